This is an optimization exercise on Yosys and OpenROAD, whose aim is small area and a short achievable clock period, not a production implementation. RTL that was checked went through simulation tests only; none was proved equivalent to the original. Order is by start time. A run may have started before the one above it ended, and the first run may already hold edits. Not every run is shown, and edits may drop behaviour that the tests do not exercise. For runs 1 and 3 to 7, only the layout was checked, not whether the RTL still works. No activity file was given, so power comes from the tool's default toggle rates.

## flow/design.v

```verilog
module juletre_encode (
    input  wire [7:0]  b,
    input  wire        polarity,
    output wire [31:0] word
);
    reg [31:0] pre;
    integer i;
    always @* begin
        for (i = 0; i < 8; i = i + 1)
            pre[4*i +: 4] = b[i] ? 4'hE : 4'h8;
    end
    wire [31:0] swapped = {pre[15:0], pre[31:16]};
    assign word = polarity ? ~swapped : swapped;
endmodule
module juletre_sfd #(
    parameter RING_CAP = 32,
    parameter RING_AW  = 5,
    parameter PKT_MAX  = 16,
    parameter PKT_AW   = 4
) (
    input  wire              clk,
    input  wire              rst,
    input  wire              rx_valid,
    input  wire [7:0]        rx_data,
    input  wire              sig_take,
    input  wire [PKT_AW-1:0] pkt_rd_addr,
    output reg  [7:0]        pkt_rd_data,
    output reg               pkt_rd_ok,
    output reg               new_data,
    output wire              evt_commit,
    output wire              evt_crc_fail,
    output wire              evt_rx_overrun
);
    reg [7:0]         ring [0:RING_CAP-1];
    reg [RING_AW-1:0] head;
    reg [RING_AW-1:0] tail;
    reg [RING_AW:0]   count;
    reg [16:0] hdr_idx;
    reg [15:0] hdr_len;
    reg [7:0]  hdr_crc;
    reg [7:0]         pkt [0:PKT_MAX-1];
    reg [PKT_MAX-1:0] pkt_w;
    wire [7:0] head_byte  = ring[head];
    wire       ring_empty = (count == 0);
    wire       ring_full  = (count == RING_CAP);
    wire       push       = rx_valid && !ring_full;
    assign evt_rx_overrun = rx_valid && ring_full;
    reg [7:0]         peek_xor;
    reg [RING_AW-1:0] offs;
    integer i;
    always @* begin
        peek_xor = 8'h00;
        for (i = 0; i < RING_CAP; i = i + 1) begin
            offs = i[RING_AW-1:0] - head;
            if ({11'd0, offs} < hdr_len)
                peek_xor = peek_xor ^ ring[i];
        end
    end
    wire        hdr_phase = (hdr_idx <= 17'd6);
    wire        chk_phase = (hdr_idx == 17'd7);
    wire        enough    = ({10'd0, count} >= hdr_len);
    wire        crc_ok    = (peek_xor == hdr_crc);
    wire [16:0] total     = (hdr_len > PKT_MAX) ? {1'b0, hdr_len} : PKT_MAX;
    wire        pay_step  = (chk_phase && enough && crc_ok) || (hdr_idx >= 17'd8);
    wire [16:0] k         = chk_phase ? 17'd0 : (hdr_idx - 17'd7);
    wire        k_in_pay  = (k < {1'b0, hdr_len});
    wire        pkt_we    = pay_step && (k < PKT_MAX);
    wire [7:0]  pkt_wdata = k_in_pay ? head_byte : 8'h00;
    wire        last      = pay_step && (k + 17'd1 == total);
    wire hdr_pop = hdr_phase && !ring_empty;
    wire pop     = hdr_pop || (pay_step && k_in_pay);
    assign evt_commit   = last;
    assign evt_crc_fail = chk_phase && enough && !crc_ok;
    reg [7:0] magic;
    always @* begin
        case (hdr_idx[1:0])
            2'd0: magic = 8'h55;   
            2'd1: magic = 8'h41;   
            2'd2: magic = 8'h52;   
            default: magic = 8'h54;   
        endcase
    end
    always @(posedge clk) begin
        if (push)
            ring[tail] <= rx_data;
        if (pkt_we)
            pkt[k[PKT_AW-1:0]] <= pkt_wdata;
        pkt_rd_data <= pkt[pkt_rd_addr];
    end
    always @(posedge clk) begin
        if (rst) begin
            head      <= 0;
            tail      <= 0;
            count     <= 0;
            hdr_idx   <= 17'd0;
            hdr_len   <= 16'd0;
            hdr_crc   <= 8'd0;
            pkt_w     <= 0;
            pkt_rd_ok <= 1'b0;
            new_data  <= 1'b0;
        end else begin
            if (push)
                tail <= tail + 1'b1;
            if (pop)
                head <= head + 1'b1;
            count <= count + push - pop;
            if (hdr_pop) begin
                if (hdr_idx <= 17'd3) begin
                    if (head_byte == magic)
                        hdr_idx <= hdr_idx + 17'd1;
                    else
                        hdr_idx <= 17'd0;   
                end else if (hdr_idx == 17'd4) begin
                    hdr_len[7:0] <= head_byte;
                    hdr_idx      <= 17'd5;
                end else if (hdr_idx == 17'd5) begin
                    hdr_len[15:8] <= head_byte;
                    hdr_idx       <= 17'd6;
                end else begin
                    hdr_crc <= head_byte;
                    hdr_idx <= 17'd7;
                end
            end else if (evt_crc_fail) begin
                hdr_idx <= 17'd0;
                hdr_len <= 16'd0;
                hdr_crc <= 8'd0;
            end else if (pay_step) begin
                if (last) begin
                    hdr_idx <= 17'd0;
                    hdr_len <= 16'd0;
                    hdr_crc <= 8'd0;
                end else begin
                    hdr_idx <= 17'd7 + k + 17'd1;
                end
            end
            if (pkt_we)
                pkt_w[k[PKT_AW-1:0]] <= 1'b1;
            pkt_rd_ok <= pkt_w[pkt_rd_addr];
            new_data  <= last || (new_data && !sig_take);
        end
    end
endmodule
module juletre_bse #(
    parameter NUM_PIXELS  = 8,
    parameter NUM_COLORS  = 3,
    parameter PIX_AW      = 5,    
    parameter MAX_RWORDS  = 13,   
    parameter FB_AW       = 6,
    parameter SLOT_CYCLES = 2
) (
    input  wire                    clk,
    input  wire                    rst,
    input  wire [8*NUM_COLORS-1:0] cfg_chan_map,
    input  wire                    cfg_polarity,
    input  wire [7:0]              cfg_reset_delay_us,
    input  wire                    pix_we,
    input  wire [PIX_AW-1:0]       pix_addr,
    input  wire [7:0]              pix_wdata,
    input  wire                    enc_start,
    input  wire [7:0]              enc_byte,
    output wire [31:0]             enc_word,
    input  wire [FB_AW-1:0]        fb_rd_addr,
    output reg  [31:0]             fb_rd_data,
    output reg                     fb_rd_ok,
    input  wire                    tx_start,
    output wire                    tx_out,
    output reg                     tx_busy,
    output reg                     enc_ready,
    output reg                     enc_busy,
    output reg  [1:0]              enc_status
);
    localparam DATA_WORDS = NUM_COLORS * NUM_PIXELS;
    localparam FB_MAX     = 1 + DATA_WORDS + MAX_RWORDS;
    localparam PIX_LEN    = 4 * NUM_PIXELS;
    localparam [1:0] ST_NONE  = 2'd0;
    localparam [1:0] ST_DONE  = 2'd1;
    localparam [1:0] ST_ABORT = 2'd2;
    reg [8*NUM_COLORS-1:0] chan_map;
    reg                    polarity;
    reg [FB_AW-1:0]        fb_len;
    reg [7:0]         pix   [0:PIX_LEN-1];
    reg [PIX_LEN-1:0] pix_w;
    reg [31:0]        fb    [0:FB_MAX-1];
    reg [FB_MAX-1:0]  fb_w;
    reg [FB_AW-1:0] enc_pos;
    wire [8:0]  cfg_rwords = ({1'b0, cfg_reset_delay_us} + 9'd19) / 9'd20;
    reg         cfg_ok;
    integer c;
    always @* begin
        cfg_ok = 1'b1;
        for (c = 0; c < NUM_COLORS; c = c + 1)
            if (cfg_chan_map[8*c +: 8] >= 8'd4)
                cfg_ok = 1'b0;
    end
    wire [31:0] reset_word = polarity ? 32'hFFFFFFFF : 32'h00000000;
    juletre_encode u_enc_byte (.b(enc_byte), .polarity(polarity), .word(enc_word));
    wire             is_data = (enc_pos >= 1) && (enc_pos <= DATA_WORDS);
    wire [FB_AW-1:0] kk      = enc_pos - 1'b1;
    wire [FB_AW-1:0] px      = kk / NUM_COLORS;
    wire [FB_AW-1:0] ch      = kk % NUM_COLORS;
    wire [7:0]       chan_id = chan_map[8*ch +: 8];
    wire             bad_id  = is_data && (chan_id >= 8'd4);
    wire [PIX_AW-1:0] pj     = {px[PIX_AW-3:0], 2'b00} + chan_id[1:0] - 1'b1;
    wire [7:0]       pval    = (chan_id == 8'd0) ? 8'h00 :
                               (pix_w[pj] ? pix[pj] : 8'h00);
    wire [31:0]      data_word;
    juletre_encode u_enc_pix (.b(pval), .polarity(polarity), .word(data_word));
    wire [31:0]      step_word = is_data ? data_word : reset_word;
    wire             step_wr   = enc_busy && !bad_id;
    wire             step_last = (enc_pos + 1'b1 == fb_len);
    reg [FB_AW-1:0] tx_word;
    reg [4:0]       tx_slot;
    reg [1:0]       tx_div;
    wire [31:0]     tx_w     = fb[tx_word];
    wire [31:0]     tx_unsw  = {tx_w[15:0], tx_w[31:16]};
    wire            tx_level = tx_unsw[5'd31 - tx_slot];
    assign tx_out = tx_busy ? tx_level : polarity;
    always @(posedge clk) begin
        if (pix_we)
            pix[pix_addr] <= pix_wdata;
        if (step_wr)
            fb[enc_pos] <= step_word;
        fb_rd_data <= fb[fb_rd_addr];
    end
    always @(posedge clk) begin
        if (rst) begin
            chan_map   <= cfg_chan_map;
            polarity   <= cfg_polarity;
            fb_len     <= 1 + DATA_WORDS + cfg_rwords[FB_AW-1:0];
            enc_ready  <= cfg_ok;
            pix_w      <= 0;
            fb_w       <= 0;
            enc_busy   <= 1'b0;
            enc_pos    <= 0;
            enc_status <= ST_NONE;
            fb_rd_ok   <= 1'b0;
            tx_busy    <= 1'b0;
            tx_word    <= 0;
            tx_slot    <= 5'd0;
            tx_div     <= 2'd0;
        end else begin
            if (pix_we)
                pix_w[pix_addr] <= 1'b1;
            if (enc_busy) begin
                if (bad_id) begin
                    enc_busy   <= 1'b0;
                    enc_pos    <= 0;
                    enc_status <= ST_ABORT;
                end else begin
                    fb_w[enc_pos] <= 1'b1;
                    if (step_last) begin
                        enc_busy   <= 1'b0;
                        enc_pos    <= 0;
                        enc_status <= ST_DONE;
                    end else begin
                        enc_pos <= enc_pos + 1'b1;
                    end
                end
            end else if (enc_start && enc_ready) begin
                enc_busy   <= 1'b1;
                enc_pos    <= 0;
                enc_status <= ST_NONE;
            end
            fb_rd_ok <= enc_ready && (fb_rd_addr < fb_len) && fb_w[fb_rd_addr];
            if (tx_busy) begin
                if (tx_div == SLOT_CYCLES - 1) begin
                    tx_div <= 2'd0;
                    if (tx_slot == 5'd31) begin
                        tx_slot <= 5'd0;
                        if (tx_word + 1'b1 == fb_len)
                            tx_busy <= 1'b0;
                        else
                            tx_word <= tx_word + 1'b1;
                    end else begin
                        tx_slot <= tx_slot + 1'b1;
                    end
                end else begin
                    tx_div <= tx_div + 1'b1;
                end
            end else if (tx_start && enc_status == ST_DONE) begin
                tx_busy <= 1'b1;
                tx_word <= 0;
                tx_slot <= 5'd0;
                tx_div  <= 2'd0;
            end
        end
    end
endmodule
module juletre (
    input  wire        clk,
    input  wire        rst,
    input  wire [23:0] cfg_chan_map,
    input  wire        cfg_polarity,
    input  wire [7:0]  cfg_reset_delay_us,
    input  wire        rx_valid,
    input  wire [7:0]  rx_data,
    input  wire        sig_take,
    input  wire [3:0]  pkt_rd_addr,
    output wire [7:0]  pkt_rd_data,
    output wire        pkt_rd_ok,
    output wire        new_data,
    output wire        evt_commit,
    output wire        evt_crc_fail,
    output wire        evt_rx_overrun,
    input  wire        pix_we,
    input  wire [4:0]  pix_addr,
    input  wire [7:0]  pix_wdata,
    input  wire        enc_start,
    input  wire [7:0]  enc_byte,
    output wire [31:0] enc_word,
    input  wire [5:0]  fb_rd_addr,
    output wire [31:0] fb_rd_data,
    output wire        fb_rd_ok,
    input  wire        tx_start,
    output wire        tx_out,
    output wire        tx_busy,
    output wire        enc_ready,
    output wire        enc_busy,
    output wire [1:0]  enc_status
);
    juletre_sfd u_sfd (
        .clk(clk), .rst(rst),
        .rx_valid(rx_valid), .rx_data(rx_data), .sig_take(sig_take),
        .pkt_rd_addr(pkt_rd_addr), .pkt_rd_data(pkt_rd_data), .pkt_rd_ok(pkt_rd_ok),
        .new_data(new_data), .evt_commit(evt_commit), .evt_crc_fail(evt_crc_fail),
        .evt_rx_overrun(evt_rx_overrun)
    );
    juletre_bse u_bse (
        .clk(clk), .rst(rst),
        .cfg_chan_map(cfg_chan_map), .cfg_polarity(cfg_polarity),
        .cfg_reset_delay_us(cfg_reset_delay_us),
        .pix_we(pix_we), .pix_addr(pix_addr), .pix_wdata(pix_wdata),
        .enc_start(enc_start), .enc_byte(enc_byte), .enc_word(enc_word),
        .fb_rd_addr(fb_rd_addr), .fb_rd_data(fb_rd_data), .fb_rd_ok(fb_rd_ok),
        .tx_start(tx_start), .tx_out(tx_out), .tx_busy(tx_busy),
        .enc_ready(enc_ready), .enc_busy(enc_busy), .enc_status(enc_status)
    );
endmodule
```

## flow/run.sh

```bash
#!/bin/bash
# synth_recipe.tcl (not shown) runs the flow's synth.tcl, then flattens the netlist and writes it again
# the make line also repeats each setting of config.mk as NAME=value (left out here)
make -C /OpenROAD-flow-scripts/flow DESIGN_CONFIG=/design/flow/config.mk WORK_HOME=/design/flow/orfs CLKGATE_MAP_FILE= SYNTH_SCRIPT=/design/flow/synth_recipe.tcl finish
```

## flow/config.mk

```make
export PLATFORM = sky130hd
export DESIGN_NAME = juletre
export DESIGN_NICKNAME = juletre
export VERILOG_FILES = /design/flow/design.v
export SDC_FILE = /design/flow/constraint.sdc
export NUM_CORES = 4
export LEC_CHECK = 0
export CAP_MARGIN = 20
export CORE_MARGIN = 2
export CORE_UTILIZATION = 30
export PLACE_DENSITY = 0.5
export SLEW_MARGIN = 20
```

## flow/constraint.sdc

```tcl
create_clock -name core_clock -period 10.0 [get_ports {clk}]
set_input_delay 2.0000 -clock core_clock [delete_from_list [all_inputs] [get_ports {clk}]]
set_output_delay 2.0000 -clock core_clock [all_outputs]
set_load 0.01 [all_outputs]
```

==> impl_metrics.json, run 1 <==
{
  "cts_hold_buf": 0,
  "area_growth_pct": 15.16,
  "fin_skew_ns": 0.05172,
  "syn_inst": 4920,
  "antenna_found_initial": 8,
  "relSlewSlack_pct": 22.76,
  "first_global_vias": 42988,
  "hold_start": "u_bse.fb_w[11]",
  "clkLatencyLatePin_ns": 0.82,
  "switching_share_pct": 38.79,
  "synth-seq-cells": 1250,
  "async_flop_share_pct": 0,
  "drv_cap": 0,
  "intPower_w": 0.01307,
  "max_stage_delay_ns": 0.56,
  "gp_congestion": 0.9270,
  "synth.lib_cells_used.distinct": 114,
  "rsz0062_at_grt": "false",
  "syn_avg_cell_area_um2": 13.17,
  "dr.pass1.iters": 8,
  "final_util_pct": 34.76,
  "cpMostUsedCell": "ha_1",
  "cts_max_level": 4,
  "core_mm2": 0.2146,
  "ir_drop_v": 0.0004732,
  "top_usage_layer": "met2",
  "nNetsFinal": 5298,
  "synth_flop_cell": "edfxtp_1",
  "power.density_mw_per_mm2": 286.2,
  "cts_tree": "done",
  "crit_type": "flop to flop",
  "yosysWarningCount": 3,
  "critPathMaxFanout": 38,
  "final_cells": 8030,
  "clkSinkCount": 1250,
  "dp_hpwl_um": 144300,
  "path_clk_slew_ns": 0.06,
  "die_width_um": 468.7,
  "drtIter0Drc": 5335,
  "seqPwrFrac_pct": 30.5,
  "syn_area_mm2": 0.06477,
  "synth_edf_count": 1052,
  "clock.fmax_mhz": 108.1,
  "placed_cells": 7770,
  "cp_data_arrival_time_ns": 9.80,
  "wl_um": 211700,
  "crit_family": "simple AND/OR/NAND/NOR gates",
  "root_buffer": "clkbuf_16",
  "timing.final.crit_share_pct": 92.49,
  "required_ns": 10.55,
  "use_met1_pct": 26.03,
  "startpoint": "u_bse.enc_pos[1]",
  "finalSetupViolCount": 0,
  "pin_count": 163,
  "critPathSlowestCell": "a2111oi_2",
  "grt_max_degree": 128,
  "endpoint_kind": "flop",
  "status": "no timing/DRC/antenna violations",
  "drive_gt1_share_pct": 17.03,
  "holdWs_ns": 0.4640,
  "crit_buf_inv": 5,
  "startpoint_type": "flop",
  "hp-class": "flop to flop",
  "antenna_left": 0,
  "grt_remaining_overflow": 0,
  "drv_slew": 0,
  "grt_use_met3_pct": 3.089,
  "setup_tns_ns": 0,
  "clkPwrFrac_pct": 24.7,
  "fp.dieH_um": 468.7,
  "vias": 44757,
  "grt_pass1_wl_um": 305300,
  "synth.net_count": 5143,
  "ys_seq_area_share_pct": 54.89,
  "rows": 170,
  "route.detailed.vias_per_inst": 5.574,
  "start_util_pct": 30.18,
  "grt_usage_pct": 18.87,
  "hold_viol": 0,
  "combPwrFrac_pct": 44.8,
  "numCtsBuffers": 140,
  "drc_errors": 0,
  "regToRegStartpoint": "u_bse.enc_pos[1]",
  "p_leak_nw": 24.58,
  "use_met2_pct": 30.04,
  "io_buffers": 162,
  "period_needed_ns": 9.249,
  "post_drt_wl_per_cell_um": 26.36,
  "dieArea_mm2": 0.2196,
  "tightest_slew_ns": 1.154,
  "p_switching_w": 0.008282,
  "clock_path_buffers": 3,
  "power.total_w": 0.02135
}
## cells by family after synthesis
kind of cell,count (synthesis),share of synthesized area [%]
AND/OR/NAND/NOR,1199,8.980
flip-flops,1250,54.89
multiplexers,547,15.31
adder cells (fa/ha/maj),145,2.809
XOR/XNOR,241,3.917
buffers and inverters,436,3.031
AO/OA/AOI/OAI,1102,11.06
## area by class of cell
cell class	instances	area (µm²)
multi-input cells	3234	27390
fillers	20649	140000
clock buffers	181	3737
diodes	2	5.005
clock inverters	76	978.4
inverters	126	473.0
well taps	2838	3551
flip-flops and latches	1250	35570
repair buffers	323	2884
## worst paths after layout
kind	slack, ns	to	depth (start not counted)
worst min-delay path	0.46	u_bse.fb_w[11]	2
worst max-delay path	0.75	u_bse.fb[16][14]	34
worst max register to register	0.75	u_bse.fb[16][14]	34
worst min register to register	0.46	u_bse.fb_w[11]	2
## cell usage in the layout, fill, tap and decap left out, types with 21 or more instances in the layout
cell type	instances
inv_1	123
o21ai_1	37
a21o_1	33
or3_1	36
xor2_1	57
clkinv_1	24
or2_2	24
clkbuf_16	140
mux4_2	351
dfxtp_1	190
mux2_2	40
mux2i_1	155
nand2b_1	33
a21oi_1	283
and3_1	68
xnor3_1	31
clkbuf_1	33
a31oi_1	53
xnor2_1	142
a211oi_1	56
buf_4	157
o21a_1	26
a311oi_1	22
edfxtp_1	1052
clkdlybuf4s50_1	156
o22ai_1	71
nand3_1	131
nor4_1	21
nand2_1	213
o31ai_1	21
o21ai_0	259
ha_1	142
o221ai_1	25
nand4_1	43
nor2_1	438
nor3_1	52
nor2b_1	28
and2_1	30
## timing repair
item	4_1_cts	5_1_grt
setup buffers	0	1
endpoints found under the setup margin	0	304
resized for setup	0	4
## registers in the layout, summed over array words and instances, names as in the netlist, 8 cells and up, named ones only
register,count
u_bse.pix,256
u_bse.fb_rd_data,10
u_bse.fb_w,38
u_sfd.hdr_crc,8
u_sfd.ring,256
u_bse.fb,380
u_sfd.pkt_w,16
u_sfd.hdr_len,16
u_bse.chan_map,24
u_sfd.pkt,128
u_sfd.pkt_rd_data,8
u_sfd.hdr_idx,17
u_bse.pix_w,32
## worst register-to-register path, delay by kind of cell, from the launching register on
family | cells | cell delay [ns]
adder cells (fa/ha/maj) | 4 | 1.09
multiplexers | 1 | 0.28
XOR/XNOR | 2 | 0.52
buffers and inverters | 5 | 0.89
AND/OR/NAND/NOR | 16 | 4.41
AO/OA/AOI/OAI | 6 | 1.48
flip-flops | 1 | 0.30
## layer usage
layer  vias to the layer above  routed length (µm)
met5                         -                   7
met4                         2                7234
met3                       320               15180
met2                      1924               98220
met1                     22923               91030
li1                      19588                   -
## cells in the mapped netlist, types with 12 or more instances
| cell type | n | area share, % |
|---|---|---|
| nor2b_1 | 28 | 0.27 |
| nor3_1 | 53 | 0.41 |
| o211ai_1 | 12 | 0.14 |
| inv_1 | 123 | 0.71 |
| dfxtp_1 | 198 | 6.1 |
| clkbuf_1 | 159 | 0.92 |
| nor2_1 | 447 | 2.6 |
| a21oi_1 | 283 | 2.2 |
| nand2b_1 | 33 | 0.32 |
| o21a_1 | 26 | 0.30 |
| or2_2 | 24 | 0.23 |
| buf_1 | 40 | 0.23 |
| a211oi_1 | 56 | 0.65 |
| a222oi_1 | 15 | 0.23 |
| o21ai_0 | 260 | 2.0 |
| a221oi_1 | 20 | 0.27 |
| nand3b_1 | 13 | 0.15 |
| xnor3_1 | 31 | 1.1 |
| nor4_1 | 23 | 0.22 |
| o2bb2ai_1 | 14 | 0.19 |
| buf_2 | 47 | 0.36 |
| xnor2_1 | 152 | 2.1 |
| mux4_2 | 351 | 12 |
| o21ai_1 | 37 | 0.29 |
| or3_1 | 36 | 0.35 |
| nand2_1 | 213 | 1.2 |
| a32oi_1 | 12 | 0.16 |
| buf_4 | 56 | 0.65 |
| mux2_2 | 40 | 0.70 |
| o22ai_1 | 71 | 0.69 |
| nand4_1 | 43 | 0.42 |
| a21o_1 | 33 | 0.38 |
| a311oi_1 | 23 | 0.31 |
| a41oi_1 | 18 | 0.24 |
| edfxtp_1 | 1052 | 49 |
| nand3_1 | 131 | 1.0 |
| o31ai_1 | 21 | 0.24 |
| xor2_1 | 58 | 0.78 |
| o221ai_1 | 25 | 0.34 |
| a31oi_1 | 53 | 0.51 |
| and2_1 | 30 | 0.29 |
| and3_1 | 68 | 0.66 |
| mux2i_1 | 155 | 2.4 |
| ha_1 | 143 | 2.8 |
## power by group through the flow
| stage | clock network (W) | logic [W] | registers (W) |
|---|---|---|---|
| after detailed placement | 0 | 0.00940 | 0.00662 |
| after floorplan | 0 | 0.00657 | 0.00655 |
| after global placement | 0 | 0.00929 | 0.00661 |
| after global routing | 0.00558 | 0.0102 | 0.00652 |
| final | 0.00527 | 0.00957 | 0.00651 |
| after CTS | 0.00539 | 0.00944 | 0.00651 |
## stage by stage
stage                     area, µm²  worst slack (ns)
after floorplan               64770            0.6611
after global placement        69800            0.6527
after detailed placement      69810            0.4899
after CTS                     74530            0.4426
after global routing          74590           0.08238
final                         74590            0.7505
==> inputs of run 2 (changes only) <==
==> flow/design.v (replaced) <==
module juletre_encode (
    input  wire [7:0]  b,
    input  wire        polarity,
    output wire [31:0] word
);
    reg [31:0] pre;
    integer i;
    always @* begin
        for (i = 0; i < 8; i = i + 1)
            pre[4*i +: 4] = b[i] ? 4'hE : 4'h8;
    end
    wire [31:0] swapped = {pre[15:0], pre[31:16]};
    assign word = polarity ? ~swapped : swapped;
endmodule
module juletre_sfd (
    input  wire       clk,
    input  wire       rst,
    input  wire       rx_valid,
    input  wire [7:0] rx_data,
    input  wire       sig_take,
    input  wire [3:0] pkt_rd_addr,
    output reg  [7:0] pkt_rd_data,
    output reg        pkt_rd_ok,
    output reg        new_data,
    output wire       evt_commit,
    output wire       evt_crc_fail,
    output wire       evt_rx_overrun
);
    reg [7:0] ring [0:31];
    reg [4:0] head;
    reg [4:0] tail;
    reg [5:0] count;
    reg [7:0] sxor;       
    reg [7:0] pxor;       
    reg [2:0] hidx;       
    reg       chk;        
    reg       pay;        
    reg [5:0] len;        
    reg [7:0] want;       
    reg [4:0] k;          
    reg       k_pop;      
    reg       k_last;     
    reg       enough;     
    reg       crc_bad;    
    reg [7:0] pkt [0:15];
    reg       pkt_all;    
    wire       full       = count[5];
    wire       empty      = (count == 6'd0);
    wire       push       = rx_valid && !full;
    wire [7:0] head_byte  = ring[head] ^ pxor;
    wire       hdr        = !chk && !pay;
    wire       hdr_pop    = hdr && !empty;
    wire       chk_pass   = chk && enough && !crc_bad;
    wire       step       = pay || chk_pass;
    wire       pop        = hdr_pop || (step && k_pop);
    wire       pkt_we     = step && !k[4];
    wire [7:0] pkt_wdata  = k_pop ? head_byte : 8'h00;
    assign evt_rx_overrun = rx_valid && full;
    assign evt_commit     = k_last;
    assign evt_crc_fail   = crc_bad;
    reg [7:0] magic;
    always @* begin
        case (hidx[1:0])
            2'd0: magic = 8'h55;   
            2'd1: magic = 8'h41;   
            2'd2: magic = 8'h52;   
            default: magic = 8'h54;   
        endcase
    end
    wire       enter_chk = hdr_pop && (hidx == 3'd6);
    wire       chk_n     = enter_chk || (chk && !enough);
    wire [4:0] head_n    = head + pop;
    wire [5:0] count_n   = count + push - pop;
    wire [7:0] pxor_n    = enter_chk ? ring[head] : pxor;
    wire [7:0] want_n    = enter_chk ? pxor : want;
    wire [4:0] last_slot = head_n + len[4:0] - 5'd1;
    wire [7:0] last_val  = (push && tail == last_slot) ? (sxor ^ rx_data) : ring[last_slot];
    wire [7:0] win_xor   = (len == 6'd0) ? pxor_n : last_val;
    wire       enough_n  = chk_n && (count_n >= len);
    wire       crc_bad_n = enough_n && (win_xor != want_n);
    wire [5:0] total_m2  = (len > 6'd16) ? len - 6'd2 : 6'd14;
    always @(posedge clk) begin
        if (push)
            ring[tail] <= sxor ^ rx_data;
        if (pkt_we)
            pkt[k[3:0]] <= pkt_wdata;
        pkt_rd_data <= pkt[pkt_rd_addr];
    end
    always @(posedge clk) begin
        if (rst) begin
            head     <= 5'd0;
            tail     <= 5'd0;
            count    <= 6'd0;
            sxor     <= 8'h00;
            pxor     <= 8'h00;
            hidx     <= 3'd0;
            chk      <= 1'b0;
            pay      <= 1'b0;
            k        <= 5'd0;
            k_pop    <= 1'b0;
            k_last   <= 1'b0;
            enough   <= 1'b0;
            crc_bad  <= 1'b0;
            pkt_all  <= 1'b0;
            pkt_rd_ok <= 1'b0;
            new_data <= 1'b0;
        end else begin
            if (push) begin
                tail <= tail + 5'd1;
                sxor <= sxor ^ rx_data;
            end
            if (pop) begin
                head <= head + 5'd1;
                pxor <= ring[head];
            end
            count   <= count_n;
            enough  <= enough_n;
            crc_bad <= crc_bad_n;
            if (hdr_pop) begin
                case (hidx)
                    3'd4: begin
                        len  <= (head_byte > 8'd32) ? 6'd63 : head_byte[5:0];
                        hidx <= 3'd5;
                    end
                    3'd5: begin
                        if (head_byte != 8'h00)
                            len <= 6'd63;
                        hidx <= 3'd6;
                    end
                    3'd6: begin
                        want  <= pxor;
                        chk   <= 1'b1;
                        hidx  <= 3'd0;
                        k_pop <= (len != 6'd0);
                    end
                    default: begin
                        if (head_byte == magic)
                            hidx <= hidx + 3'd1;
                        else
                            hidx <= 3'd0;   
                    end
                endcase
            end else if (chk) begin
                if (crc_bad) begin
                    chk <= 1'b0;
                end else if (enough) begin
                    chk    <= 1'b0;
                    pay    <= 1'b1;
                    k      <= 5'd1;
                    k_pop  <= (len > 6'd1);
                    k_last <= 1'b0;
                end
            end else if (pay) begin
                if (k_last) begin
                    pay    <= 1'b0;
                    k      <= 5'd0;
                    k_last <= 1'b0;
                end else begin
                    k      <= k + 5'd1;
                    k_pop  <= ({1'b0, k} + 6'd1 < len);
                    k_last <= ({1'b0, k} == total_m2);
                end
            end
            if (pkt_we && k[3:0] == 4'd15)
                pkt_all <= 1'b1;
            pkt_rd_ok <= pkt_all || (pay && {1'b0, pkt_rd_addr} < k);
            new_data  <= k_last || (new_data && !sig_take);
        end
    end
endmodule
module juletre_bse (
    input  wire        clk,
    input  wire        rst,
    input  wire [23:0] cfg_chan_map,
    input  wire        cfg_polarity,
    input  wire [7:0]  cfg_reset_delay_us,
    input  wire        pix_we,
    input  wire [4:0]  pix_addr,
    input  wire [7:0]  pix_wdata,
    input  wire        enc_start,
    input  wire [7:0]  enc_byte,
    output wire [31:0] enc_word,
    input  wire [5:0]  fb_rd_addr,
    output wire [31:0] fb_rd_data,
    output reg         fb_rd_ok,
    input  wire        tx_start,
    output reg         tx_out,
    output reg         tx_busy,
    output reg         enc_ready,
    output reg         enc_busy,
    output wire [1:0]  enc_status
);
    reg       polarity;
    reg [5:0] ids;         
    reg [5:0] fb_len;      
    reg [191:0] pixv;
    reg [7:0] fbb [1:24];
    reg [5:0] enc_pos;
    reg [2:0] a_px;        
    reg [1:0] a_ch;        
    reg [1:0] a_id;        
    reg       st_done;
    reg       fb_done;     
    reg [7:0] rd_b;        
    reg       rd_s;
    reg [11:0] tx_nxt;     
    assign enc_status = {1'b0, st_done};
    function [3:0] rwords(input [7:0] d);
        begin
            if (d == 8'd0)        rwords = 4'd0;
            else if (d <= 8'd20)  rwords = 4'd1;
            else if (d <= 8'd40)  rwords = 4'd2;
            else if (d <= 8'd60)  rwords = 4'd3;
            else if (d <= 8'd80)  rwords = 4'd4;
            else if (d <= 8'd100) rwords = 4'd5;
            else if (d <= 8'd120) rwords = 4'd6;
            else if (d <= 8'd140) rwords = 4'd7;
            else if (d <= 8'd160) rwords = 4'd8;
            else if (d <= 8'd180) rwords = 4'd9;
            else if (d <= 8'd200) rwords = 4'd10;
            else if (d <= 8'd220) rwords = 4'd11;
            else if (d <= 8'd240) rwords = 4'd12;
            else                  rwords = 4'd13;
        end
    endfunction
    juletre_encode u_enc_byte (.b(enc_byte), .polarity(polarity), .word(enc_word));
    wire [23:0] prow = pixv[24*a_px +: 24];
    reg  [7:0]  a_val;
    always @* begin
        case (a_id)
            2'd1: a_val = prow[7:0];
            2'd2: a_val = prow[15:8];
            2'd3: a_val = prow[23:16];
            default: a_val = 8'h00;   
        endcase
    end
    wire a_last = (enc_pos + 6'd1 == fb_len);
    wire       rd_data = (fb_rd_addr >= 6'd1) && (fb_rd_addr <= 6'd24);
    wire [7:0] rd_byte = rd_data ? fbb[fb_rd_addr] : 8'h00;
    genvar g;
    generate
        for (g = 0; g < 8; g = g + 1) begin : g_rd
            assign fb_rd_data[4*g+3] = rd_s;
            assign fb_rd_data[4*g+2] = rd_b[(g + 4) % 8];
            assign fb_rd_data[4*g+1] = rd_b[(g + 4) % 8];
            assign fb_rd_data[4*g]   = polarity;
        end
    endgenerate
    wire [5:0] tx_w    = tx_nxt[11:6];
    wire [4:0] tx_s    = tx_nxt[5:1];
    wire       tx_end  = (tx_w == fb_len) && (tx_nxt[5:0] == 6'd0);
    wire       tx_data = (tx_w >= 6'd1) && (tx_w <= 6'd24);
    wire [7:0] tx_byte = (enc_busy && enc_pos == tx_w) ? a_val : fbb[tx_w];
    reg        tx_bit;
    always @* begin
        case (tx_s[1:0])
            2'd0: tx_bit = 1'b1;
            2'd3: tx_bit = 1'b0;
            default: tx_bit = tx_byte[~tx_s[4:2]];
        endcase
    end
    integer i;
    always @(posedge clk) begin
        for (i = 0; i < 24; i = i + 1) begin
            if (rst)
                pixv[8*i +: 8] <= 8'h00;
            else if (pix_we && pix_addr[4:2] == i / 3 && pix_addr[1:0] == i % 3)
                pixv[8*i +: 8] <= pix_wdata;
        end
        for (i = 1; i <= 24; i = i + 1)
            if (enc_busy && enc_pos == i)
                fbb[i] <= a_val;
    end
    always @(posedge clk) begin
        if (rst) begin
            polarity  <= cfg_polarity;
            ids       <= {cfg_chan_map[17:16], cfg_chan_map[9:8], cfg_chan_map[1:0]};
            fb_len    <= 6'd25 + rwords(cfg_reset_delay_us);
            enc_ready <= (cfg_chan_map[7:2] == 6'd0) && (cfg_chan_map[15:10] == 6'd0) &&
                         (cfg_chan_map[23:18] == 6'd0);
            enc_busy  <= 1'b0;
            enc_pos   <= 6'd0;
            a_px      <= 3'd0;
            a_ch      <= 2'd0;
            a_id      <= 2'd0;
            st_done   <= 1'b0;
            fb_done   <= 1'b0;
            fb_rd_ok  <= 1'b0;
            rd_b      <= 8'h00;
            rd_s      <= 1'b0;
            tx_busy   <= 1'b0;
            tx_nxt    <= 12'd1;
            tx_out    <= cfg_polarity;
        end else begin
            if (enc_busy) begin
                if (a_last) begin
                    enc_busy <= 1'b0;
                    enc_pos  <= 6'd0;
                    st_done  <= 1'b1;
                    fb_done  <= 1'b1;
                end else begin
                    enc_pos <= enc_pos + 6'd1;
                end
                if (enc_pos != 6'd0) begin
                    if (a_ch == 2'd2) begin
                        a_ch <= 2'd0;
                        a_px <= a_px + 3'd1;
                        a_id <= ids[1:0];
                    end else begin
                        a_ch <= a_ch + 2'd1;
                        a_id <= (a_ch == 2'd0) ? ids[3:2] : ids[5:4];
                    end
                end
            end else if (enc_start && enc_ready) begin
                enc_busy <= 1'b1;
                enc_pos  <= 6'd0;
                st_done  <= 1'b0;
                a_px     <= 3'd0;
                a_ch     <= 2'd0;
                a_id     <= ids[1:0];
            end
            fb_rd_ok <= fb_done ? (fb_rd_addr < fb_len) : (enc_busy && fb_rd_addr < enc_pos);
            rd_b     <= rd_byte ^ {8{polarity}};
            rd_s     <= rd_data ^ polarity;
            if (tx_busy) begin
                if (tx_end) begin
                    tx_busy <= 1'b0;
                    tx_nxt  <= 12'd1;
                end else begin
                    tx_nxt  <= tx_nxt + 12'd1;
                end
            end else if (tx_start && st_done) begin
                tx_busy <= 1'b1;
            end
            tx_out <= (tx_busy && !tx_end) ? (polarity ^ (tx_data && tx_bit)) : polarity;
        end
    end
endmodule
module juletre (
    input  wire        clk,
    input  wire        rst,
    input  wire [23:0] cfg_chan_map,
    input  wire        cfg_polarity,
    input  wire [7:0]  cfg_reset_delay_us,
    input  wire        rx_valid,
    input  wire [7:0]  rx_data,
    input  wire        sig_take,
    input  wire [3:0]  pkt_rd_addr,
    output wire [7:0]  pkt_rd_data,
    output wire        pkt_rd_ok,
    output wire        new_data,
    output wire        evt_commit,
    output wire        evt_crc_fail,
    output wire        evt_rx_overrun,
    input  wire        pix_we,
    input  wire [4:0]  pix_addr,
    input  wire [7:0]  pix_wdata,
    input  wire        enc_start,
    input  wire [7:0]  enc_byte,
    output wire [31:0] enc_word,
    input  wire [5:0]  fb_rd_addr,
    output wire [31:0] fb_rd_data,
    output wire        fb_rd_ok,
    input  wire        tx_start,
    output wire        tx_out,
    output wire        tx_busy,
    output wire        enc_ready,
    output wire        enc_busy,
    output wire [1:0]  enc_status
);
    juletre_sfd u_sfd (
        .clk(clk), .rst(rst),
        .rx_valid(rx_valid), .rx_data(rx_data), .sig_take(sig_take),
        .pkt_rd_addr(pkt_rd_addr), .pkt_rd_data(pkt_rd_data), .pkt_rd_ok(pkt_rd_ok),
        .new_data(new_data), .evt_commit(evt_commit), .evt_crc_fail(evt_crc_fail),
        .evt_rx_overrun(evt_rx_overrun)
    );
    juletre_bse u_bse (
        .clk(clk), .rst(rst),
        .cfg_chan_map(cfg_chan_map), .cfg_polarity(cfg_polarity),
        .cfg_reset_delay_us(cfg_reset_delay_us),
        .pix_we(pix_we), .pix_addr(pix_addr), .pix_wdata(pix_wdata),
        .enc_start(enc_start), .enc_byte(enc_byte), .enc_word(enc_word),
        .fb_rd_addr(fb_rd_addr), .fb_rd_data(fb_rd_data), .fb_rd_ok(fb_rd_ok),
        .tx_start(tx_start), .tx_out(tx_out), .tx_busy(tx_busy),
        .enc_ready(enc_ready), .enc_busy(enc_busy), .enc_status(enc_status)
    );
endmodule
==> run 2 against run 1 <==
Wire length down 39%. Count of clock-buffer cells in the layout shrank 41. Cell count shrank 35%. Clock skew decreased by 0.012 ns. Global-route usage down 1.1 points.
==> impl_metrics.json, run 2 <==
{
  "grt_max_degree": 89,
  "ys_top_cells_by_area": "edfxtp_1 (43%), dfxtp_1 (14%), mux4_2 (12%), mux2i_1 (6.1%), nor2_1 (3.7%)",
  "cts_tree": "done",
  "startpoint_type": "flop",
  "top_register": "u_sfd.ring",
  "synth.net_count": 3287,
  "mostFrequentLayoutCells": "edfxtp_1 (604), nor2_1 (409), dfxtp_1 (289), mux2i_1 (257), mux4_2 (230)",
  "clkSinkCount": 898,
  "drive_gt1_share_pct": 16.26,
  "grt_pass1_wl_um": 188600,
  "synth-seq-cells": 898,
  "reg_top3": "u_sfd.ring x256, u_bse.fbb x192, u_bse.pixv x192",
  "drc_errors": 0,
  "fin_skew_ns": 0.03977,
  "hold_viol": 0,
  "synth_compound_area_share_pct": 6.793,
  "yosys.area.top_type_share_pct": 42.89,
  "dieArea_mm2": 0.1440,
  "synthAdderAreaFrac_pct": 1.988,
  "core_mm2": 0.1397,
  "drv_cap": 0,
  "io_buffers": 161,
  "area_growth_pct": 16.12,
  "required_ns": 10.57,
  "setup_tns_ns": 0,
  "status": "no timing/DRC/antenna violations",
  "clkLatencyLatePin_ns": 0.72,
  "antenna_found_initial": 2,
  "wl_um": 129500,
  "largest_register_ff_count": 256,
  "grt_usage_pct": 17.73,
  "dp_hpwl_um": 84800,
  "vias": 27958,
  "yosysWarningCount": 12,
  "synth_flop_cell": "edfxtp_1",
  "hp-class": "flop to flop",
  "critPathMaxFanout": 36,
  "synth_comb_area_leader": "multiplexers",
  "endpoint_kind": "flop",
  "period_needed_ns": 6.328,
  "cts_hold_buf": 0,
  "yosys-top-cells-count": "edfxtp_1 (604), nor2_1 (415), dfxtp_1 (294)",
  "async_flop_share_pct": 0,
  "cts_max_level": 3,
  "power.density_mw_per_mm2": 229.6,
  "grt_remaining_overflow": 0,
  "multiInputGateArea_mm2": 0.01700,
  "clock.fmax_mhz": 158.0,
  "first_global_vias": 26885,
  "clock_path_buffers": 3,
  "antenna_left": 0,
  "dr.pass1.iters": 9,
  "nNetsFinal": 3400,
  "ir_drop_v": 0.0002344,
  "timing.final.crit_share_pct": 63.28,
  "post-cts-setup-buffers": 0,
  "synth_edf_count": 604,
  "root_buffer": "clkbuf_16",
  "drtIter0Drc": 3250,
  "tightest_slew_ns": 1.321,
  "crit_type": "flop to flop",
  "syn_inst": 3142,
  "final_common_cell": "edfxtp_1",
  "route.detailed.vias_per_inst": 5.360,
  "rsz0062_at_grt": "false",
  "synth.most_common_cell": "edfxtp_1",
  "syn_avg_cell_area_um2": 13.46,
  "ys_seq_area_share_pct": 56.81,
  "n_antenna_cell": 0,
  "relSlewSlack_pct": 11.58,
  "drv_slew": 0,
  "synthMuxAreaShare_pct": 18.88,
  "pin_count": 163,
  "synth-simple-area-share_pct": 9.367,
  "die_width_um": 379.4,
  "regArea_mm2": 0.02404,
  "cp_data_arrival_time_ns": 6.90,
  "post_drt_wl_per_cell_um": 24.83,
  "p_leak_nw": 16.98,
  "numCtsBuffers": 102,
  "finalSetupViolCount": 0,
  "syn_area_mm2": 0.04229,
  "fp.dieH_um": 379.4,
  "cts_resized": 0,
  "rows": 137,
  "holdWs_ns": 0.4494,
  "synth_xor_area_share_pct": 2.645,
  "n_fill_cell": 13453,
  "path_clk_slew_ns": 0.06,
  "gp_congestion": 0.9482,
  "synth.lib_cells_used.distinct": 86,
  "start_util_pct": 30.27,
  "synth_top_cell_by_area": "edfxtp_1"
}
-- run 2: worst max-delay path: stages (launching register included) --
cell	delay [ns]
dfxtp_1	0.32
inv_1	0.06
ha_1	0.14
nand2_1	0.06
nor3_1	0.36
nor2_1	0.13
nand2_1	0.25
o21ai_2	0.08
buf_4	0.22
inv_1	0.08
ha_1	0.21
inv_1	0.11
ha_4	0.14
inv_1	0.04
fa_4	1.18
buf_4	0.52
xor2_1	0.19
nand3_1	0.09
nor2_1	0.17
nand2_1	0.21
or4_1	0.55
o211a_1	0.16
xnor2_1	0.15
nand3_1	0.10
a2111oi_0	0.50
a31oi_1	0.14
-- run 2: path summary, 6_finish.rpt --
kind | from | slack (ns) | depth (start not counted) | to
max | u_sfd.count[5] | 3.67 | 25 | u_sfd.crc_bad
min | u_bse.pixv[7] | 0.45 | 2 | u_bse.pixv[7]
max reg2reg | u_sfd.count[5] | 3.67 | 25 | u_sfd.crc_bad
min reg2reg | u_bse.pixv[7] | 0.45 | 2 | u_bse.pixv[7]
-- run 2: power by group --
part | internal (W) | total [W] | switching, W
Clock | 0.00206 | 0.00362 | 0.00156
Combinational | 0.00160 | 0.00338 | 0.00178
Sequential | 0.00409 | 0.00427 | 0.000184
-- run 2: area by class of cell --
type | instances | share of cell area (%)
clock buffers | 140 | 5.659
flip-flops and latches | 898 | 48.95
clock inverters | 49 | 0.8689
repair buffers | 247 | 4.548
inverters | 74 | 0.5657
multi-input cells | 1932 | 34.63
well taps | 1876 | 4.780
-- run 2: cells by family (layout without fill, tap and decap cells) --
kind of cell | count (synthesis) | in the layout
AOI/OAI and AO/OA | 387 | 387
xor gates and xnor gates | 122 | 122
adders and majority gates | 66 | 66
buffers and inverters | 312 | 510
DFF | 898 | 898
muxes | 501 | 501
other | 1 | 1
and+or+nand+nor | 855 | 855
-- run 2: layer usage --
layer	part of all wire, %	global-route usage [%]	vias to the layer above
li1	-	-	12253
met1	44	25.34	14023
met2	44	26.51	1357
met3	8.2	3.643	323
met4	3.8	6.297	2
met5	0.0054	0	-
-- run 2: metrics by stage --
| stage | power (W) | area, µm² | std cells | utilization (%) | setup slack, ns |
|---|---|---|---|---|---|
| 4_1_cts | 0.01141 | 49100 | 5214 | 35.14 | 3.643 |
| 2_1_floorplan | 0.006734 | 42290 | 3142 | - | 4.993 |
| 3_5_place_dp | 0.007766 | 45890 | 5025 | 32.85 | 3.664 |
| 6_report | 0.01128 | 49100 | 5216 | 35.15 | 3.672 |
| 3_3_place_gp | 0.007753 | 45880 | 5022 | 32.84 | 3.711 |
| 5_1_grt | 0.01179 | 49100 | 5216 | 35.15 | 3.170 |
==> inputs of run 3 (changes only) <==
--- a/flow/design.v
+++ b/flow/design.v
@@ -69,14 +69,20 @@
     end
     wire       enter_chk = hdr_pop && (hidx == 3'd6);
     wire       chk_n     = enter_chk || (chk && !enough);
-    wire [4:0] head_n    = head + pop;
     wire [5:0] count_n   = count + push - pop;
     wire [7:0] pxor_n    = enter_chk ? ring[head] : pxor;
     wire [7:0] want_n    = enter_chk ? pxor : want;
-    wire [4:0] last_slot = head_n + len[4:0] - 5'd1;
-    wire [7:0] last_val  = (push && tail == last_slot) ? (sxor ^ rx_data) : ring[last_slot];
-    wire [7:0] win_xor   = (len == 6'd0) ? pxor_n : last_val;
-    wire       enough_n  = chk_n && (count_n >= len);
+    reg  [4:0] lslot;
+    wire [4:0] last_slot = chk ? lslot : head + len[4:0];
+    wire       last_new  = push && (tail == last_slot);
+    wire [7:0] win_xor   = (len == 6'd0) ? pxor_n :
+                           last_new ? (sxor ^ rx_data) : ring[last_slot];
+    wire       c_ge      = (count >= len);
+    wire       c_gt      = (count > len);
+    wire       c_eq      = (count == len);
+    wire       c_eqm1    = (count + 6'd1 == len);
+    wire       enough_n  = chk ? (!enough && (c_ge || (push && c_eqm1)))
+                               : (enter_chk && (c_gt || (push && c_eq)));
     wire       crc_bad_n = enough_n && (win_xor != want_n);
     wire [5:0] total_m2  = (len > 6'd16) ? len - 6'd2 : 6'd14;
     always @(posedge clk) begin
@@ -129,6 +135,7 @@
                     end
                     3'd6: begin
                         want  <= pxor;
+                        lslot <= head + len[4:0];
                         chk   <= 1'b1;
                         hidx  <= 3'd0;
                         k_pop <= (len != 6'd0);
@@ -259,14 +266,18 @@
             default: tx_bit = tx_byte[~tx_s[4:2]];
         endcase
     end
+    reg  [23:0] pix_ld;
+    wire [7:0]  pix_d = pix_wdata & {8{~rst}};
+    integer j;
+    always @* begin
+        for (j = 0; j < 24; j = j + 1)
+            pix_ld[j] = rst || (pix_we && pix_addr[4:2] == j / 3 && pix_addr[1:0] == j % 3);
+    end
     integer i;
     always @(posedge clk) begin
-        for (i = 0; i < 24; i = i + 1) begin
-            if (rst)
-                pixv[8*i +: 8] <= 8'h00;
-            else if (pix_we && pix_addr[4:2] == i / 3 && pix_addr[1:0] == i % 3)
-                pixv[8*i +: 8] <= pix_wdata;
-        end
+        for (i = 0; i < 24; i = i + 1)
+            if (pix_ld[i])
+                pixv[8*i +: 8] <= pix_d;
         for (i = 1; i <= 24; i = i + 1)
             if (enc_busy && enc_pos == i)
                 fbb[i] <= a_val;
--- a/flow/config.mk
+++ b/flow/config.mk
@@ -7,6 +7,7 @@
 export LEC_CHECK = 0
 export CAP_MARGIN = 20
 export CORE_MARGIN = 2
-export CORE_UTILIZATION = 30
-export PLACE_DENSITY = 0.5
+export CORE_UTILIZATION = 45
+export PLACE_DENSITY = 0.6
+export SETUP_SLACK_MARGIN = 5
 export SLEW_MARGIN = 20
==> run 3 against run 2 <==
Count of clock-buffer cells in the layout down 13. Sequential cell count up 5. Worst setup slack better by 1.3 ns. Combinational power down about 20%. Wire length up 5.2%. Final area down 1.7%.
==> impl_metrics.json, run 3 <==
{
  "reg2reg_slack_ns": 5.37,
  "met2_length_um": 61510,
  "ys_top_cells_by_area": "edfxtp_1 (57%), mux4_2 (7.1%), dfxtp_1 (4.9%), nand2_1 (3.0%), mux2i_1 (2.8%)",
  "drv_slew": 0,
  "dp_hpwl_um": 90240,
  "nNetsFinal": 3444,
  "drc_errors": 0,
  "clock_path_buffers": 3,
  "synth.most_common_cell": "edfxtp_1",
  "startpoint_type": "input port",
  "crit_family": "buffers and inverters",
  "rsz0062_at_grt": "true",
  "synth_edf_count": 801,
  "critPathSlowestCell": "clkdlybuf4s50_1",
  "antenna_found_initial": 1,
  "synth.net_count": 3278,
  "gp_congestion": 0.9928,
  "cp_cell_sequence": "clkdlybuf4s50_1, xor2_1, dlygate4sd2_1",
  "crit_type": "input port to primary output",
  "p_leak_nw": 16.01,
  "grt_pass1_wl_um": 195400,
  "io_buffers": 161,
  "pin_count": 163,
  "ys_seq_area_share_pct": 62.19,
  "synth-seq-cells": 903,
  "post_drt_wl_per_cell_um": 29.40,
  "cp_data_arrival_time_ns": 2.98,
  "syn_area_mm2": 0.04196,
  "ir_drop_v": 0.0001557,
  "syn_avg_cell_area_um2": 13.40,
  "path_clk_slew_ns": 0.07,
  "grt_usage_pct": 28.24,
  "clkLatencyLatePin_ns": 0.69,
  "top_register": "u_sfd.ring",
  "async_flop_share_pct": 0,
  "max_stage_delay_ns": 0.49,
  "relSlewSlack_pct": 19.87,
  "cts_hold_buf": 0,
  "finalSetupViolCount": 0,
  "final_util_pct": 51.94,
  "final_common_cell": "edfxtp_1",
  "yosysWarningCount": 12,
  "mostFrequentLayoutCells": "edfxtp_1 (801), nand2_1 (334), nor2_1 (235), nand3_1 (150), clkdlybuf4s50_1 (142)",
  "crit_buf_inv": 2,
  "dr.max_layer_used": "met4",
  "clock.fmax_mhz": 200.7,
  "setup_tns_ns": 0,
  "largest_register_ff_count": 256,
  "numCtsBuffers": 96,
  "rows": 112,
  "hp-class": "flop to flop",
  "routed-wl-met3_um": 13120,
  "yosys.area.top_type_share_pct": 57.32,
  "final_cells": 4634,
  "timing.final.crit_share_pct": 49.81,
  "fp.dieH_um": 309.4,
  "cts_tree": "done",
  "syn_inst": 3131,
  "synth_top_cell_by_area": "edfxtp_1",
  "placed_cells": 4451,
  "antenna_left": 0,
  "yosys-top-cells-count": "edfxtp_1 (801), nand2_1 (334), nor2_1 (250)",
  "start_util_pct": 45.16,
  "vias": 28872,
  "period_needed_ns": 4.981,
  "synth.lib_cells_used.distinct": 78,
  "hold_viol": 0,
  "critPathMaxFanout": 2,
  "drv_cap": 0,
  "wl_um": 136200,
  "route.detailed.vias_per_inst": 6.230,
  "reg_top3": "u_sfd.ring x256, u_bse.fbb x192, u_bse.pixv x192",
  "root_buffer": "clkbuf_16",
  "n_fill_cell": 7837,
  "clkSinkCount": 903,
  "wl_met1_um": 56870,
  "grt_remaining_overflow": 0,
  "die_width_um": 309.4,
  "core_mm2": 0.09291,
  "grt_max_degree": 67,
  "endpoint_kind": "primary output",
  "dr.pass1.iters": 7,
  "regArea_mm2": 0.02611,
  "required_ns": 8.00,
  "drive_gt1_share_pct": 13.32,
  "area_growth_pct": 15.00,
  "first_global_vias": 27976,
  "cts_max_level": 3,
  "tightest_slew_ns": 1.198,
  "status": "no timing/DRC/antenna violations",
  "power.density_mw_per_mm2": 222.4,
  "synth_flop_cell": "edfxtp_1",
  "holdWs_ns": 0.4940,
  "multiInputGateArea_mm2": 0.01488,
  "drtIter0Drc": 3759,
  "dieArea_mm2": 0.09570,
  "fin_skew_ns": 0.03118
}
==> run 3: cell types whose count changed after synthesis, sizes merged, moves of 73 or more <==
cell	delta
edfxtp	+197
nor2	-165
nand2	+221
mux4	-96
mux2i	-138
dfxtp	-192
nand3	+73
==> run 3: cell families after synthesis <==
| group | count (synthesis) | share of synthesized area [%] |
|---|---|---|
| xor+xnor | 118 | 2.481 |
| mux | 263 | 10.53 |
| other cells | 1 | 0.008937 |
| fa+ha+maj | 69 | 2.087 |
| flops | 903 | 62.19 |
| compound gates | 507 | 8.528 |
| simple gates | 1009 | 11.23 |
| buf+inv | 261 | 2.952 |
==> run 3: final timing paths <==
kind | from | to | depth (start not counted)
setup / recovery | enc_byte[0] | enc_word[18] | 3
hold / removal | u_sfd.pkt_all | u_sfd.pkt_all | 2
setup reg to reg | flop | u_sfd.hidx[1] | 11
hold reg to reg | u_sfd.pkt_all | u_sfd.pkt_all | 2
==> run 3: metrics by stage <==
| step | worst slack, ns | power [W] | cell area [µm²] |
|---|---|---|---|
| finish | 5.019 | 0.01073 | 48250 |
| global route | 4.980 | 0.01111 | 48250 |
| CTS | 4.996 | 0.01074 | 48190 |
| detailed placement | 4.700 | 0.007214 | 45120 |
| global placement | 4.767 | 0.007163 | 45100 |
| floorplan | 5.568 | 0.006232 | 41960 |
==> run 3: report_power, final <==
part	switching (W)	internal (W)
combinational	0.00174	0.000962
clock	0.00153	0.00201
sequential	0.000149	0.00433
==> run 3: repair_timing <==
action                                  CTS  global route
setup buffers                             0             0
endpoints found under the hold margin     0             0
gates cloned                              0             0
endpoints found under the setup margin   17            16
gates resized for setup                  18            12
==> run 3: layer usage <==
metal,track usage (%),vias up
li1,-,12361
met1,39.49,14689
met2,43.21,1543
met3,6.558,279
met4,10.33,0
met5,0,-
==> run 3: worst reg2reg max path, delay by kind of cell (launching register included) <==
kind	cells	cell delay, ns
compound gates	2	0.26
xor+xnor	2	0.52
buf+inv	1	0.68
simple gates	3	0.69
mux	3	1.61
flops	1	0.80
==> run 3: cell type report <==
type	count	area share [%]
diodes	1	0.005186
clock buffers	127	5.367
clock inverters	53	1.040
inverters	66	0.5134
multi-input cells	1967	30.83
flip-flops and latches	903	54.10
well taps	1254	3.252
repair buffers	263	4.890
==> inputs of run 4 (changes only) <==
==> flow/flow/run.sh (new file) <==
#!/bin/bash
set -euo pipefail
bash standard.sh SETUP_SLACK_MARGIN=5.7 finish > flow_make.log 2>&1
==> flow/standard.sh (new file) <==
#!/bin/bash
# synth_recipe.tcl (not shown) runs the flow's synth.tcl, then flattens the netlist and writes it again
# the make line also repeats each setting of config.mk as NAME=value (left out here)
make -C /OpenROAD-flow-scripts/flow DESIGN_CONFIG=/design/flow/config.mk WORK_HOME=/design/flow/orfs CLKGATE_MAP_FILE= SYNTH_SCRIPT=/design/flow/synth_recipe.tcl "${@:-finish}"
removed: flow/run.sh
==> run 4 against run 3 <==
Combinational power up 3%. Largest power group unchanged. Die area unchanged. Wire length up 0.18%. Total power up 1.5%. Register-to-register slack better by 0.34 ns. Critical path type unchanged. Final area up 1.1%. Sequential cell count unchanged. Still clean. Worst hold slack worse by 0.038 ns. Utilization up 0.59 points.
==> impl_metrics.json, run 4 <==
{
  "status": "no timing/DRC/antenna violations",
  "synth_top_cell_by_area": "edfxtp_1",
  "required_ns": 8.00,
  "p_leak_nw": 16.25,
  "grt_remaining_overflow": 0,
  "fp.dieH_um": 309.4,
  "r2r_cells": 12,
  "synth.most_common_cell": "edfxtp_1",
  "hold_viol": 0,
  "clkLatencyLatePin_ns": 0.70,
  "drtIter0Drc": 4176,
  "synth_edf_count": 801,
  "synth_flop_cell": "edfxtp_1",
  "rows": 112,
  "reg_top3": "u_sfd.ring x256, u_bse.fbb x192, u_bse.pixv x192",
  "setup_tns_ns": 0,
  "cp_data_arrival_time_ns": 2.40,
  "fin_skew_ns": 0.03967,
  "drc_errors": 0,
  "ys_top_cells_by_area": "edfxtp_1 (57%), mux4_2 (7.1%), dfxtp_1 (4.9%), nand2_1 (3.0%), mux2i_1 (2.8%)",
  "path_clk_slew_ns": 0.06,
  "critPathMaxFanout": 2,
  "wl_um": 136500,
  "reg2reg_slack_ns": 5.71,
  "async_flop_share_pct": 0,
  "nNetsFinal": 3450,
  "period_needed_ns": 4.396,
  "regToRegStartpoint": "u_sfd.len[3]",
  "switching_share_pct": 31.45,
  "dp_hpwl_um": 89780,
  "finalSetupViolCount": 0,
  "cts_tree": "done",
  "hold_end": "u_sfd.pkt_rd_ok",
  "drv_slew": 0,
  "root_buffer": "clkbuf_16",
  "dieArea_mm2": 0.09570,
  "drv_cap": 0,
  "timing.final.crit_share_pct": 43.96,
  "clkSinkCount": 903,
  "cts_max_level": 3,
  "power.density_mw_per_mm2": 223.2,
  "crit_type": "input port to primary output",
  "synth.net_count": 3278,
  "pin_count": 163,
  "endpoint_kind": "primary output",
  "power.total_w": 0.01089,
  "grt_max_degree": 69,
  "die_width_um": 309.4,
  "p_switching_w": 0.003426,
  "syn_inst": 3131,
  "core_mm2": 0.09291,
  "numCtsBuffers": 98,
  "hold_start": "u_sfd.pkt_all",
  "tightest_slew_ns": 1.322,
  "yosysWarningCount": 12,
  "syn_area_mm2": 0.04196,
  "grt_pass1_wl_um": 195400,
  "antenna_found_initial": 2,
  "clkPwrFrac_pct": 33.5,
  "route.detailed.vias_per_inst": 6.313,
  "final_common_cell": "edfxtp_1",
  "synth.lib_cells_used.distinct": 78,
  "top_register": "u_sfd.ring",
  "dr.pass1.iters": 8,
  "synth-seq-cells": 903,
  "clock.fmax_mhz": 227.5,
  "largest_register_ff_count": 256,
  "clock_path_buffers": 3,
  "n_antenna_cell": 0,
  "io_buffers": 161,
  "vias": 29306,
  "first_global_vias": 28286,
  "intPower_w": 0.007468,
  "whs_path_depth": 2,
  "combPwrFrac_pct": 25.5,
  "start_util_pct": 45.16,
  "r2r-end": "u_sfd.crc_bad",
  "startpoint_type": "input port",
  "yosys-top-cells-count": "edfxtp_1 (801), nand2_1 (334), nor2_1 (250)",
  "drive_gt1_share_pct": 14.79,
  "gp_congestion": 0.9955,
  "mostFrequentLayoutCells": "edfxtp_1 (801), nand2_1 (334), nor2_1 (232), nand3_1 (150), mux4_2 (133)",
  "ys_seq_area_share_pct": 62.19,
  "seqPwrFrac_pct": 41.0,
  "grt_usage_pct": 28.23,
  "antenna_left": 0,
  "syn_avg_cell_area_um2": 13.40,
  "rsz0062_at_grt": "true",
  "ir_drop_v": 0.0002002,
  "relSlewSlack_pct": 11.53,
  "yosys.area.top_type_share_pct": 57.32,
  "area_growth_pct": 16.30,
  "post_drt_wl_per_cell_um": 29.40,
  "cts_hold_buf": 0,
  "hp-class": "flop to flop"
}
==> run 4: routing by layer <==
metal	part of all wire (%)	wire [µm]	up-vias	track usage, %
met4	4.4	6033	0	12.00
met1	42	56650	14765	40.25
li1	-	-	12393	-
met5	0	0	-	0
met3	9.6	13140	354	5.526
met2	44	60660	1794	42.36
==> run 4: area by class of cell <==
| cell class | count | area (µm²) |
|---|---|---|
| fillers | 7691 | 44110 |
| flip-flops and latches | 903 | 26110 |
| multi-input cells | 1967 | 15090 |
| clock buffers | 132 | 2683 |
| repair buffers | 267 | 2569 |
| well taps | 1254 | 1569 |
| clock inverters | 53 | 534.3 |
| inverters | 66 | 247.7 |
==> run 4: worst max path at each step <==
stage	start	end	slack, ns	cells past startpoint
final	enc_byte[6]	enc_word[9]	5.60	3
after global routing	u_sfd.len[3]	u_sfd.crc_bad	5.54	12
after detailed placement	fb_rd_addr[2]	u_bse.rd_b[2]	4.64	9
after floorplan	enc_byte[6]	enc_word[10]	5.69	2
after CTS	enc_byte[3]	enc_word[30]	5.60	3
after global placement	fb_rd_addr[2]	u_bse.rd_b[2]	4.67	9
==> run 4: kinds of logic after synthesis <==
kind of cell,share of synthesized area (%)
other,0.008937
DFF,62.19
AOI/OAI and AO/OA,8.528
xor gates and xnor gates,2.481
buffers and inverters,2.952
adders and majority gates,2.087
muxes,10.53
and+or+nand+nor,11.23
==> run 4: through the flow <==
| stage | std cells | instance area (µm²) | util, % | hold WS (ns) | setup WS [ns] |
|---|---|---|---|---|---|
| after floorplan | 3131 | 42150 | - | 0.4064 | 5.692 |
| after global placement | 4443 | 45170 | 48.61 | 0.4466 | 4.671 |
| after detailed placement | 4444 | 45200 | 48.65 | 0.4568 | 4.640 |
| after CTS | 4632 | 48590 | 52.30 | 0.4582 | 5.601 |
| after global routing | 4642 | 48800 | 52.53 | 0.4746 | 5.544 |
| final | 4642 | 48800 | 52.53 | 0.4563 | 5.604 |
==> run 4: critical path: stages <==
cell and delay, ns:
buf_8 0.10, xor2_4 0.15, buf_6 0.14
==> run 4: power by group through the flow <==
| stage | combinational, W | sequential, W | clock, W |
|---|---|---|---|
| final | 0.00278 | 0.00447 | 0.00365 |
| after global routing | 0.00296 | 0.00448 | 0.00385 |
| after CTS | 0.00268 | 0.00448 | 0.00370 |
| after detailed placement | 0.00260 | 0.00458 | 0 |
| after global placement | 0.00256 | 0.00458 | 0 |
| after floorplan | 0.00177 | 0.00447 | 0 |
==> run 4: timing repair <==
| item | CTS | global route |
|---|---|---|
| endpoints found under the setup margin | 128 | 40 |
| setup buffers | 3 | 8 |
| resized for setup | 165 | 22 |
| pin swaps | 0 | 1 |
==> inputs of run 5 (changes only) <==
==> flow/flow/run.sh (replaced) <==
#!/bin/bash
set -euo pipefail
bash standard.sh SETUP_SLACK_MARGIN=5.4 finish > flow_make.log 2>&1
==> run 5 against run 4 <==
Still clean on timing, DRC and antenna. Sequential cell count stayed put. Critical path depth stayed put. Global-route usage hardly changed. Count of clock-buffer cells in the layout is 5 lower. First-iteration DRC count is 9.2% lower. Worst hold slack better by 0.038 ns. Combinational power is 1% lower. Die area stayed put. Clock skew is 0.0094 ns lower. Critical endpoint is now enc_word[25].
==> impl_metrics.json, run 5 <==
{
  "hold_viol": 0,
  "grt_use_met3_pct": 6.551,
  "post_drt_wl_per_cell_um": 29.49,
  "yosys.area.top_type_share_pct": 57.32,
  "top_register": "u_sfd.ring",
  "tightest_slew_ns": 1.217,
  "r2r-end": "u_sfd.len[3]",
  "dpl-instance-area_mm2": 0.04512,
  "startpoint_type": "input port",
  "drive_gt1_share_pct": 13.88,
  "clkLatencyLatePin_ns": 0.69,
  "io_buffers": 161,
  "fin_area_mm2": 0.04825,
  "grt_max_degree": 67,
  "period_needed_ns": 4.584,
  "use_met2_pct": 43.22,
  "cts_tree": "done",
  "yosysWarningCount": 12,
  "synth.net_count": 3278,
  "rows": 112,
  "antenna_left": 0,
  "route.detailed.vias_per_inst": 6.245,
  "drc_errors": 0,
  "numCtsBuffers": 96,
  "finalSetupViolCount": 0,
  "mostFrequentLayoutCells": "edfxtp_1 (801), nand2_1 (334), nor2_1 (234), nand3_1 (150)",
  "antenna_found_initial": 1,
  "dr.pass1.iters": 6,
  "first_global_vias": 27971,
  "gp_congestion": 0.9928,
  "yosys-top-cells-count": "edfxtp_1 (801), nand2_1 (334), nor2_1 (250)",
  "die_width_um": 309.4,
  "cts_hold_buf": 0,
  "critPathMaxFanout": 2,
  "area_growth_pct": 15.00,
  "setup_tns_ns": 0,
  "crit_type": "input port to primary output",
  "syn_avg_cell_area_um2": 13.40,
  "cts_max_level": 3,
  "required_ns": 8.00,
  "syn_inst": 3131,
  "synth_edf_count": 801,
  "timing.final.crit_share_pct": 45.84,
  "core_mm2": 0.09291,
  "fp.dieH_um": 309.4,
  "nNetsFinal": 3445,
  "dieArea_mm2": 0.09570,
  "clock.fmax_mhz": 218.1,
  "whs_path_depth": 2,
  "clock_path_buffers": 3,
  "fin_skew_ns": 0.03024,
  "endpoint_kind": "primary output",
  "cp_data_arrival_time_ns": 2.58,
  "drv_slew": 0,
  "path_clk_slew_ns": 0.07,
  "syn_area_mm2": 0.04196,
  "grt_pass1_wl_um": 195400,
  "clkSinkCount": 903,
  "final_common_cell": "edfxtp_1",
  "status": "no timing/DRC/antenna violations",
  "top_usage_layer": "met2",
  "synth_top_cell_by_area": "edfxtp_1",
  "largest_register_ff_count": 256,
  "synth_flop_cell": "edfxtp_1",
  "hold_start": "u_sfd.pkt_all",
  "ir_drop_v": 0.0001478,
  "grt_remaining_overflow": 0,
  "drtIter0Drc": 3793,
  "start_util_pct": 45.16,
  "reg2reg_slack_ns": 5.55,
  "synth-seq-cells": 903,
  "reg_top3": "u_sfd.ring x256, u_bse.fbb x192, u_bse.pixv x192",
  "ys_top_cells_by_area": "edfxtp_1 (57%), mux4_2 (7.1%), dfxtp_1 (4.9%), nand2_1 (3.0%), mux2i_1 (2.8%)",
  "vias": 28947,
  "async_flop_share_pct": 0,
  "dp_hpwl_um": 90240,
  "r2r_cells": 12,
  "use_met1_pct": 39.51,
  "grt_usage_pct": 28.25,
  "drv_cap": 0,
  "hold_end": "u_sfd.pkt_all",
  "root_buffer": "clkbuf_16",
  "synth.lib_cells_used.distinct": 78,
  "ys_seq_area_share_pct": 62.19,
  "synth.most_common_cell": "edfxtp_1",
  "relSlewSlack_pct": 18.59,
  "rsz0062_at_grt": "false",
  "pin_count": 163,
  "p_leak_nw": 16.02,
  "wl_um": 136700,
  "hp-class": "flop to flop",
  "power.density_mw_per_mm2": 222.8
}
## run 5: cell counts after synthesis
Identical to the previous run, type by type.
## run 5: layer usage
metal / wire length [µm] / share of wire (%)
met5: 0 / 0
met4: 4939 / 3.6
met3: 13020 / 9.5
met1: 57080 / 42
met2: 61660 / 45
## run 5: worst max path at each step
stage / startpoint / endpoint / slack, ns / cells past startpoint
2_1_floorplan: enc_byte[6] / enc_word[10] / 5.57 / 2
3_3_place_gp: enc_byte[2] / enc_word[25] / 4.77 / 3
3_5_place_dp: enc_byte[1] / enc_word[21] / 4.70 / 3
4_1_cts: enc_byte[0] / enc_word[17] / 5.40 / 3
5_1_grt: enc_byte[4] / enc_word[2] / 5.40 / 3
6_report: enc_byte[2] / enc_word[25] / 5.42 / 3
## run 5: logic make-up after synthesis
logic type / synth area share [%]
simple gates: 11.23
flops: 62.19
compound gates: 8.528
mux: 10.53
buf+inv: 2.952
xor+xnor: 2.481
fa+ha+maj: 2.087
other cells: 0.008937
## run 5: area by class of cell
type                            count  area, µm²
Antenna cell                        1      2.502
Clock inverter                     53      501.7
Multi-Input combinational cell   1967      14910
Timing Repair Buffer              264       2322
Sequential cell                   903      26110
Tap cell                         1254       1569
Clock buffer                      127       2590
Inverter                           66      247.7
Fill cell                        7843      44660
## run 5: power by group
group	leakage (nW)	switching, W	total, W	internal (W)
registers	8.19	0.000138	0.00447	0.00433
logic	6.34	0.00177	0.00274	0.000970
clock network	1.49	0.00153	0.00354	0.00201
## run 5: worst max-delay path, cell delays in order
cell,delay (ns)
dlygate4sd2_1,0.25
xor2_2,0.16
buf_2,0.17
## run 5: stage by stage
stage	power [W]	std cells	util, %	hold slack, ns	worst slack (ns)
after floorplan	0.006232	3131	-	0.4064	5.568
after global placement	0.007163	4450	48.54	0.4563	4.767
after detailed placement	0.007214	4451	48.56	0.4842	4.700
after CTS	0.01073	4631	51.82	0.4970	5.400
after global routing	0.01113	4634	51.93	0.5096	5.400
final	0.01075	4635	51.94	0.4941	5.416
## run 5: timing repair
item	in CTS	in global routing
setup endpoints to repair	31	28
gates resized for setup	81	13
gates cloned	0	0
setup buffers	0	1
pin swaps	0	0
==> inputs of run 6 (changes only) <==
==> flow/flow/run.sh (replaced) <==
#!/bin/bash
set -euo pipefail
bash standard.sh SETUP_SLACK_MARGIN=5.7 "BUFFER_PORTS_ARGS=-buffer_cell sky130_fd_sc_hd__buf_1" finish > flow_make.log 2>&1
--- a/flow/config.mk
+++ b/flow/config.mk
@@ -7,7 +7,8 @@
 export LEC_CHECK = 0
 export CAP_MARGIN = 20
 export CORE_MARGIN = 2
-export CORE_UTILIZATION = 45
-export PLACE_DENSITY = 0.6
-export SETUP_SLACK_MARGIN = 5
+export CORE_UTILIZATION = 60
+export CTS_BUF_LIST = sky130_fd_sc_hd__clkbuf_8
+export CTS_CLUSTER_SIZE = 20
+export PLACE_DENSITY = 0.7
 export SLEW_MARGIN = 20
==> run 6 against run 5 <==
Sequential cell count unchanged. Worst hold slack worse by 0.041 ns. Final area fell by 2.4%. Still clean on timing, DRC and antenna.
==> impl_metrics.json, run 6 <==
{
  "synth-seq-cells": 903,
  "clock.fmax_mhz": 226.4,
  "fp.dieH_um": 268.5,
  "path_clk_slew_ns": 0.06,
  "synth_edf_count": 801,
  "required_ns": 8.00,
  "reg2reg_slack_ns": 5.78,
  "yosys-top-cells-count": "edfxtp_1 (801), nand2_1 (334), nor2_1 (250)",
  "area_growth_pct": 12.20,
  "hold_viol": 0,
  "vias": 29776,
  "setup_tns_ns": 0,
  "synth_flop_cell": "edfxtp_1",
  "rows": 96,
  "ys_seq_area_share_pct": 62.19,
  "reg_top3": "u_sfd.ring x256, u_bse.fbb x192, u_bse.pixv x192",
  "dp_hpwl_um": 87650,
  "largest_register_ff_count": 256,
  "synth_comb_area_leader": "simple AND/OR/NAND/NOR gates",
  "mostFrequentLayoutCells": "edfxtp_1 (801), nand2_1 (333), nor2_1 (240), clkbuf_8 (163), nand3_1 (150)",
  "pin_count": 163,
  "dp_worst_setup_slack_ns": 5.022,
  "dieArea_mm2": 0.07207,
  "clkSinkCount": 903,
  "die_width_um": 268.5,
  "final_cells": 4404,
  "n_fill_cell": 4885,
  "antenna_found_initial": 2,
  "synthMuxAreaShare_pct": 10.53,
  "ys_top_cells_by_area": "edfxtp_1 (57%), mux4_2 (7.1%), dfxtp_1 (4.9%), nand2_1 (3.0%), mux2i_1 (2.8%)",
  "power.density_mw_per_mm2": 218.6,
  "drv_cap": 0,
  "dr.pass1.iters": 7,
  "cts_hold_buf": 0,
  "p_leak_nw": 15.89,
  "rsz0062_at_grt": "true",
  "start_util_pct": 60.86,
  "cts_max_level": 4,
  "grt_remaining_overflow": 0,
  "crit_type": "input port to primary output",
  "clock_path_buffers": 3,
  "final_common_cell": "edfxtp_1",
  "first_global_vias": 28845,
  "startpoint_type": "input port",
  "timing.final.crit_share_pct": 44.16,
  "route.detailed.vias_per_inst": 6.761,
  "syn_inst": 3131,
  "synthAdderAreaFrac_pct": 2.087,
  "synth.most_common_cell": "edfxtp_1",
  "antenna_left": 0,
  "yosys.area.top_type_share_pct": 57.32,
  "tightest_slew_ns": 1.350,
  "critPathMaxFanout": 2,
  "setup_ws_ns": 5.584,
  "gp_congestion": 0.9911,
  "status": "no timing/DRC/antenna violations",
  "grt_usage_pct": 37.01,
  "relSlewSlack_pct": 9.643,
  "grt_max_degree": 71,
  "endpoint_kind": "primary output",
  "drv_slew": 0,
  "synth.lib_cells_used.distinct": 78,
  "synth_top_cell_by_area": "edfxtp_1",
  "grt_pass1_wl_um": 190700,
  "period_needed_ns": 4.416,
  "io_buffers": 161,
  "async_flop_share_pct": 0,
  "synth_xor_area_share_pct": 2.481,
  "placed_cells": 4124,
  "fin_skew_ns": 0.04570,
  "core_mm2": 0.06895,
  "drtIter0Drc": 4372,
  "nNetsFinal": 3494,
  "yosysWarningCount": 12,
  "top_register": "u_sfd.ring",
  "synth_compound_area_share_pct": 8.528,
  "wl_um": 132800,
  "numCtsBuffers": 147,
  "synth.net_count": 3278,
  "post_drt_wl_per_cell_um": 30.15,
  "cp_data_arrival_time_ns": 2.42,
  "root_buffer": "clkbuf_8",
  "syn_area_mm2": 0.04196,
  "cts_tree": "done",
  "drive_gt1_share_pct": 15.48,
  "drc_errors": 0,
  "synth-simple-area-share_pct": 11.23,
  "hp-class": "flop to flop",
  "syn_avg_cell_area_um2": 13.40,
  "finalSetupViolCount": 0,
  "clkLatencyLatePin_ns": 0.83,
  "final_util_pct": 68.29,
  "ir_drop_v": 0.0001959
}
==> run 6: area by class of cell <==
type	instances	area (µm²)	share of cell area (%)
Sequential cell	903	26110	55.45
Clock buffer	163	2243	4.765
Timing Repair Buffer	262	1662	3.529
Antenna cell	3	7.507	0.01595
Inverter	66	247.7	0.5262
Clock inverter	109	669.4	1.422
Multi-Input combinational cell	1967	14980	31.82
Tap cell	931	1165	2.474
==> run 6: kinds of logic (layout without fill, tap and decap cells) <==
group | after synthesis | count (layout)
fa+ha+maj | 69 | 69
buf+inv | 261 | 600
mux | 263 | 263
other cells | 1 | 4
compound gates | 507 | 507
flops | 903 | 903
simple gates | 1009 | 1009
xor+xnor | 118 | 118
==> run 6: worst paths after layout <==
check,endpoint,cells past startpoint,from
max,enc_word[25],3,enc_byte[2]
min,u_sfd.pkt_rd_ok,2,u_sfd.pkt_all
max reg2reg,u_sfd.crc_bad,12,u_sfd.len[3]
min reg2reg,u_sfd.pkt_rd_ok,2,u_sfd.pkt_all
==> run 6: repair_timing <==
item	in CTS	in global routing
cloned	0	0
setup buffers	2	3
gates resized for setup	79	15
endpoints found under the setup margin	56	31
==> run 6: stage by stage <==
step / power [W] / cell area (µm²) / hold WS, ns
2_1_floorplan: 0.006243 / 42150 / 0.4064
3_3_place_gp: 0.006984 / 43750 / 0.4355
3_5_place_dp: 0.007059 / 43760 / 0.4438
4_1_cts: 0.01021 / 46950 / 0.4520
5_1_grt: 0.01064 / 47080 / 0.4660
6_report: 0.01029 / 47080 / 0.4528
==> run 6: report_power, final <==
| group | total, W | switching, W | internal (W) | leakage (nW) |
|---|---|---|---|---|
| combinational | 0.00266 | 0.00171 | 0.000951 | 6.06 |
| clock | 0.00316 | 0.00155 | 0.00161 | 1.65 |
| sequential | 0.00447 | 0.000139 | 0.00433 | 8.19 |
| total | 0.0103 | 0.00340 | 0.00690 | 15.9 |
==> run 6: routing by layer <==
| metal | part of all wire (%) | global-route usage (%) |
|---|---|---|
| met1 | 38 | 50.32 |
| met2 | 46 | 56.23 |
| met3 | 12 | 10.43 |
| met4 | 4.6 | 16.41 |
| met5 | 0.0090 | 0 |
==> run 6: critical path: stages <==
cell and delay (ns):
buf_8 0.10, xor2_4 0.17, buf_6 0.14
==> inputs of run 7 (changes only) <==
--- a/flow/config.mk
+++ b/flow/config.mk
@@ -8,7 +8,6 @@
 export CAP_MARGIN = 20
 export CORE_MARGIN = 2
 export CORE_UTILIZATION = 60
-export CTS_BUF_LIST = sky130_fd_sc_hd__clkbuf_8
-export CTS_CLUSTER_SIZE = 20
+export CTS_BUF_LIST = sky130_fd_sc_hd__clkbuf_4
 export PLACE_DENSITY = 0.7
 export SLEW_MARGIN = 20
==> run 7 against run 6 <==
Worst hold slack improved by 0.0070 ns. Critical path depth unchanged. Sequential cell count stayed put. Global-route usage up 0.15 points. Non-clock buffer count rose by 9. Highest routed layer is now met4.
==> impl_metrics.json, run 7 <==
{
  "timing.final.crit_share_pct": 44.07,
  "crit_family": "buffers and inverters",
  "dp_worst_setup_slack_ns": 5.022,
  "setup_tns_ns": 0,
  "cts_tree": "done",
  "grt_usage_pct": 37.16,
  "yosys.area.top_type_share_pct": 57.32,
  "ir_drop_v": 0.0002031,
  "finalSetupViolCount": 0,
  "synth.lib_cells_used.distinct": 78,
  "status": "no timing/DRC/antenna violations",
  "wl_um": 134100,
  "synth_comb_area_leader": "simple AND/OR/NAND/NOR gates",
  "first_global_vias": 29345,
  "critPathMaxFanout": 2,
  "drive_gt1_share_pct": 19.55,
  "use_met2_pct": 56.55,
  "clock.fmax_mhz": 226.9,
  "start_util_pct": 60.86,
  "ys_top_cells_by_area": "edfxtp_1 (57%), mux4_2 (7.1%), dfxtp_1 (4.9%), nand2_1 (3.0%), mux2i_1 (2.8%)",
  "startpoint_type": "input port",
  "numCtsBuffers": 219,
  "setup_ws_ns": 5.593,
  "drv_slew": 0,
  "drc_errors": 0,
  "fp.dieH_um": 268.5,
  "dr.pass1.iters": 7,
  "syn_avg_cell_area_um2": 13.40,
  "post_drt_wl_per_cell_um": 29.46,
  "clkLatencyLatePin_ns": 1.10,
  "combPwrFrac_pct": 25.9,
  "hold_viol": 0,
  "mostFrequentLayoutCells": "edfxtp_1 (801), nand2_1 (333), clkbuf_4 (331), nor2_1 (242), nand3_1 (149)",
  "intPower_w": 0.006863,
  "top_usage_layer": "met2",
  "startpoint": "enc_byte[2]",
  "period_needed_ns": 4.407,
  "synth_top_cell_by_area": "edfxtp_1",
  "yosysWarningCount": 12,
  "seqPwrFrac_pct": 43.4,
  "drv_cap": 0,
  "grt_use_met3_pct": 10.39,
  "synth.net_count": 3278,
  "syn_area_mm2": 0.04196,
  "synth-simple-area-share_pct": 11.23,
  "async_flop_share_pct": 0,
  "core_mm2": 0.06895,
  "regToRegStartpoint": "u_sfd.len[0]",
  "synth_xor_area_share_pct": 2.481,
  "power.total_w": 0.01030,
  "crit_type": "input port to primary output",
  "p_switching_w": 0.003436,
  "clkSinkCount": 903,
  "clkPwrFrac_pct": 30.7,
  "grt_remaining_overflow": 0,
  "top_register": "u_sfd.ring",
  "antenna_found_initial": 1,
  "cp_data_arrival_time_ns": 2.41,
  "synthAdderAreaFrac_pct": 2.087,
  "grt_max_degree": 71,
  "use_met1_pct": 50.43,
  "root_buffer": "clkbuf_4",
  "critPathSlowestCell": "xor2_4",
  "pin_count": 163,
  "largest_register_ff_count": 256,
  "relSlewSlack_pct": 11.94,
  "synth.most_common_cell": "edfxtp_1",
  "rsz0062_at_grt": "true",
  "cts_max_level": 4,
  "power.density_mw_per_mm2": 218.0,
  "area_growth_pct": 12.62,
  "ys_seq_area_share_pct": 62.19,
  "max_stage_delay_ns": 0.17,
  "cts_hold_buf": 0,
  "final_common_cell": "edfxtp_1",
  "crit_buf_inv": 2,
  "cp_cell_sequence": "buf_8, xor2_4, buf_6",
  "path_clk_slew_ns": 0.06,
  "synth_flop_cell": "edfxtp_1",
  "antenna_left": 0,
  "io_buffers": 161,
  "drtIter0Drc": 4796,
  "synthMuxAreaShare_pct": 10.53,
  "die_width_um": 268.5,
  "synth_edf_count": 801,
  "yosys-top-cells-count": "edfxtp_1 (801), nand2_1 (334), nor2_1 (250)",
  "p_leak_nw": 16.05,
  "reg_top3": "u_sfd.ring x256, u_bse.fbb x192, u_bse.pixv x192",
  "route.detailed.vias_per_inst": 6.688,
  "dieArea_mm2": 0.07207,
  "tightest_slew_ns": 1.316,
  "syn_inst": 3131,
  "dp_hpwl_um": 87650,
  "grt_pass1_wl_um": 191800,
  "rows": 96,
  "fin_skew_ns": 0.09490,
  "hp-class": "flop to flop",
  "switching_share_pct": 33.36,
  "hold_start": "u_sfd.pkt_all",
  "synth-seq-cells": 903,
  "vias": 30431,
  "endpoint_kind": "primary output",
  "synth_compound_area_share_pct": 8.528,
  "required_ns": 8.00,
  "gp_congestion": 0.9911,
  "nNetsFinal": 3575,
  "clock_path_buffers": 3
}
==> run 7: cell counts after synthesis <==
No cell type changed its count.
==> run 7: path summary, 6_finish.rpt <==
path                endpoint  slack [ns]  cells past startpoint
max             enc_word[25]        5.59                      3
max reg2reg    u_sfd.crc_bad        5.79                     14
min reg2reg  u_sfd.pkt_rd_ok        0.46                      2
min          u_sfd.pkt_rd_ok        0.46                      2
==> run 7: cell families (layout without fill, tap and decap cells) <==
group	after synthesis	in the layout
simple gates	1009	1009
flops	903	903
compound gates	507	507
mux	263	263
buf+inv	261	746
xor+xnor	118	118
fa+ha+maj	69	69
other cells	1	4
==> run 7: power groups by stage <==
stage	Combinational [W]	Clock, W	Sequential [W]
2_1_floorplan	0.00177	0	0.00447
3_3_place_gp	0.00244	0	0.00455
3_5_place_dp	0.00250	0	0.00456
4_1_cts	0.00254	0.00320	0.00448
5_1_grt	0.00282	0.00339	0.00448
6_report	0.00267	0.00316	0.00447
==> run 7: through the flow <==
stage               cells  cell area [µm²]  hold slack [ns]  util [%]
floorplan            3131            42150           0.4064         -
CTS                  4535            47030           0.4554     68.21
global placement     4123            43750           0.4355     63.46
global route         4548            47250           0.4770     68.53
detailed placement   4124            43760           0.4438     63.47
finish               4550            47250           0.4598     68.54
==> run 7: layout make-up <==
class	instances	area [µm²]
clock inverter	79	508.0
clock buffer	330	2477
sequential	903	26110
inverter	66	251.5
timing repair buffer	271	1753
tap	931	1165
fill	4938	21690
antenna	3	7.507
multi-input combinational	1967	14990
==> run 7: what timing repair did <==
item                                    CTS  global route
hold endpoints to repair                  0             0
endpoints found under the setup margin   56            41
cloned                                    0             1
resized for setup                        80            17
pin swaps                                 0             1
setup buffers                             2            11
==> run 7: layer usage <==
metal / share of wire [%] / vias up
li1: - / 12795
met1: 38 / 14924
met2: 46 / 2325
met3: 12 / 387
met4: 4.2 / 0
met5: 0 / -
==> run 7: worst min-delay path, delay by kind of cell, from the launching register on <==
| family | cells | cell delay (ns) |
|---|---|---|
| flops | 1 | 0.31 |
| compound gates | 1 | 0.05 |
| buf+inv | 1 | 0.05 |
==> inputs of run 8 (changes only) <==
--- a/flow/design.v
+++ b/flow/design.v
@@ -27,9 +27,9 @@
     output wire       evt_rx_overrun
 );
     reg [7:0] ring [0:31];
-    reg [4:0] head;
-    reg [4:0] tail;
     reg [5:0] count;
+    reg [4:0] hd;         
+    reg [4:0] widx;       
     reg [7:0] sxor;       
     reg [7:0] pxor;       
     reg [2:0] hidx;       
@@ -47,7 +47,9 @@
     wire       full       = count[5];
     wire       empty      = (count == 6'd0);
     wire       push       = rx_valid && !full;
-    wire [7:0] head_byte  = ring[head] ^ pxor;
+    wire [7:0] new_slot   = sxor ^ rx_data;
+    wire [7:0] head_slot  = ring[hd];
+    wire [7:0] head_byte  = head_slot ^ pxor;
     wire       hdr        = !chk && !pay;
     wire       hdr_pop    = hdr && !empty;
     wire       chk_pass   = chk && enough && !crc_bad;
@@ -55,6 +57,8 @@
     wire       pop        = hdr_pop || (step && k_pop);
     wire       pkt_we     = step && !k[4];
     wire [7:0] pkt_wdata  = k_pop ? head_byte : 8'h00;
+    wire [3:0] pkt_shift  = (pay && !k[4]) ? k[3:0] : 4'd0;
+    wire [3:0] pkt_slot   = pkt_rd_addr - pkt_shift;
     assign evt_rx_overrun = rx_valid && full;
     assign evt_commit     = k_last;
     assign evt_crc_fail   = crc_bad;
@@ -68,35 +72,36 @@
         endcase
     end
     wire       enter_chk = hdr_pop && (hidx == 3'd6);
-    wire       chk_n     = enter_chk || (chk && !enough);
-    wire [5:0] count_n   = count + push - pop;
-    wire [7:0] pxor_n    = enter_chk ? ring[head] : pxor;
-    wire [7:0] want_n    = enter_chk ? pxor : want;
-    reg  [4:0] lslot;
-    wire [4:0] last_slot = chk ? lslot : head + len[4:0];
-    wire       last_new  = push && (tail == last_slot);
-    wire [7:0] win_xor   = (len == 6'd0) ? pxor_n :
-                           last_new ? (sxor ^ rx_data) : ring[last_slot];
-    wire       c_ge      = (count >= len);
+    wire [4:0] hd_lo     = hd - len[4:0];
     wire       c_gt      = (count > len);
     wire       c_eq      = (count == len);
     wire       c_eqm1    = (count + 6'd1 == len);
-    wire       enough_n  = chk ? (!enough && (c_ge || (push && c_eqm1)))
-                               : (enter_chk && (c_gt || (push && c_eq)));
-    wire       crc_bad_n = enough_n && (win_xor != want_n);
+    wire [7:0] win_slot  = ring[widx];
+    wire       wait_due  = chk && !enough && push && c_eqm1;
+    wire       enough_n  = wait_due || (enter_chk && (c_gt || (push && c_eq)));
+    wire       crc_bad_n = (wait_due && (new_slot != want)) ||
+                           (enter_chk && c_gt && (win_slot != pxor)) ||
+                           (enter_chk && push && c_eq && (new_slot != pxor));
     wire [5:0] total_m2  = (len > 6'd16) ? len - 6'd2 : 6'd14;
+    integer i;
     always @(posedge clk) begin
-        if (push)
-            ring[tail] <= sxor ^ rx_data;
-        if (pkt_we)
-            pkt[k[3:0]] <= pkt_wdata;
-        pkt_rd_data <= pkt[pkt_rd_addr];
+        if (push) begin
+            ring[0] <= new_slot;
+            for (i = 1; i < 32; i = i + 1)
+                ring[i] <= ring[i - 1];
+        end
+        if (pkt_we) begin
+            pkt[15] <= pkt_wdata;
+            for (i = 0; i < 15; i = i + 1)
+                pkt[i] <= pkt[i + 1];
+        end
+        pkt_rd_data <= pkt[pkt_slot];
     end
     always @(posedge clk) begin
         if (rst) begin
-            head     <= 5'd0;
-            tail     <= 5'd0;
             count    <= 6'd0;
+            hd       <= 5'd31;
+            widx     <= 5'd31;
             sxor     <= 8'h00;
             pxor     <= 8'h00;
             hidx     <= 3'd0;
@@ -111,15 +116,23 @@
             pkt_rd_ok <= 1'b0;
             new_data <= 1'b0;
         end else begin
-            if (push) begin
-                tail <= tail + 5'd1;
-                sxor <= sxor ^ rx_data;
+            if (push)
+                sxor <= new_slot;
+            if (pop)
+                pxor <= head_slot;
+            if (push && !pop) begin
+                count <= count + 6'd1;
+                hd    <= hd + 5'd1;
+            end else if (pop && !push) begin
+                count <= count - 6'd1;
+                hd    <= hd - 5'd1;
             end
-            if (pop) begin
-                head <= head + 5'd1;
-                pxor <= ring[head];
-            end
-            count   <= count_n;
+            if (hdr_pop && hidx == 3'd5)
+                widx <= hd_lo + {4'd0, push} - 5'd1;
+            else if (push && !pop)
+                widx <= widx + 5'd1;
+            else if (pop && !push)
+                widx <= widx - 5'd1;
             enough  <= enough_n;
             crc_bad <= crc_bad_n;
             if (hdr_pop) begin
@@ -135,7 +148,6 @@
                     end
                     3'd6: begin
                         want  <= pxor;
-                        lslot <= head + len[4:0];
                         chk   <= 1'b1;
                         hidx  <= 3'd0;
                         k_pop <= (len != 6'd0);
==> flow/flow/run.sh (replaced) <==
#!/bin/bash
set -euo pipefail
bash standard.sh SETUP_SLACK_MARGIN=5.7 "BUFFER_PORTS_ARGS=-buffer_cell sky130_fd_sc_hd__buf_1" "CTS_ARGS=-sink_clustering_enable -repair_clock_nets -sink_clustering_size 22 -sink_clustering_max_diameter 100 -buf_list sky130_fd_sc_hd__clkbuf_16 -dont_use_dummy_load" finish > flow_make.log 2>&1
--- a/flow/config.mk
+++ b/flow/config.mk
@@ -7,7 +7,6 @@
 export LEC_CHECK = 0
 export CAP_MARGIN = 20
 export CORE_MARGIN = 2
-export CORE_UTILIZATION = 60
-export CTS_BUF_LIST = sky130_fd_sc_hd__clkbuf_4
+export CORE_UTILIZATION = 58
 export PLACE_DENSITY = 0.7
 export SLEW_MARGIN = 20
==> run 8 against run 7 <==
Via count up 4.6%. Sequential share of layout area increased by 1.7 points. Utilization fell by 5.3 points. Register-to-register slack got worse by 0.11 ns. Synthesized cell count up 4.1%. Worst setup slack worse by 0.077 ns. Combinational power grew 11%. Die area up 4.1%. Wire length up 9.0%. Still clean on timing, DRC and antenna. Maximum frequency fell by 1.7%. Final area shrank 3.8%. Clock power fell by 37%.
==> impl_metrics.json, run 8 <==
{
  "tightest_slew_ns": 1.255,
  "cts_tree": "done",
  "synth_flop_cell": "edfxtp_1",
  "synth.most_common_cell": "edfxtp_1",
  "yosysWarningCount": 14,
  "placed_cells": 4239,
  "fp.dieH_um": 273.9,
  "setup_ws_ns": 5.515,
  "gp_congestion": 1.046,
  "hp-class": "flop to flop",
  "clkSinkCount": 893,
  "required_ns": 8.00,
  "syn_avg_cell_area_um2": 12.97,
  "rsz0062_at_grt": "true",
  "synth-seq-cells": 893,
  "route.detailed.vias_per_inst": 7.402,
  "final_util_pct": 63.26,
  "endpoint_kind": "primary output",
  "clock.fmax_mhz": 223.0,
  "numCtsBuffers": 47,
  "first_global_vias": 29865,
  "async_flop_share_pct": 0,
  "crit_type": "input port to primary output",
  "rows": 98,
  "mostFrequentLayoutCells": "edfxtp_1 (796), a22oi_1 (208), nand2_1 (203), nor2_1 (168), buf_1 (139)",
  "drc_errors": 0,
  "cp_data_arrival_time_ns": 2.48,
  "n_fill_cell": 5363,
  "post_drt_wl_per_cell_um": 33.98,
  "root_buffer": "clkbuf_16",
  "power.density_mw_per_mm2": 216.2,
  "nNetsFinal": 3498,
  "fin_area_mm2": 0.04545,
  "clkLatencyLatePin_ns": 0.64,
  "cts_hold_buf": 0,
  "grt_remaining_overflow": 0,
  "pin_count": 163,
  "ys_top_cells_by_area": "edfxtp_1 (57%), dfxtp_1 (4.6%), a22oi_1 (3.7%), mux2i_1 (2.2%), mux4_2 (2.1%)",
  "hold_viol": 0,
  "cts_max_level": 2,
  "drive_gt1_share_pct": 11.35,
  "setup_tns_ns": 0,
  "finalSetupViolCount": 0,
  "timing.final.crit_share_pct": 44.85,
  "synth_top_cell_by_area": "edfxtp_1",
  "syn_area_mm2": 0.04226,
  "final_common_cell": "edfxtp_1",
  "synth_edf_count": 796,
  "synth.lib_cells_used.distinct": 107,
  "reg_top3": "u_sfd.ring x256, u_bse.fbb x192, u_bse.pixv x192",
  "p_leak_nw": 15.11,
  "cp_cell_sequence": "buf_1, xor2_1, buf_2",
  "status": "no timing/DRC/antenna violations",
  "largest_register_ff_count": 256,
  "start_util_pct": 58.81,
  "drv_cap": 0,
  "die_width_um": 273.9,
  "ys_seq_area_share_pct": 61.16,
  "grt_pass1_wl_um": 206600,
  "io_buffers": 161,
  "antenna_left": 0,
  "synth.net_count": 3406,
  "antenna_found_initial": 5,
  "ir_drop_v": 0.0001852,
  "period_needed_ns": 4.485,
  "yosys.area.top_type_share_pct": 56.57,
  "multiInputGateArea_mm2": 0.01544,
  "max_stage_delay_ns": 0.21,
  "final_cells": 4301,
  "relSlewSlack_pct": 15.15,
  "dieArea_mm2": 0.07503,
  "regArea_mm2": 0.02586,
  "dr.pass1.iters": 8,
  "core_mm2": 0.07185,
  "drv_slew": 0,
  "yosys-top-cells-count": "edfxtp_1 (796), a22oi_1 (208), nand2_1 (204)",
  "grt_max_degree": 183,
  "dpl-instance-area_mm2": 0.04388,
  "clock_path_buffers": 3,
  "critPathMaxFanout": 2,
  "drtIter0Drc": 5368,
  "top_register": "u_sfd.ring",
  "syn_inst": 3258,
  "vias": 31834,
  "startpoint_type": "input port",
  "grt_usage_pct": 38.06,
  "dp_hpwl_um": 97000,
  "path_clk_slew_ns": 0.09,
  "dp_worst_setup_slack_ns": 4.985,
  "critPathSlowestCell": "xor2_1",
  "fin_skew_ns": 0.08868,
  "wl_um": 146100,
  "area_growth_pct": 7.568
}
## run 8: cell types whose count changed in the layout (fill, tap and decap cells not counted), sizes merged, moves of 28 or more
cell and delta:
clkbuf -287, nand2 -130, a22oi +102, mux4 -99
clkinv -66, nor2 -63, nand3 -56, mux2 +40
and3 +30, nor4 +28
## run 8: repair_timing
action,in CTS,in global routing
pin swaps,0,7
gates cloned,0,0
endpoints found under the setup margin,37,42
setup buffers,2,10
gates resized for setup,40,31
## run 8: kinds of logic after synthesis
| kind of cell | count (synthesis) | share of synthesized area [%] |
|---|---|---|
| buffers and inverters | 291 | 3.473 |
| adders and majority gates | 70 | 2.120 |
| xor gates and xnor gates | 126 | 2.712 |
| and+or+nand+nor | 925 | 11.55 |
| other | 1 | 0.008875 |
| DFF | 893 | 61.16 |
| muxes | 180 | 5.608 |
| AOI/OAI and AO/OA | 772 | 13.36 |
## run 8: metrics by stage
step	hold slack, ns	total power, W
final	0.4600	0.009829
after global routing	0.4654	0.01010
after CTS	0.4587	0.009614
after detailed placement	0.4340	0.007667
after global placement	0.4329	0.007617
after floorplan	0.4064	0.006677
## run 8: layout make-up
class / instances / share of cell area (%)
Tap cell: 950 / 2.615
Multi-Input combinational cell: 2074 / 33.97
Inverter: 64 / 0.5671
Antenna cell: 3 / 0.01652
Timing Repair Buffer: 270 / 3.353
Clock buffer: 47 / 2.588
Sequential cell: 893 / 56.90
## run 8: where the power goes
part	internal [W]	leakage (nW)	switching [W]
registers	0.00452	8.30	0.000375
clock network	0.000837	0.579	0.00114
logic	0.00103	6.23	0.00193
## run 8: per-layer routing
metal	GRT usage, %	wire [µm]	vias up
met1	53.66	55590	15726
met3	12.36	20670	552
met5	0	67	-
met2	54.62	62370	2610
li1	-	-	12938
met4	15.68	7437	8
## run 8: path summary, 6_finish.rpt
check                  start               to  slack, ns  depth (start not counted)
max              enc_byte[1]     enc_word[21]       5.52                          3
min          u_sfd.pkt[5][2]  u_sfd.pkt[4][2]       0.46                          0
max reg2reg      u_sfd.hd[3]     u_sfd.len[4]       5.68                         10
min reg2reg  u_sfd.pkt[5][2]  u_sfd.pkt[4][2]       0.46                          0
## run 8: critical path: cells and delay by family
family / cells / cell delay (ns)
buffers and inverters: 2 / 0.27
XOR/XNOR: 1 / 0.21
==> inputs of run 9 (changes only) <==
==> flow/flow/run.sh (replaced) <==
#!/bin/bash
set -euo pipefail
bash standard.sh SETUP_SLACK_MARGIN=5.7 "BUFFER_PORTS_ARGS=-buffer_cell sky130_fd_sc_hd__buf_1" "CTS_ARGS=-sink_clustering_enable -repair_clock_nets -sink_clustering_size 18 -sink_clustering_max_diameter 80 -buf_list sky130_fd_sc_hd__clkbuf_16 -dont_use_dummy_load" finish > flow_make.log 2>&1
==> run 9 against run 8 <==
Register-to-register slack improved by 0.03 ns. Synthesized cell count did not move. Sequential power barely moved. Critical path depth unchanged. Critical path type unchanged. Highest routed layer unchanged.
==> impl_metrics.json, run 9 <==
{
  "status": "no timing/DRC/antenna violations",
  "finalSetupViolCount": 0,
  "top_register": "u_sfd.ring",
  "grt_usage_pct": 37.83,
  "synth_flop_cell": "edfxtp_1",
  "vias": 31811,
  "mostFrequentLayoutCells": "edfxtp_1 (796), a22oi_1 (208), nand2_1 (204), nor2_1 (168), buf_1 (139)",
  "nNetsFinal": 3501,
  "dp_worst_setup_slack_ns": 4.985,
  "endpoint_kind": "primary output",
  "cts_tree": "done",
  "dr.pass1.iters": 9,
  "route.detailed.vias_per_inst": 7.389,
  "clkLatencyLatePin_ns": 0.66,
  "cts_max_level": 2,
  "rsz0062_at_grt": "true",
  "clkSinkCount": 893,
  "syn_inst": 3258,
  "startpoint_type": "input port",
  "crit_type": "input port to primary output",
  "core_mm2": 0.07185,
  "critPathSlowestCell": "xor2_1",
  "syn_area_mm2": 0.04226,
  "synth.most_common_cell": "edfxtp_1",
  "grt_max_degree": 183,
  "critPathMaxFanout": 2,
  "setup_ws_ns": 5.531,
  "yosys.area.top_type_share_pct": 56.57,
  "cp_cell_sequence": "buf_1, xor2_1, buf_2",
  "drv_slew": 0,
  "dieArea_mm2": 0.07503,
  "p_leak_nw": 15.18,
  "timing.final.crit_share_pct": 44.69,
  "drv_cap": 0,
  "io_buffers": 161,
  "syn_avg_cell_area_um2": 12.97,
  "holdWs_ns": 0.4585,
  "hp-class": "flop to flop",
  "r2r_cells": 10,
  "fin_skew_ns": 0.04524,
  "required_ns": 8.00,
  "final_common_cell": "edfxtp_1",
  "whs_path_depth": 0,
  "fp.dieH_um": 273.9,
  "period_needed_ns": 4.469,
  "antenna_left": 0,
  "gp_congestion": 1.046,
  "ir_drop_v": 0.0001710,
  "first_global_vias": 29961,
  "drive_gt1_share_pct": 11.31,
  "post_drt_wl_per_cell_um": 33.72,
  "cp_data_arrival_time_ns": 2.47,
  "tightest_slew_ns": 1.179,
  "power.total_w": 0.01002,
  "wl_um": 145100,
  "synth.net_count": 3406,
  "synth.lib_cells_used.distinct": 107,
  "grt_remaining_overflow": 0,
  "ys_seq_area_share_pct": 61.16,
  "synth_top_cell_by_area": "edfxtp_1",
  "area_growth_pct": 7.935,
  "synth-seq-cells": 893,
  "final_cells": 4305,
  "synth_edf_count": 796,
  "root_buffer": "clkbuf_16",
  "crit_buf_inv": 2,
  "clock.fmax_mhz": 223.8,
  "hold_viol": 0,
  "power.density_mw_per_mm2": 219.7,
  "start_util_pct": 58.81,
  "max_stage_delay_ns": 0.20,
  "drtIter0Drc": 5418,
  "relSlewSlack_pct": 21.04,
  "crit_family": "buffers and inverters",
  "numCtsBuffers": 57,
  "reg_top3": "u_sfd.ring x256, u_bse.fbb x192, u_bse.pixv x192",
  "largest_register_ff_count": 256,
  "setup_tns_ns": 0,
  "path_clk_slew_ns": 0.07,
  "ys_top_cells_by_area": "edfxtp_1 (57%), dfxtp_1 (4.6%), a22oi_1 (3.7%), mux2i_1 (2.2%), mux4_2 (2.1%)",
  "yosysWarningCount": 14,
  "yosys-top-cells-count": "edfxtp_1 (796), a22oi_1 (208), nand2_1 (204)",
  "grt_pass1_wl_um": 205800,
  "die_width_um": 273.9,
  "dp_hpwl_um": 97000,
  "cp.depth": 3,
  "placed_cells": 4239,
  "async_flop_share_pct": 0,
  "clock_path_buffers": 3,
  "pin_count": 163,
  "rows": 98,
  "drc_errors": 0,
  "antenna_found_initial": 3
}
run 9: cell counts after synthesis:
No cell type changed its count.
run 9: cell families (layout without fill, tap and decap cells):
family	after synthesis	count (layout)	share of synthesized area, %
simple gates	925	925	11.55
flops	893	893	61.16
compound gates	772	772	13.36
buf+inv	291	384	3.473
mux	180	180	5.608
xor+xnor	126	126	2.712
fa+ha+maj	70	70	2.120
other cells	1	5	0.008875
run 9: worst register-to-register path, stage by stage, from the launching register on:
cell	delay, ns
dfxtp_2	0.33
buf_6	0.26
clkinv_1	0.70
nand2_1	0.47
o31ai_1	0.14
nor4_1	0.80
a31oi_1	0.30
xnor2_1	0.24
nand4_1	0.17
nor3_1	0.08
nor4_2	0.45
run 9: metal layers:
layer | vias to the layer above | global-route usage [%] | wire length (µm)
met5 | - | 0 | 13
li1 | 12949 | - | -
met1 | 15677 | 53.01 | 55580
met2 | 2612 | 54.10 | 61520
met4 | 2 | 15.56 | 7508
met3 | 571 | 13.01 | 20520
run 9: cell type report:
class / instances / area, µm²
diodes: 4 / 10.01
inverters: 64 / 254.0
clock buffers: 57 / 1426
flip-flops and latches: 893 / 25860
multi-input cells: 2074 / 15390
well taps: 950 / 1189
fillers: 5359 / 26250
repair buffers: 263 / 1475
run 9: final timing paths:
check                         from              end  slack, ns
setup / recovery       enc_byte[1]     enc_word[21]       5.53
setup reg to reg       u_sfd.hd[3]     u_sfd.len[0]       5.71
hold / removal    u_sfd.pkt[10][1]  u_sfd.pkt[9][1]       0.46
hold reg to reg   u_sfd.pkt[10][1]  u_sfd.pkt[9][1]       0.46
run 9: stage by stage:
step | util, % | cell area, µm²
6_report | 63.47 | 45610
5_1_grt | 63.46 | 45600
4_1_cts | 63.19 | 45400
3_5_place_dp | 61.07 | 43880
3_3_place_gp | 61.03 | 43850
2_1_floorplan | - | 42360
run 9: where the power goes:
part,total (W),switching (W),internal (W),leakage (nW)
registers,0.00489,0.000376,0.00452,8.30
clock network,0.00218,0.00118,0.00100,0.702
logic,0.00295,0.00192,0.00102,6.18
total,0.0100,0.00348,0.00654,15.2
run 9: what timing repair did:
item,CTS,global route
setup endpoints to repair,34,42
hold buffers,0,0
setup buffers,1,4
resized for setup,32,28
pin swaps,0,2
==> inputs of run 10 (changes only) <==
==> flow/flow/run.sh (replaced) <==
#!/bin/bash
set -euo pipefail
bash standard.sh SETUP_SLACK_MARGIN=5.8 "BUFFER_PORTS_ARGS=-buffer_cell sky130_fd_sc_hd__buf_2" "CTS_ARGS=-sink_clustering_enable -repair_clock_nets -sink_clustering_size 26 -sink_clustering_max_diameter 100 -buf_list sky130_fd_sc_hd__clkbuf_16 -dont_use_dummy_load" finish > flow_make.log 2>&1
==> flow/config.mk (replaced) <==
export PLATFORM = sky130hd
export DESIGN_NAME = juletre
export DESIGN_NICKNAME = juletre
export VERILOG_FILES = /design/flow/design.v
export SDC_FILE = /design/flow/constraint.sdc
export NUM_CORES = 4
export LEC_CHECK = 0
export CAP_MARGIN = 10
export CORE_MARGIN = 2
export CORE_UTILIZATION = 62
export PLACE_DENSITY = 0.72
export SLEW_MARGIN = 10
==> run 10 against run 9 <==
Still clean on timing, DRC and antenna. Cell count down 1.6%. Sequential power barely moved. Wire length shrank 1.3%. Register-to-register slack worse by 0.03 ns. Clock power is 14% lower. Global-route usage increased by 1.7 points. Worst hold slack worse by 0.015 ns. Sequential cell count stayed put. Non-clock buffer count is 24 higher. Synthesized cell count did not move.
==> impl_metrics.json, run 10 <==
{
  "status": "no timing/DRC/antenna violations",
  "dpl-instance-area_mm2": 0.04403,
  "syn_avg_cell_area_um2": 12.97,
  "grt_usage_pct": 39.54,
  "antenna_found_initial": 6,
  "synth-simple-area-share_pct": 11.55,
  "synth_flop_cell": "edfxtp_1",
  "post_drt_wl_per_cell_um": 33.81,
  "route.detailed.vias_per_inst": 7.511,
  "syn_inst": 3258,
  "grt_pass1_wl_um": 203900,
  "first_global_vias": 29774,
  "max_stage_delay_ns": 0.17,
  "pin_count": 163,
  "fp.dieH_um": 265.1,
  "crit_buf_inv": 2,
  "yosys.area.top_type_share_pct": 56.57,
  "numCtsBuffers": 42,
  "synth.most_common_cell": "edfxtp_1",
  "cts_tree": "done",
  "synth.net_count": 3406,
  "setup_ws_ns": 5.590,
  "power.density_mw_per_mm2": 214.9,
  "path_clk_slew_ns": 0.09,
  "cp_cell_sequence": "buf_6, xor2_2, buf_2",
  "drtIter0Drc": 5267,
  "hold_end": "u_sfd.ring[5][1]",
  "ys_top_cells_by_area": "edfxtp_1 (57%), dfxtp_1 (4.6%), a22oi_1 (3.7%), mux2i_1 (2.2%), mux4_2 (2.1%)",
  "startpoint": "enc_byte[0]",
  "die_width_um": 265.1,
  "p_switching_w": 0.003460,
  "root_buffer": "clkbuf_16",
  "synthMuxAreaShare_pct": 5.608,
  "dp_worst_setup_slack_ns": 4.670,
  "rsz0062_at_grt": "true",
  "hold_viol": 0,
  "holdWs_ns": 0.4430,
  "nNetsFinal": 3511,
  "required_ns": 8.00,
  "synth.lib_cells_used.distinct": 107,
  "whs_path_depth": 0,
  "synth_xor_area_share_pct": 2.712,
  "start_util_pct": 62.81,
  "dr.pass1.iters": 8,
  "ir_drop_v": 0.0001872,
  "fin_skew_ns": 0.04685,
  "drv_cap": 0,
  "wl_um": 143200,
  "cts_max_level": 2,
  "intPower_w": 0.006348,
  "crit_family": "buffers and inverters",
  "reg_top3": "u_sfd.ring x256, u_bse.fbb x192, u_bse.pixv x192",
  "clock.fmax_mhz": 226.7,
  "synth_edf_count": 796,
  "regToRegStartpoint": "u_bse.tx_nxt[8]",
  "grt_use_met3_pct": 12.71,
  "cts_hold_buf": 0,
  "largest_register_ff_count": 256,
  "clkPwrFrac_pct": 19.2,
  "final_common_cell": "edfxtp_1",
  "critPathMaxFanout": 2,
  "grt_remaining_overflow": 0,
  "mostFrequentLayoutCells": "edfxtp_1 (796), a22oi_1 (208), nand2_1 (203), nor2_1 (178), buf_2 (150)",
  "synthAdderAreaFrac_pct": 2.120,
  "tightest_slew_ns": 1.385,
  "gp_congestion": 1.069,
  "switching_share_pct": 35.28,
  "dieArea_mm2": 0.07026,
  "relSlewSlack_pct": 7.130,
  "dp_hpwl_um": 95390,
  "endpoint_kind": "primary output",
  "drive_gt1_share_pct": 15.95,
  "reg2reg_slack_ns": 5.68,
  "ys_seq_area_share_pct": 61.16,
  "yosysWarningCount": 14,
  "drc_errors": 0,
  "power.total_w": 0.009809,
  "startpoint_type": "input port",
  "p_leak_nw": 15.58,
  "use_met2_pct": 58.45,
  "clkLatencyLatePin_ns": 0.63,
  "crit_type": "input port to primary output",
  "clkSinkCount": 893,
  "syn_area_mm2": 0.04226,
  "antenna_left": 0,
  "cp_data_arrival_time_ns": 2.41,
  "finalSetupViolCount": 0,
  "rows": 95,
  "io_buffers": 161,
  "r2r-end": "u_bse.tx_out",
  "yosys-top-cells-count": "edfxtp_1 (796), a22oi_1 (208), nand2_1 (204)",
  "core_mm2": 0.06728,
  "drv_slew": 0,
  "synth-seq-cells": 893,
  "top_register": "u_sfd.ring",
  "hold_start": "u_sfd.ring[4][1]",
  "top_usage_layer": "met2",
  "setup_tns_ns": 0,
  "critPathSlowestCell": "buf_2",
  "grt_max_degree": 97,
  "fin_area_mm2": 0.04565,
  "timing.final.crit_share_pct": 44.10,
  "vias": 31808,
  "clock_path_buffers": 3,
  "hp-class": "flop to flop",
  "use_met1_pct": 54.89,
  "async_flop_share_pct": 0,
  "synth_compound_area_share_pct": 13.36,
  "seqPwrFrac_pct": 49.8,
  "r2r_cells": 10,
  "period_needed_ns": 4.410,
  "synth_top_cell_by_area": "edfxtp_1",
  "area_growth_pct": 8.021,
  "combPwrFrac_pct": 31.1,
  "synth_comb_area_leader": "compound AO/OA/AOI/OAI gates"
}
[run 10: changes by cell type in the layout (fill, tap and decap cells not counted), moves of 5 or more]
cell / before / now
o21ai_1: 6 / 11
xor2_2: 3 / 10
o21ai_0: 94 / 89
nor2_2: 17 / 7
nor2_1: 168 / 178
buf_2: 18 / 150
buf_1: 139 / 0
clkbuf_16: 57 / 42
xor2_1: 54 / 46
buf_4: 96 / 118
buf_6: 4 / 14
[run 10: worst max path at each step]
| stage | end | cells past startpoint |
|---|---|---|
| 2_1_floorplan | enc_word[14] | 2 |
| 3_3_place_gp | u_sfd.ring[30][2] | 4 |
| 3_5_place_dp | u_sfd.ring[13][2] | 4 |
| 4_1_cts | enc_word[17] | 3 |
| 5_1_grt | enc_word[26] | 3 |
| 6_report | enc_word[17] | 3 |
[run 10: power groups by stage]
stage	registers (W)	clock network, W	logic (W)
floorplan	0.00475	0	0.00193
global placement	0.00492	0	0.00269
detailed placement	0.00494	0	0.00273
CTS	0.00486	0.00188	0.00278
global route	0.00490	0.00199	0.00314
finish	0.00488	0.00188	0.00305
[run 10: area by class of cell]
class / count / area (µm²)
timing repair buffer: 287 / 1872
multi-input combinational: 2075 / 15510
tap: 873 / 1092
inverter: 64 / 255.2
clock buffer: 42 / 1051
fill: 4691 / 21630
antenna: 1 / 2.502
sequential: 893 / 25860
[run 10: stage by stage]
| stage | instances | utilization [%] |
|---|---|---|
| after floorplan | 3258 | - |
| after global placement | 4167 | 65.44 |
| after detailed placement | 4167 | 65.44 |
| after CTS | 4210 | 67.32 |
| after global routing | 4235 | 67.85 |
| final | 4235 | 67.85 |
[run 10: per-layer routing]
metal	wire [µm]	up-vias
li1	-	12960
met1	53000	15526
met2	62090	2775
met3	21030	537
met4	6906	10
met5	168	-
[run 10: what timing repair did]
action,CTS,global route
setup buffers,1,23
cloned,0,1
resized for setup,36,33
endpoints found under the setup margin,117,123
pin swaps,0,12
[run 10: cells by family (layout without fill, tap and decap cells)]
logic type      count (synthesis)  count (layout)
flops                         893             893
buf+inv                       291             393
compound gates                772             772
mux                           180             180
xor+xnor                      126             126
simple gates                  925             926
fa+ha+maj                      70              70
other cells                     1               2
==> inputs of run 11 (changes only) <==
==> flow/flow/run.sh (replaced) <==
#!/bin/bash
set -euo pipefail
bash standard.sh SETUP_SLACK_MARGIN=6.0 "BUFFER_PORTS_ARGS=-buffer_cell sky130_fd_sc_hd__buf_2" "CTS_ARGS=-sink_clustering_enable -repair_clock_nets -sink_clustering_size 26 -sink_clustering_max_diameter 100 -buf_list sky130_fd_sc_hd__clkbuf_16 -dont_use_dummy_load" finish > flow_make.log 2>&1
==> run 11 against run 10 <==
Critical path type unchanged. Area after synthesis did not move. Largest cell class unchanged. Sequential share of layout area fell by 0.41 points. Still clean. Largest power group unchanged. Highest routed layer unchanged. Die area did not move. Clock skew rose by 0.020 ns. Non-clock buffer count rose by 7. Critical path depth did not move. Global-route usage rose by 1.2 points. Worst hold slack improved by 0.016 ns.
==> impl_metrics.json, run 11 <==
{
  "largest_register_ff_count": 256,
  "period_needed_ns": 4.423,
  "yosys.area.top_type_share_pct": 56.57,
  "required_ns": 8.00,
  "r2r-end": "u_sfd.crc_bad",
  "core_mm2": 0.06728,
  "antenna_left": 0,
  "relSlewSlack_pct": 7.473,
  "gp_congestion": 1.056,
  "syn_area_mm2": 0.04226,
  "drv_slew": 0,
  "rsz0062_at_grt": "true",
  "hold_end": "u_sfd.pkt[7][1]",
  "placed_cells": 4171,
  "post_drt_wl_per_cell_um": 34.36,
  "p_leak_nw": 15.72,
  "mostFrequentLayoutCells": "edfxtp_1 (796), a22oi_1 (208), nand2_1 (202), nor2_1 (176), buf_2 (150)",
  "synth_top_cell_by_area": "edfxtp_1",
  "cp_cell_sequence": "buf_6, xor2_2, buf_2",
  "dp_hpwl_um": 96340,
  "whs_path_depth": 0,
  "async_flop_share_pct": 0,
  "critPathSlowestCell": "buf_2",
  "p_switching_w": 0.003476,
  "final_util_pct": 68.34,
  "finalSetupViolCount": 0,
  "syn_inst": 3258,
  "endpoint_kind": "primary output",
  "setup_tns_ns": 0,
  "clock.fmax_mhz": 226.1,
  "tightest_slew_ns": 1.383,
  "fin_area_mm2": 0.04598,
  "drv_cap": 0,
  "max_stage_delay_ns": 0.17,
  "dr.pass1.iters": 9,
  "cts_tree": "done",
  "reg_top3": "u_sfd.ring x256, u_bse.fbb x192, u_bse.pixv x192",
  "synth.lib_cells_used.distinct": 107,
  "final_cells": 4241,
  "nNetsFinal": 3517,
  "drive_gt1_share_pct": 16.81,
  "grt_remaining_overflow": 0,
  "ir_drop_v": 0.0002157,
  "route.detailed.vias_per_inst": 7.548,
  "cts_max_level": 2,
  "die_width_um": 265.1,
  "timing.final.crit_share_pct": 44.23,
  "cts_hold_buf": 0,
  "hold_viol": 0,
  "status": "no timing/DRC/antenna violations",
  "antenna_found_initial": 1,
  "drc_errors": 0,
  "grt_pass1_wl_um": 209400,
  "numCtsBuffers": 42,
  "yosys-top-cells-count": "edfxtp_1 (796), a22oi_1 (208), nand2_1 (204)",
  "combPwrFrac_pct": 31.6,
  "crit_buf_inv": 2,
  "intPower_w": 0.006383,
  "clkSinkCount": 893,
  "path_clk_slew_ns": 0.09,
  "syn_avg_cell_area_um2": 12.97,
  "seqPwrFrac_pct": 49.4,
  "grt_usage_pct": 40.70,
  "dieArea_mm2": 0.07026,
  "synth.net_count": 3406,
  "grt_max_degree": 186,
  "startpoint_type": "input port",
  "synth-seq-cells": 893,
  "crit_family": "buffers and inverters",
  "synth_edf_count": 796,
  "yosysWarningCount": 14,
  "top_register": "u_sfd.ring",
  "ys_top_cells_by_area": "edfxtp_1 (57%), dfxtp_1 (4.6%), a22oi_1 (3.7%), mux2i_1 (2.2%), mux4_2 (2.1%)",
  "hp-class": "flop to flop",
  "wl_um": 145700,
  "synth.most_common_cell": "edfxtp_1",
  "fin_skew_ns": 0.06733,
  "clock_path_buffers": 3,
  "vias": 32012,
  "ys_seq_area_share_pct": 61.16,
  "r2r_cells": 11,
  "area_growth_pct": 8.803,
  "clkLatencyLatePin_ns": 0.64,
  "critPathMaxFanout": 2,
  "hold_start": "u_sfd.pkt[8][1]",
  "switching_share_pct": 35.25,
  "power.density_mw_per_mm2": 214.4,
  "fp.dieH_um": 265.1,
  "cp_data_arrival_time_ns": 2.42,
  "pin_count": 163,
  "regToRegStartpoint": "u_sfd.widx[3]",
  "first_global_vias": 30358,
  "rows": 95,
  "io_buffers": 161,
  "crit_type": "input port to primary output",
  "clkPwrFrac_pct": 19.0,
  "dpl-instance-area_mm2": 0.04422,
  "start_util_pct": 62.81,
  "root_buffer": "clkbuf_16",
  "drtIter0Drc": 6184,
  "power.total_w": 0.009859,
  "reg2reg_slack_ns": 5.94,
  "final_common_cell": "edfxtp_1",
  "synth_flop_cell": "edfxtp_1"
}
-- run 11: cell counts after synthesis --
Identical to the previous run, type by type.
-- run 11: worst max-delay path by stage --
stage                  start  slack, ns            end  cells after the start
5_1_grt          enc_byte[5]       5.58    enc_word[5]                      3
3_3_place_gp   fb_rd_addr[0]       5.33  u_bse.rd_b[5]                      8
4_1_cts          enc_byte[7]       5.59   enc_word[13]                      3
2_1_floorplan    enc_byte[7]       5.57   enc_word[14]                      2
6_report         enc_byte[5]       5.58    enc_word[5]                      3
3_5_place_dp   fb_rd_addr[0]       5.25  u_bse.rd_b[5]                      8
-- run 11: final cells by class --
cell class,count,area (µm²)
diodes,1,2.502
clock buffers,42,1051
fillers,4564,21300
inverters,64,261.5
multi-input cells,2074,15690
flip-flops and latches,893,25860
well taps,873,1092
repair buffers,294,2022
-- run 11: cells by family (layout without fill, tap and decap cells) --
kind of cell | Yosys count | in the layout | synth area share, %
AND/OR/NAND/NOR | 925 | 925 | 11.55
flip-flops | 893 | 893 | 61.16
AO/OA/AOI/OAI | 772 | 772 | 13.36
buffers and inverters | 291 | 400 | 3.473
multiplexers | 180 | 180 | 5.608
XOR/XNOR | 126 | 126 | 2.712
adder cells (fa/ha/maj) | 70 | 70 | 2.120
other | 1 | 2 | 0.008875
-- run 11: what timing repair did --
action,4_1_cts,5_1_grt
gates cloned,0,2
setup endpoints to repair,42,140
setup buffers,6,19
gates resized for setup,52,41
pin swaps,5,10
-- run 11: layer usage --
metal / share of wire, % / track usage (%) / routed length [µm] / vias up
li1: - / - / - / 12952
met1: 37 / 57.10 / 54100 / 15644
met2: 43 / 59.49 / 62680 / 2881
met3: 15 / 13.15 / 21880 / 533
met4: 4.8 / 15.73 / 7055 / 2
met5: 0.0082 / 0 / 12 / -
-- run 11: through the flow --
stage / setup slack [ns] / hold slack (ns)
after CTS: 5.591 / 0.4573
after detailed placement: 5.246 / 0.4341
after global routing: 5.576 / 0.4688
after floorplan: 5.568 / 0.4064
after global placement: 5.335 / 0.4303
final: 5.577 / 0.4594
-- run 11: power by group through the flow --
| stage | Combinational [W] | Clock [W] | Sequential (W) |
|---|---|---|---|
| after CTS | 0.00288 | 0.00188 | 0.00484 |
| after detailed placement | 0.00278 | 0 | 0.00492 |
| after global placement | 0.00274 | 0 | 0.00490 |
| final | 0.00312 | 0.00187 | 0.00487 |
| after floorplan | 0.00194 | 0 | 0.00475 |
| after global routing | 0.00324 | 0.00198 | 0.00489 |

static timing again, ports no longer ideal:
In the flow no input, the clock included, has a driving cell. The finished layouts below were timed again as built, in two steps. Step 1, drivers: a clkbuf_16 drives clk and a buf_2 each remaining input, both assumed. Step 2 moves the port delays by t, midway between the first and last clock arrival at a register: inputs arrive t later, outputs are due t later. That takes back most of the time a late clock gives input paths. a / b / c = ideal / step 1 / step 2; a / b = the first two.
run | shift t [ns] | setup slack, ns | worst setup path at the end
run 1 | 0.889 | 0.751 / 0.703 / 0.751 | register to register
run 2 | 0.773 | 3.672 / 3.672 / 3.672 | register to register
run 3 | 0.740 | 5.019 / 4.992 / 4.636 | input to register
run 4 | 0.741 | 5.604 / 5.560 / 4.984 | input to register
run 5 | 0.740 | 5.416 / 5.389 / 4.711 | input to register
run 6 | 0.871 | 5.584 / 5.531 / 4.768 | input to register
run 7 | 1.134 | 5.593 / 5.539 / 4.798 | input to register
run 8 | 0.662 | 5.515 / 5.486 / 5.147 | input to register
run 9 | 0.702 | 5.531 / 5.503 / 4.995 | input to register
run 10 | 0.670 | 5.590 / 5.553 / 5.192 | input to register
run 11 | 0.674 | 5.577 / 5.532 / 5.387 | input to register
After both steps setup and hold are still met in every run listed. For run 6, which loses most, drivers alone change the setup slack by -0.053 ns; drivers and shift together by -0.816 ns.
